Background: an optimization exercise with open tools, aiming at small area, a short achievable clock period and few clock cycles per item. Do not read the settings as production practice.
Function was checked by simulation only, so behaviour that the tests miss may differ from the original.
Runs are listed by start time; runs that overlapped did not see each other's results, and the first one shown may already differ from the original design.
Not every run is shown, and edits may drop behaviour that the tests do not exercise.
Power and IR drop assume default switching activity.

$ cat flow/run.sh
#!/bin/bash
# synth_recipe.tcl (not shown) runs the flow's synth.tcl, then flattens the netlist and writes it again
# the make line also repeats each setting of config.mk as NAME=value (left out here)
make -C /OpenROAD-flow-scripts/flow DESIGN_CONFIG=/design/flow/config.mk WORK_HOME=/design/flow/orfs CLKGATE_MAP_FILE= SYNTH_SCRIPT=/design/flow/synth_recipe.tcl finish
$ cat flow/design.v
module mod_mul_serial (
    input  wire        clk,
    input  wire        rst,
    input  wire        start,    
    input  wire [63:0] a,
    input  wire [63:0] b,
    input  wire [63:0] q,
    output wire        busy,
    output reg         done,     
    output reg  [63:0] p
);
    reg        running;
    reg  [5:0] bit_idx;
    reg [63:0] a_r;
    reg [63:0] b_r;
    reg [63:0] q_r;
    wire [63:0] dbl      = {p[62:0], 1'b0};
    wire [63:0] dbl_red  = (dbl >= q_r) ? dbl - q_r : dbl;
    wire [63:0] sum      = dbl_red + (b_r[bit_idx] ? a_r : 64'd0);
    wire [63:0] sum_red  = (sum >= q_r) ? sum - q_r : sum;
    assign busy = running;
    always @(posedge clk) begin
        if (rst) begin
            running <= 1'b0;
            done    <= 1'b0;
            bit_idx <= 6'd0;
        end else begin
            done <= 1'b0;
            if (!running) begin
                if (start) begin
                    running <= 1'b1;
                    bit_idx <= 6'd62;
                    a_r     <= a;
                    b_r     <= b;
                    q_r     <= q;
                    p       <= 64'd0;
                end
            end else begin
                p <= sum_red;
                if (bit_idx == 6'd0) begin
                    running <= 1'b0;
                    done    <= 1'b1;
                end else begin
                    bit_idx <= bit_idx - 6'd1;
                end
            end
        end
    end
endmodule
module ntt_butterfly_core (
    input  wire        clk,
    input  wire        rst,
    input  wire        in_valid,
    output wire        in_ready,
    input  wire [63:0] in_u,
    input  wire [63:0] in_v,
    input  wire [63:0] in_w,
    input  wire [63:0] in_q,
    output reg         out_valid,
    output reg  [63:0] out_a,
    output reg  [63:0] out_b
);
    localparam S_IDLE = 2'd0;
    localparam S_MUL  = 2'd1;
    localparam S_FIN  = 2'd2;
    reg  [1:0] state;
    reg [63:0] u_r;
    reg [63:0] q_r;
    wire        mul_done;
    wire        mul_busy;
    wire [63:0] t;
    wire accept = in_valid && in_ready;
    assign in_ready = (state == S_IDLE);
    mod_mul_serial u_mul (
        .clk   (clk),
        .rst   (rst),
        .start (accept),
        .a     (in_w),
        .b     (in_v),
        .q     (in_q),
        .busy  (mul_busy),
        .done  (mul_done),
        .p     (t)
    );
    wire [63:0] add_raw = u_r + t;
    wire [63:0] add_res = (add_raw >= q_r) ? add_raw - q_r : add_raw;
    wire [63:0] sub_res = (u_r >= t) ? u_r - t : u_r + q_r - t;
    always @(posedge clk) begin
        if (rst) begin
            state     <= S_IDLE;
            out_valid <= 1'b0;
        end else begin
            out_valid <= 1'b0;
            case (state)
                S_IDLE: if (accept) begin
                    u_r   <= in_u;
                    q_r   <= in_q;
                    state <= S_MUL;
                end
                S_MUL: if (mul_done) state <= S_FIN;
                S_FIN: begin
                    out_a     <= add_res;
                    out_b     <= sub_res;
                    out_valid <= 1'b1;
                    state     <= S_IDLE;
                end
                default: state <= S_IDLE;
            endcase
        end
    end
endmodule
$ cat flow/config.mk
export PLATFORM = sky130hd
export DESIGN_NAME = ntt_butterfly_core
export DESIGN_NICKNAME = ntt_butterfly_core
export VERILOG_FILES = /design/flow/design.v
export SDC_FILE = /design/flow/constraint.sdc
export NUM_CORES = 4
export LEC_CHECK = 0
export CAP_MARGIN = 20
export CORE_MARGIN = 2
export CORE_UTILIZATION = 40
export SLEW_MARGIN = 20
$ cat flow/constraint.sdc
create_clock -name core_clock -period 11.0 [get_ports {clk}]
set_input_delay 2.2000 -clock core_clock [delete_from_list [all_inputs] [get_ports {clk}]]
set_output_delay 2.2000 -clock core_clock [all_outputs]
set_load 0.01 [all_outputs]
==> results of run 1 <==
## metrics by stage
stage	cell area (sq um)	instances
after floorplan	48500	5493
after detailed placement	53600	7281
after global routing	55900	7401
after CTS	55900	7401
after global placement	53600	7281
final	55900	7403
## area by class of cell
type	instances	area, sq um
Antenna cell	2	5.00
Tap cell	1612	2020
Clock inverter	44	564
Inverter	537	2020
Multi-Input combinational cell	4199	29900
Timing Repair Buffer	410	4070
Clock buffer	76	1780
Sequential cell	523	15600
Fill cell	11700	64200
## power groups by stage
| stage | Clock [mW] | Sequential (mW) | Combinational (mW) |
|---|---|---|---|
| 2_1_floorplan | 0 | 2.55 | 6.28 |
| 3_3_place_gp | 0 | 2.60 | 8.37 |
| 3_5_place_dp | 0 | 2.61 | 8.32 |
| 4_1_cts | 2.44 | 2.57 | 8.37 |
| 5_1_grt | 2.51 | 2.58 | 9.33 |
| 6_report | 2.38 | 2.57 | 8.54 |
## cell families after synthesis
logic type	synth area share (%)
and+or+nand+nor	14.4
muxes	1.83
adders and majority gates	14.4
DFF	32.2
xor gates and xnor gates	7.32
buffers and inverters	6.33
AOI/OAI and AO/OA	23.5
## synthesized netlist by cell type, types with 78 or more instances
library cell  instances
nor2_1              360
xnor2_1             281
inv_1               529
ha_1                448
and2_1               89
xor2_1              124
o21bai_1            103
edfxtp_1            512
clkbuf_1            134
nor3_1               78
a21oi_1             586
a21o_1              225
nand3_1             106
nand2_1             454
o21ai_0             309
nand4_1              92
## layer usage
layer	wire [microns]	part of all wire, %	global-route usage, %
met2	70000	41	38.5
met5	29	0.017	0
met3	14600	8.4	5.00
met1	83900	49	41.3
met4	4320	2.5	7.32
## worst max-delay path by stage
| stage | startpoint | end | slack [ns] | depth (start not counted) |
|---|---|---|---|---|
| floorplan | rst | q_r[0] | 2.63 | 2 |
| global placement | u_mul.p[18] | u_mul.p[8] | 1.10 | 34 |
| detailed placement | u_mul.p[18] | u_mul.p[43] | 1.00 | 34 |
| CTS | u_mul.p[18] | u_mul.p[8] | 0.91 | 34 |
| global route | u_mul.p[0] | u_mul.p[63] | 0.26 | 34 |
| finish | u_mul.p[18] | u_mul.p[8] | 0.93 | 34 |
## flip-flops by register name, indices dropped and copies added, names as in the netlist
| register | cells |
|---|---|
| out_a | 64 |
| q_r | 64 |
| u_mul.q_r | 64 |
| state | 2 |
| u_mul.bit_idx | 6 |
| out_valid | 1 |
| u_mul.b_r | 64 |
| u_mul.a_r | 64 |
| u_r | 64 |
| u_mul.done | 1 |
| u_mul.p | 64 |
| out_b | 64 |
| u_mul.running | 1 |
## worst register-to-register path, delay by kind of cell, from the launching register on
kind | cells | cell delay (ns)
AND/OR/NAND/NOR | 15 | 3.58
AO/OA/AOI/OAI | 11 | 2.81
adder cells (fa/ha/maj) | 3 | 1.28
buffers and inverters | 3 | 1.07
flip-flops | 1 | 0.53
multiplexers | 1 | 0.35
XOR/XNOR | 1 | 0.14
==> results.json, run 1 <==
{
  "syn_avg_cell_area_sq_um": 8.82,
  "regToRegSetupSlack_ns": 0.93,
  "syn_area_sq_um": 48500,
  "routabilityCongestion": 0.993,
  "postLayoutSetupSlackWorst_ns": 0.929,
  "post-route-util_pct": 46.5,
  "cts_made_buffers": 67,
  "clock_skew_ns": 0.0383,
  "clock_sink_count": 523,
  "grt_pass1_wl_mm": 256,
  "synth-main-ff-cell": "edfxtp_1",
  "critPathArrivalTime_ns": 10.46,
  "clk_pin_slew_worst_paths_ns": 0.06,
  "drive_gt1_share_pct": 4.75,
  "slowest_delay_ns": 0.55,
  "yosysSeqAreaShare_pct": 32.2,
  "crit_top_cell": "nand2_1",
  "die_w_microns": 352,
  "final_net_count": 6514,
  "cp_max_fo": 66,
  "die_h_microns": 352,
  "clk_path_buf_depth": 3,
  "grt_util_all_layers_pct": 27.0,
  "yosys.area.top_type": "edfxtp_1",
  "leakage_nw": 23.1,
  "critical_path_class": "reg2reg",
  "initial_core_util_pct": 40.3,
  "required_ns": 11.39,
  "ys_types": 115,
  "swShare_pct": 47.7,
  "r2r_start": "u_mul.p[18]",
  "routed_wl_mm": 173,
  "crit_slowest_cell": "or3_4",
  "synthToLayoutAreaGrowth_pct": 15.4,
  "drt_iter0_markers": 4416,
  "holdPathStages": 2,
  "ir_worst_vdd_mv": 0.278,
  "hold_slack_ns": 0.439,
  "num_rows": 127,
  "htree_levels": 3,
  "dpl_worst_slack_ns": 1.00,
  "setup_viol": 0,
  "postCtsSetupBuffers": 0,
  "final_common_cell": "a21oi_1",
  "p_seq_share_pct": 19.1,
  "fin_crit_ns": 10.07,
  "core_sq_um": 120000,
  "fmax_mhz": 99.3,
  "status": "timing/DRC/antenna clean",
  "cts_hold_buf": 0,
  "tns_ns": 0,
  "port_buffers": 388,
  "hold_viol": 0,
  "design.portCount": 389,
  "tightest_slew_ns": 1.08,
  "slew_headroom_pct": 27.6,
  "grt_antenna_before_repair": 5,
  "synth_top_cell_area_share_pct": 31.7,
  "cpLargestDelayFamily": "simple AND/OR/NAND/NOR gates",
  "clock_latency_ns": 0.70,
  "reg2reg_depth": 34,
  "ys_async_sr_fraction_pct": 0,
  "power_density_nw_per_um2": 241,
  "p_int_mw": 7.06,
  "rsz0062_at_grt": "false",
  "fin_total_pwr_mw": 13.5,
  "cp_num_buf_inv": 3,
  "synth-seq-cells": 523,
  "ant_nets": 0,
  "clkPwrFrac_pct": 17.6,
  "cp-start-kind": "flip-flop",
  "power.switching_mw": 6.43,
  "cts_tree": "done",
  "pwr-share-comb_pct": 63.3,
  "layout_common_cells": "585 x a21oi_1, 528 x inv_1, 512 x edfxtp_1, 454 x nand2_1, 448 x ha_1",
  "final_max_slew_viol_count": 0,
  "synthTopCellsByArea": "edfxtp_1 32%, ha_1 12%, a21oi_1 6.1%",
  "synth_edf_count": 512,
  "cp-end-kind": "flip-flop",
  "cts_root_buf": "clkbuf_16",
  "dp.final_hpwl_mm": 142,
  "post_drt_wl_per_cell_microns": 23.4,
  "grt-ovfl-total": 0,
  "cts_resized": 0,
  "dr.pass1.iters": 6,
  "die_area_sq_um": 124000,
  "drv_cap": 0,
  "reg2reg_to": "u_mul.p[8]",
  "whs_endpoint": "state[1]",
  "grt_max_degree": 169,
  "synth_warnings": 2,
  "worstHoldStart": "u_mul.done",
  "timing.final.crit_share_pct": 91.6,
  "hold_class": "reg2reg",
  "drt_drc_violations_left": 0,
  "syn_inst": 5493,
  "vias": 42731,
  "routed_via_density": 5.77,
  "grt_pass1_vias": 40685
}
Testbench counts, summed over its fixed seeds: cycles 168,968, items 2,560.
==> inputs of run 2 (changes only) <==
==> flow/design.v (replaced) <==
module ntt_butterfly_core (
    input  wire        clk,
    input  wire        rst,
    input  wire        in_valid,
    output wire        in_ready,
    input  wire [63:0] in_u,
    input  wire [63:0] in_v,
    input  wire [63:0] in_w,
    input  wire [63:0] in_q,
    output reg         out_valid,
    output wire [63:0] out_a,
    output wire [63:0] out_b
);
    reg  [62:0] q_cur;           
    reg         qv;              
    reg         qm_r;            
    reg   [5:0] s_r;             
    reg  [62:0] qn_r;            
    reg  [63:0] nq_r;            
    reg [11:0] r_r;             
    reg [3:0] d_r;             
    reg [3:0] vsh_r;           
    reg         pc_busy;         
    reg         pc_p1;           
    reg   [3:0] pc_cnt;          
    reg  [62:0] w_a;
    reg [63:0] v_a;
    reg  [62:0] u_a;
    reg [3:0] cnt_a;           
    reg         val_a, first_a;
    reg [72:0] s_acc, c_acc;   
    reg  [62:0] w_b;
    reg [63:0] v_b;
    reg  [62:0] u_b;
    reg [3:0] cnt_b;
    reg         val_b;
    reg [72:0] p0_r, p1_r;     
    reg [26:0] ps_r, pc_r;     
    reg  [63:0] xs_r, xc_r;      
    reg  [62:0] ux_r;
    reg         xv;
    reg  [62:0] t_r, u2_r;
    reg         tv;
    reg  [62:0] oa_r, ob_r;
    wire fin_b   = val_b && (cnt_b == 4'd0);
    wire ret_b   = val_b && (cnt_b != 4'd0);
    assign in_ready = !ret_b && qm_r && qv && !pc_busy;
    wire accept  = in_valid && in_ready;
    wire pc_start = in_valid && !(qm_r && qv) && !pc_busy && !val_a && !val_b && !xv && !tv;
    wire [7:0] dig = v_a[63:56];
    wire bd_one0 = dig[0] ^ 1'b0;
    wire bd_two0 = (dig[1] & ~dig[0] & ~1'b0) | (~dig[1] & dig[0] & 1'b0);
    wire bd_neg0 = dig[1];
    wire bd_one1 = dig[2] ^ dig[1];
    wire bd_two1 = (dig[3] & ~dig[2] & ~dig[1]) | (~dig[3] & dig[2] & dig[1]);
    wire bd_neg1 = dig[3];
    wire bd_one2 = dig[4] ^ dig[3];
    wire bd_two2 = (dig[5] & ~dig[4] & ~dig[3]) | (~dig[5] & dig[4] & dig[3]);
    wire bd_neg2 = dig[5];
    wire bd_one3 = dig[6] ^ dig[5];
    wire bd_two3 = (dig[7] & ~dig[6] & ~dig[5]) | (~dig[7] & dig[6] & dig[5]);
    wire bd_neg3 = dig[7];
    wire bd_one4 = 1'b0 ^ dig[7];
    wire bd_two4 = (1'b0 & ~1'b0 & ~dig[7]) | (~1'b0 & 1'b0 & dig[7]);
    wire bd_neg4 = 1'b0;
    wire [72:0] wd0_m = ({73{bd_one0}} & {10'd0, w_a}) | ({73{bd_two0}} & ({10'd0, w_a} << 1));
    wire [72:0] wd0 = (wd0_m ^ {73{bd_neg0}}) << 0;
    wire [72:0] wd1_m = ({73{bd_one1}} & {10'd0, w_a}) | ({73{bd_two1}} & ({10'd0, w_a} << 1));
    wire [72:0] wd1 = (wd1_m ^ {73{bd_neg1}}) << 2;
    wire [72:0] wd2_m = ({73{bd_one2}} & {10'd0, w_a}) | ({73{bd_two2}} & ({10'd0, w_a} << 1));
    wire [72:0] wd2 = (wd2_m ^ {73{bd_neg2}}) << 4;
    wire [72:0] wd3_m = ({73{bd_one3}} & {10'd0, w_a}) | ({73{bd_two3}} & ({10'd0, w_a} << 1));
    wire [72:0] wd3 = (wd3_m ^ {73{bd_neg3}}) << 6;
    wire [72:0] wd4_m = ({73{bd_one4}} & {10'd0, w_a}) | ({73{bd_two4}} & ({10'd0, w_a} << 1));
    wire [72:0] wd4 = (wd4_m ^ {73{bd_neg4}}) << 8;
    wire [7:0] wd_cor = {1'b0, bd_neg3, 1'b0, bd_neg2, 1'b0, bd_neg1, 1'b0, bd_neg0};
    wire [72:0] row_s = {(first_a ? 65'd0 : s_acc[64:0]), wd_cor};
    wire [72:0] row_c = {(first_a ? 65'd0 : c_acc[64:0]), 8'd0};
    wire [72:0] pre_l0_s0 = row_s ^ row_c ^ wd0;
    wire [72:0] pre_l0_c0_m = (row_s & row_c) | (row_s & wd0) | (row_c & wd0);
    wire [72:0] pre_l0_c0 = {pre_l0_c0_m[71:0], 1'b0};
    wire [72:0] pre_l0_s1 = wd1 ^ wd2 ^ wd3;
    wire [72:0] pre_l0_c1_m = (wd1 & wd2) | (wd1 & wd3) | (wd2 & wd3);
    wire [72:0] pre_l0_c1 = {pre_l0_c1_m[71:0], 1'b0};
    wire [72:0] pre_l1_s0 = pre_l0_s0 ^ pre_l0_c0 ^ pre_l0_s1;
    wire [72:0] pre_l1_c0_m = (pre_l0_s0 & pre_l0_c0) | (pre_l0_s0 & pre_l0_s1) | (pre_l0_c0 & pre_l0_s1);
    wire [72:0] pre_l1_c0 = {pre_l1_c0_m[71:0], 1'b0};
    wire [72:0] pre_l2_s0 = pre_l1_s0 ^ pre_l1_c0 ^ pre_l0_c1;
    wire [72:0] pre_l2_c0_m = (pre_l1_s0 & pre_l1_c0) | (pre_l1_s0 & pre_l0_c1) | (pre_l1_c0 & pre_l0_c1);
    wire [72:0] pre_l2_c0 = {pre_l2_c0_m[71:0], 1'b0};
    wire [72:0] pre_l3_s0 = pre_l2_s0 ^ pre_l2_c0 ^ wd4;
    wire [72:0] pre_l3_c0_m = (pre_l2_s0 & pre_l2_c0) | (pre_l2_s0 & wd4) | (pre_l2_c0 & wd4);
    wire [72:0] pre_l3_c0 = {pre_l3_c0_m[71:0], 1'b0};
    wire [72:0] pre_s = pre_l3_s0;
    wire [72:0] pre_c = pre_l3_c0;
    wire [14:0] at_raw = s_acc[72:58] + c_acc[72:58];
    wire [14:0] at = (at_raw[14:13] == 2'b11) ? 15'd0 : at_raw;
    wire [11:0] r_g = first_a ? 12'd0 : r_r;
    wire [26:0] er0 = r_g[0] ? ({12'd0, at} << 0) : 27'd0;
    wire [26:0] er1 = r_g[1] ? ({12'd0, at} << 1) : 27'd0;
    wire [26:0] er2 = r_g[2] ? ({12'd0, at} << 2) : 27'd0;
    wire [26:0] er3 = r_g[3] ? ({12'd0, at} << 3) : 27'd0;
    wire [26:0] er4 = r_g[4] ? ({12'd0, at} << 4) : 27'd0;
    wire [26:0] er5 = r_g[5] ? ({12'd0, at} << 5) : 27'd0;
    wire [26:0] er6 = r_g[6] ? ({12'd0, at} << 6) : 27'd0;
    wire [26:0] er7 = r_g[7] ? ({12'd0, at} << 7) : 27'd0;
    wire [26:0] er8 = r_g[8] ? ({12'd0, at} << 8) : 27'd0;
    wire [26:0] er9 = r_g[9] ? ({12'd0, at} << 9) : 27'd0;
    wire [26:0] er10 = r_g[10] ? ({12'd0, at} << 10) : 27'd0;
    wire [26:0] er11 = r_g[11] ? ({12'd0, at} << 11) : 27'd0;
    wire [26:0] est_l0_s0 = er0 ^ er1 ^ er2;
    wire [26:0] est_l0_c0_m = (er0 & er1) | (er0 & er2) | (er1 & er2);
    wire [26:0] est_l0_c0 = {est_l0_c0_m[25:0], 1'b0};
    wire [26:0] est_l0_s1 = er3 ^ er4 ^ er5;
    wire [26:0] est_l0_c1_m = (er3 & er4) | (er3 & er5) | (er4 & er5);
    wire [26:0] est_l0_c1 = {est_l0_c1_m[25:0], 1'b0};
    wire [26:0] est_l0_s2 = er6 ^ er7 ^ er8;
    wire [26:0] est_l0_c2_m = (er6 & er7) | (er6 & er8) | (er7 & er8);
    wire [26:0] est_l0_c2 = {est_l0_c2_m[25:0], 1'b0};
    wire [26:0] est_l0_s3 = er9 ^ er10 ^ er11;
    wire [26:0] est_l0_c3_m = (er9 & er10) | (er9 & er11) | (er10 & er11);
    wire [26:0] est_l0_c3 = {est_l0_c3_m[25:0], 1'b0};
    wire [26:0] est_l1_s0 = est_l0_s0 ^ est_l0_c0 ^ est_l0_s1;
    wire [26:0] est_l1_c0_m = (est_l0_s0 & est_l0_c0) | (est_l0_s0 & est_l0_s1) | (est_l0_c0 & est_l0_s1);
    wire [26:0] est_l1_c0 = {est_l1_c0_m[25:0], 1'b0};
    wire [26:0] est_l1_s1 = est_l0_c1 ^ est_l0_s2 ^ est_l0_c2;
    wire [26:0] est_l1_c1_m = (est_l0_c1 & est_l0_s2) | (est_l0_c1 & est_l0_c2) | (est_l0_s2 & est_l0_c2);
    wire [26:0] est_l1_c1 = {est_l1_c1_m[25:0], 1'b0};
    wire [26:0] est_l2_s0 = est_l1_s0 ^ est_l1_c0 ^ est_l1_s1;
    wire [26:0] est_l2_c0_m = (est_l1_s0 & est_l1_c0) | (est_l1_s0 & est_l1_s1) | (est_l1_c0 & est_l1_s1);
    wire [26:0] est_l2_c0 = {est_l2_c0_m[25:0], 1'b0};
    wire [26:0] est_l2_s1 = est_l1_c1 ^ est_l0_s3 ^ est_l0_c3;
    wire [26:0] est_l2_c1_m = (est_l1_c1 & est_l0_s3) | (est_l1_c1 & est_l0_c3) | (est_l0_s3 & est_l0_c3);
    wire [26:0] est_l2_c1 = {est_l2_c1_m[25:0], 1'b0};
    wire [26:0] est_l3_s0 = est_l2_s0 ^ est_l2_c0 ^ est_l2_s1;
    wire [26:0] est_l3_c0_m = (est_l2_s0 & est_l2_c0) | (est_l2_s0 & est_l2_s1) | (est_l2_c0 & est_l2_s1);
    wire [26:0] est_l3_c0 = {est_l3_c0_m[25:0], 1'b0};
    wire [26:0] est_l4_s0 = est_l3_s0 ^ est_l3_c0 ^ est_l2_c1;
    wire [26:0] est_l4_c0_m = (est_l3_s0 & est_l3_c0) | (est_l3_s0 & est_l2_c1) | (est_l3_c0 & est_l2_c1);
    wire [26:0] est_l4_c0 = {est_l4_c0_m[25:0], 1'b0};
    wire [26:0] est_s = est_l4_s0;
    wire [26:0] est_c = est_l4_c0;
    wire [26:0] prod = ps_r + pc_r;
    wire [9:0] qe = prod[25:16];
    wire bq_one0 = qe[0] ^ 1'b0;
    wire bq_two0 = (qe[1] & ~qe[0] & ~1'b0) | (~qe[1] & qe[0] & 1'b0);
    wire bq_neg0 = qe[1];
    wire bq_one1 = qe[2] ^ qe[1];
    wire bq_two1 = (qe[3] & ~qe[2] & ~qe[1]) | (~qe[3] & qe[2] & qe[1]);
    wire bq_neg1 = qe[3];
    wire bq_one2 = qe[4] ^ qe[3];
    wire bq_two2 = (qe[5] & ~qe[4] & ~qe[3]) | (~qe[5] & qe[4] & qe[3]);
    wire bq_neg2 = qe[5];
    wire bq_one3 = qe[6] ^ qe[5];
    wire bq_two3 = (qe[7] & ~qe[6] & ~qe[5]) | (~qe[7] & qe[6] & qe[5]);
    wire bq_neg3 = qe[7];
    wire bq_one4 = qe[8] ^ qe[7];
    wire bq_two4 = (qe[9] & ~qe[8] & ~qe[7]) | (~qe[9] & qe[8] & qe[7]);
    wire bq_neg4 = qe[9];
    wire bq_one5 = 1'b0 ^ qe[9];
    wire bq_two5 = (1'b0 & ~1'b0 & ~qe[9]) | (~1'b0 & 1'b0 & qe[9]);
    wire bq_neg5 = 1'b0;
    wire [72:0] qr0_p = ({73{bq_one0}} & {{9{1'b1}}, nq_r}) | ({73{bq_two0}} & ({{9{1'b1}}, nq_r} << 1));
    wire [72:0] qr0_n = ({73{bq_one0}} & {10'd0, qn_r}) | ({73{bq_two0}} & ({10'd0, qn_r} << 1));
    wire [72:0] qr0 = (bq_neg0 ? qr0_n : qr0_p) << 8;
    wire [72:0] qr1_p = ({73{bq_one1}} & {{9{1'b1}}, nq_r}) | ({73{bq_two1}} & ({{9{1'b1}}, nq_r} << 1));
    wire [72:0] qr1_n = ({73{bq_one1}} & {10'd0, qn_r}) | ({73{bq_two1}} & ({10'd0, qn_r} << 1));
    wire [72:0] qr1 = (bq_neg1 ? qr1_n : qr1_p) << 10;
    wire [72:0] qr2_p = ({73{bq_one2}} & {{9{1'b1}}, nq_r}) | ({73{bq_two2}} & ({{9{1'b1}}, nq_r} << 1));
    wire [72:0] qr2_n = ({73{bq_one2}} & {10'd0, qn_r}) | ({73{bq_two2}} & ({10'd0, qn_r} << 1));
    wire [72:0] qr2 = (bq_neg2 ? qr2_n : qr2_p) << 12;
    wire [72:0] qr3_p = ({73{bq_one3}} & {{9{1'b1}}, nq_r}) | ({73{bq_two3}} & ({{9{1'b1}}, nq_r} << 1));
    wire [72:0] qr3_n = ({73{bq_one3}} & {10'd0, qn_r}) | ({73{bq_two3}} & ({10'd0, qn_r} << 1));
    wire [72:0] qr3 = (bq_neg3 ? qr3_n : qr3_p) << 14;
    wire [72:0] qr4_p = ({73{bq_one4}} & {{9{1'b1}}, nq_r}) | ({73{bq_two4}} & ({{9{1'b1}}, nq_r} << 1));
    wire [72:0] qr4_n = ({73{bq_one4}} & {10'd0, qn_r}) | ({73{bq_two4}} & ({10'd0, qn_r} << 1));
    wire [72:0] qr4 = (bq_neg4 ? qr4_n : qr4_p) << 16;
    wire [72:0] qr5_p = ({73{bq_one5}} & {{9{1'b1}}, nq_r}) | ({73{bq_two5}} & ({{9{1'b1}}, nq_r} << 1));
    wire [72:0] qr5_n = ({73{bq_one5}} & {10'd0, qn_r}) | ({73{bq_two5}} & ({10'd0, qn_r} << 1));
    wire [72:0] qr5 = (bq_neg5 ? qr5_n : qr5_p) << 18;
    wire [72:0] mrg_l0_s0 = p0_r ^ p1_r ^ qr0;
    wire [72:0] mrg_l0_c0_m = (p0_r & p1_r) | (p0_r & qr0) | (p1_r & qr0);
    wire [72:0] mrg_l0_c0 = {mrg_l0_c0_m[71:0], 1'b0};
    wire [72:0] mrg_l0_s1 = qr1 ^ qr2 ^ qr3;
    wire [72:0] mrg_l0_c1_m = (qr1 & qr2) | (qr1 & qr3) | (qr2 & qr3);
    wire [72:0] mrg_l0_c1 = {mrg_l0_c1_m[71:0], 1'b0};
    wire [72:0] mrg_l1_s0 = mrg_l0_s0 ^ mrg_l0_c0 ^ mrg_l0_s1;
    wire [72:0] mrg_l1_c0_m = (mrg_l0_s0 & mrg_l0_c0) | (mrg_l0_s0 & mrg_l0_s1) | (mrg_l0_c0 & mrg_l0_s1);
    wire [72:0] mrg_l1_c0 = {mrg_l1_c0_m[71:0], 1'b0};
    wire [72:0] mrg_l1_s1 = mrg_l0_c1 ^ qr4 ^ qr5;
    wire [72:0] mrg_l1_c1_m = (mrg_l0_c1 & qr4) | (mrg_l0_c1 & qr5) | (qr4 & qr5);
    wire [72:0] mrg_l1_c1 = {mrg_l1_c1_m[71:0], 1'b0};
    wire [72:0] mrg_l2_s0 = mrg_l1_s0 ^ mrg_l1_c0 ^ mrg_l1_s1;
    wire [72:0] mrg_l2_c0_m = (mrg_l1_s0 & mrg_l1_c0) | (mrg_l1_s0 & mrg_l1_s1) | (mrg_l1_c0 & mrg_l1_s1);
    wire [72:0] mrg_l2_c0 = {mrg_l2_c0_m[71:0], 1'b0};
    wire [72:0] mrg_l3_s0 = mrg_l2_s0 ^ mrg_l2_c0 ^ mrg_l1_c1;
    wire [72:0] mrg_l3_c0_m = (mrg_l2_s0 & mrg_l2_c0) | (mrg_l2_s0 & mrg_l1_c1) | (mrg_l2_c0 & mrg_l1_c1);
    wire [72:0] mrg_l3_c0 = {mrg_l3_c0_m[71:0], 1'b0};
    wire [72:0] mrg_s = mrg_l3_s0;
    wire [72:0] mrg_c = mrg_l3_c0;
    reg [5:0] clz;
    integer i;
    always @(*) begin
        clz = 6'd63;
        for (i = 0; i < 63; i = i + 1)
            if (q_cur[i]) clz = 6'd62 - i[5:0];
    end
    wire [62:0] sh_in  = pc_p1 ? q_cur : in_w[62:0];
    wire  [5:0] sh_amt = pc_p1 ? clz   : s_r;
    wire [62:0] sh_out = sh_in << sh_amt;
    wire  [6:0] nbits  = 7'd63 - {1'b0, clz};
    wire  [6:0] ndig   = (nbits + 7'd7) / 7'd8;
    wire  [6:0] dsel   = (ndig == 7'd0) ? 7'd1 : ndig;
    wire [63:0] x_sum = xs_r + xc_r;
    wire [63:0] x_sub = xs_r + xc_r + nq_r;
    wire [63:0] x_red = x_sub[63] ? x_sum : x_sub;
    wire [62:0] t_new = x_red[62:0] >> s_r;
    wire [63:0] a1 = {1'b0, u2_r} + {1'b0, t_r};
    wire [63:0] a2 = a1 - {1'b0, q_cur};
    wire [63:0] b1 = {1'b0, u2_r} - {1'b0, t_r};
    wire [63:0] b2 = b1 + {1'b0, q_cur};
    wire [62:0] oa = a2[63] ? a1[62:0] : a2[62:0];
    wire [62:0] ob = b1[63] ? b2[62:0] : b1[62:0];
    assign out_a = {1'b0, oa_r};
    assign out_b = {1'b0, ob_r};
    always @(posedge clk) begin
        qm_r <= (in_q[62:0] == q_cur) && !accept;
        if (rst) begin
            qv <= 1'b0; pc_busy <= 1'b0; pc_p1 <= 1'b0; pc_cnt <= 0;
            val_a <= 1'b0; val_b <= 1'b0; first_a <= 1'b0;
            xv <= 1'b0; tv <= 1'b0; out_valid <= 1'b0;
        end else begin
            if (pc_start) begin
                q_cur   <= in_q[62:0];
                qv      <= 1'b0;
                pc_busy <= 1'b1;
                pc_p1   <= 1'b1;
            end
            if (pc_p1) begin
                pc_p1  <= 1'b0;
                s_r    <= clz;
                qn_r   <= sh_out;
                nq_r   <= 64'd0 - {1'b0, sh_out};
                d_r    <= dsel[3:0];
                vsh_r  <= 8 - dsel[3:0];
                pc_cnt <= 12;
            end
            if (pc_busy && !pc_p1 && pc_cnt != 0) begin
                r_r    <= {r_r[10:0], !x_sub[63]};
                pc_cnt <= pc_cnt - 1'b1;
                if (pc_cnt == 1) begin
                    pc_busy <= 1'b0;
                    qv <= 1'b1;
                end
            end
            val_b <= val_a;
            if (accept) begin
                val_a   <= 1'b1;
                first_a <= 1'b1;
            end else begin
                val_a   <= ret_b;
                first_a <= 1'b0;
            end
            xv <= fin_b;
            tv <= xv;
            out_valid <= tv;
        end
        w_b   <= w_a;
        v_b   <= v_a << 8;
        u_b   <= u_a;
        cnt_b <= cnt_a;
        p0_r  <= pre_s;
        p1_r  <= pre_c;
        ps_r  <= est_s;
        pc_r  <= est_c;
        s_acc <= mrg_s;
        c_acc <= mrg_c;
        if (accept) begin
            w_a   <= sh_out;
            v_a   <= {in_v} << (8 * vsh_r);
            u_a   <= in_u[62:0];
            cnt_a <= d_r;
        end else begin
            w_a   <= w_b;
            v_a   <= v_b;
            u_a   <= u_b;
            cnt_a <= cnt_b - 1'b1;
        end
        if (fin_b) begin
            xs_r <= mrg_s[71:8];
            xc_r <= mrg_c[71:8];
            ux_r <= u_b;
        end else if (pc_p1) begin
            xs_r <= 64'h8000_0000_0000_0000;
            xc_r <= 64'd0;
        end else if (pc_busy) begin
            xs_r <= {x_red[62:0], 1'b0};
        end
        if (xv) begin
            t_r  <= t_new;
            u2_r <= ux_r;
        end
        if (tv) begin
            oa_r <= oa;
            ob_r <= ob;
        end
    end
endmodule
==> run 2 against run 1 <==
  * Via count increased by 140%
  * Non-clock buffer count increased by 207
  * Count of clock-buffer cells in the layout increased by 134
  * Final cell count increased by 120%
  * Global-route usage increased by 5.4 points
  * Clock skew increased by 0.069 ns
  * Register-to-register slack improved by 0.18 ns
  * Sequential share of layout area decreased by 1.0 points
  * Worst setup slack improved by 0.18 ns
==> results.json, run 2 <==
{
  "status": "timing/DRC/antenna clean",
  "post_drt_wl_per_cell_microns": 30.1,
  "required_ns": 11.54,
  "ant_nets": 0,
  "dp.final_hpwl_mm": 371,
  "setup_viol": 0,
  "synth-seq-cells": 1371,
  "highest_layer": "met5",
  "cp-end-kind": "flip-flop",
  "synth_common_cells": "1,114 x inv_1, 890 x nor2_1, 861 x a21oi_1",
  "cts_resized": 0,
  "ys_async_sr_fraction_pct": 0,
  "synth_warnings": 1,
  "fillers": 27290,
  "cts_hold_buf": 0,
  "route.met2.wl_mm": 211,
  "slew_headroom_pct": 13.9,
  "r2r_start": "xc_r[5]",
  "clk_pin_slew_worst_paths_ns": 0.08,
  "dr.pass1.iters": 14,
  "syn_avg_cell_area_sq_um": 9.22,
  "drt_iter0_markers": 12994,
  "fmax_mhz": 101,
  "die_h_microns": 538,
  "critical_path_class": "reg2reg",
  "synthTopCellsByArea": "edfxtp_1 17%, fa_1 14%, dfxtp_1 13%",
  "yosysSeqAreaShare_pct": 29.8,
  "grt_util_all_layers_pct": 32.4,
  "htree_levels": 4,
  "hold_class": "reg2reg",
  "grt-ovfl-total": 0,
  "clock_skew_ns": 0.107,
  "synthToLayoutAreaGrowth_pct": 11.0,
  "synth_top_cell_area_share_pct": 17.3,
  "yosysMostFrequentCell": "inv_1",
  "routabilityCongestion": 1.00,
  "drt_drc_violations_left": 0,
  "whs_endpoint": "cnt_b[3]",
  "grt_antenna_before_repair": 76,
  "critPathArrivalTime_ns": 10.43,
  "ys_types": 120,
  "holdPathStages": 0,
  "drt-met1-wl_mm": 192,
  "reg2reg_to": "t_r[5]",
  "vias": 101101,
  "slowest_delay_ns": 0.65,
  "num_rows": 196,
  "routed_via_density": 6.29,
  "final_net_count": 13713,
  "die_w_microns": 538,
  "reg2reg_depth": 31,
  "hold_viol": 0,
  "cp-start-kind": "flip-flop",
  "regToRegSetupSlack_ns": 1.11,
  "drive_gt1_share_pct": 7.91,
  "grt_pass1_vias": 98112,
  "register_area_sq_um": 34100,
  "cts_tree": "done",
  "crit_top_cell": "o21ai_0",
  "layout_common_cells": "1,109 x inv_1, 882 x nor2_1, 860 x a21oi_1, 808 x fa_1, 701 x dfxtp_1",
  "synth-main-ff-cell": "dfxtp_1",
  "initial_core_util_pct": 40.1,
  "clock_latency_ns": 0.87,
  "clock_sink_count": 1371,
  "postCtsSetupBuffers": 0,
  "crit_slowest_cell": "nor4_1",
  "drv_cap": 0,
  "clk_path_buf_depth": 4,
  "cts_root_buf": "clkbuf_16",
  "fin_crit_ns": 9.89,
  "syn_inst": 12381,
  "yosys.area.top_type": "edfxtp_1",
  "wl_met3_mm": 49.2,
  "tightest_slew_ns": 1.28,
  "syn_area_sq_um": 114000,
  "worstHoldStart": "cnt_a[3]",
  "design.portCount": 389,
  "die_area_sq_um": 290000,
  "rsz0062_at_grt": "false",
  "routed_wl_mm": 483,
  "cts_made_buffers": 163,
  "cp_max_fo": 29,
  "final_common_cell": "inv_1",
  "synth_edf_count": 657,
  "largestRegisters": "p0_r: 73 flops, s_acc: 73 flops, p1_r: 69 flops",
  "port_buffers": 383,
  "setup.worst_path.start": "xc_r[5]",
  "grt_max_degree": 168,
  "final_max_slew_viol_count": 0,
  "tns_ns": 0,
  "grt_pass1_wl_mm": 693,
  "multiInputGateArea_sq_um": 72200,
  "timing.final.crit_share_pct": 89.9,
  "core_sq_um": 284000
}
run 2: routing by layer:
| layer | global-route usage, % | up-vias |
|---|---|---|
| li1 | - | 43629 |
| met1 | 41.9 | 49981 |
| met2 | 49.7 | 6077 |
| met3 | 7.94 | 1346 |
| met4 | 17.8 | 68 |
| met5 | 0 | - |
run 2: how the worst max path moves through the flow:
stage | end | slack (ns) | depth (start not counted)
2_1_floorplan | d_r[1] | 2.44 | 2
3_3_place_gp | t_r[5] | 1.24 | 31
3_5_place_dp | t_r[5] | 1.20 | 31
4_1_cts | t_r[5] | 1.09 | 31
5_1_grt | t_r[37] | 0.57 | 31
6_report | t_r[5] | 1.11 | 31
run 2: cell type report:
type,count,share of cell area [%]
Multi-Input combinational cell,8867,57.0
Antenna cell,36,0.0711
Sequential cell,1371,26.9
Clock inverter,91,0.819
Timing Repair Buffer,617,4.50
Clock buffer,210,3.64
Tap cell,3762,3.72
Inverter,1127,3.35
run 2: cell families (layout without fill, tap and decap cells):
| logic type | after synthesis | in the layout | share of synthesized area (%) |
|---|---|---|---|
| xor gates and xnor gates | 591 | 591 | 4.54 |
| and+or+nand+nor | 2738 | 2738 | 11.5 |
| adders and majority gates | 1308 | 1308 | 19.7 |
| buffers and inverters | 2145 | 2045 | 7.26 |
| AOI/OAI and AO/OA | 3630 | 3630 | 21.1 |
| DFF | 1371 | 1371 | 29.8 |
| muxes | 597 | 597 | 6.18 |
| other | 1 | 39 | 0.00329 |
run 2: stage by stage:
step | instance area [sq um] | std cells | util, % | hold slack (ns) | setup WS [ns]
CTS | 127000 | 16043 | 44.5 | 0.315 | 1.09
finish | 127000 | 16081 | 44.5 | 0.309 | 1.11
detailed placement | 121000 | 15742 | 42.5 | 0.312 | 1.20
global route | 127000 | 16048 | 44.5 | 0.323 | 0.568
floorplan | 114000 | 12383 | - | 0.310 | 2.44
global placement | 121000 | 15741 | 42.5 | 0.310 | 1.24
run 2: worst max-delay path, delay by kind of cell (launching register included):
kind,cells,cell delay [ns]
flip-flops,1,0.36
AO/OA/AOI/OAI,15,4.23
adder cells (fa/ha/maj),2,0.68
XOR/XNOR,2,0.34
AND/OR/NAND/NOR,6,1.58
multiplexers,2,1.01
buffers and inverters,4,1.27
Testbench counts for the RTL of run 2, summed over its fixed seeds: cycles 21,248, items 2,560.
Power of run 2 is not shown: default switching activity piles up to over one toggle a cycle in this logic, so the estimate is an artifact.
==> inputs of run 3 (changes only) <==
==> flow/design.v (replaced) <==
module nb_pre (
    input  wire [72:0] s_acc,
    input  wire [72:0] c_acc,
    input  wire          first,
    input  wire   [62:0] w,
    input  wire [7:0] dig,
    output wire [72:0] pre_s,
    output wire [72:0] pre_c
);
    wire bd_one0 = dig[0] ^ 1'b0;
    wire bd_two0 = (dig[1] & ~dig[0] & ~1'b0) | (~dig[1] & dig[0] & 1'b0);
    wire bd_neg0 = dig[1];
    wire bd_one1 = dig[2] ^ dig[1];
    wire bd_two1 = (dig[3] & ~dig[2] & ~dig[1]) | (~dig[3] & dig[2] & dig[1]);
    wire bd_neg1 = dig[3];
    wire bd_one2 = dig[4] ^ dig[3];
    wire bd_two2 = (dig[5] & ~dig[4] & ~dig[3]) | (~dig[5] & dig[4] & dig[3]);
    wire bd_neg2 = dig[5];
    wire bd_one3 = dig[6] ^ dig[5];
    wire bd_two3 = (dig[7] & ~dig[6] & ~dig[5]) | (~dig[7] & dig[6] & dig[5]);
    wire bd_neg3 = dig[7];
    wire bd_one4 = 1'b0 ^ dig[7];
    wire bd_two4 = (1'b0 & ~1'b0 & ~dig[7]) | (~1'b0 & 1'b0 & dig[7]);
    wire bd_neg4 = 1'b0;
    wire [72:0] wd0_m = ({73{bd_one0}} & {10'd0, w}) | ({73{bd_two0}} & ({10'd0, w} << 1));
    wire [72:0] wd0 = (wd0_m ^ {73{bd_neg0}}) << 0;
    wire [72:0] wd1_m = ({73{bd_one1}} & {10'd0, w}) | ({73{bd_two1}} & ({10'd0, w} << 1));
    wire [72:0] wd1 = (wd1_m ^ {73{bd_neg1}}) << 2;
    wire [72:0] wd2_m = ({73{bd_one2}} & {10'd0, w}) | ({73{bd_two2}} & ({10'd0, w} << 1));
    wire [72:0] wd2 = (wd2_m ^ {73{bd_neg2}}) << 4;
    wire [72:0] wd3_m = ({73{bd_one3}} & {10'd0, w}) | ({73{bd_two3}} & ({10'd0, w} << 1));
    wire [72:0] wd3 = (wd3_m ^ {73{bd_neg3}}) << 6;
    wire [72:0] wd4_m = ({73{bd_one4}} & {10'd0, w}) | ({73{bd_two4}} & ({10'd0, w} << 1));
    wire [72:0] wd4 = (wd4_m ^ {73{bd_neg4}}) << 8;
    wire [7:0] wd_cor = {1'b0, bd_neg3, 1'b0, bd_neg2, 1'b0, bd_neg1, 1'b0, bd_neg0};
    wire [72:0] row_s = {(first ? 65'd0 : s_acc[64:0]), wd_cor};
    wire [72:0] row_c = {(first ? 65'd0 : c_acc[64:0]), 8'd0};
    wire [72:0] pre_l0_s0 = row_s ^ row_c ^ wd0;
    wire [72:0] pre_l0_c0_m = (row_s & row_c) | (row_s & wd0) | (row_c & wd0);
    wire [72:0] pre_l0_c0 = {pre_l0_c0_m[71:0], 1'b0};
    wire [72:0] pre_l0_s1 = wd1 ^ wd2 ^ wd3;
    wire [72:0] pre_l0_c1_m = (wd1 & wd2) | (wd1 & wd3) | (wd2 & wd3);
    wire [72:0] pre_l0_c1 = {pre_l0_c1_m[71:0], 1'b0};
    wire [72:0] pre_l1_s0 = pre_l0_s0 ^ pre_l0_c0 ^ pre_l0_s1;
    wire [72:0] pre_l1_c0_m = (pre_l0_s0 & pre_l0_c0) | (pre_l0_s0 & pre_l0_s1) | (pre_l0_c0 & pre_l0_s1);
    wire [72:0] pre_l1_c0 = {pre_l1_c0_m[71:0], 1'b0};
    wire [72:0] pre_l2_s0 = pre_l1_s0 ^ pre_l1_c0 ^ pre_l0_c1;
    wire [72:0] pre_l2_c0_m = (pre_l1_s0 & pre_l1_c0) | (pre_l1_s0 & pre_l0_c1) | (pre_l1_c0 & pre_l0_c1);
    wire [72:0] pre_l2_c0 = {pre_l2_c0_m[71:0], 1'b0};
    wire [72:0] pre_l3_s0 = pre_l2_s0 ^ pre_l2_c0 ^ wd4;
    wire [72:0] pre_l3_c0_m = (pre_l2_s0 & pre_l2_c0) | (pre_l2_s0 & wd4) | (pre_l2_c0 & wd4);
    wire [72:0] pre_l3_c0 = {pre_l3_c0_m[71:0], 1'b0};
    assign pre_s = pre_l3_s0;
    assign pre_c = pre_l3_c0;
endmodule
module nb_est (
    input  wire [14:0] s_top,
    input  wire [14:0] c_top,
    input  wire [11:0] r,
    output wire [26:0] est_s,
    output wire [26:0] est_c
);
    wire [14:0] at_raw = s_top + c_top;
    wire [14:0] at = (at_raw[14:13] == 2'b11) ? 15'd0 : at_raw;
    wire [26:0] er0 = r[0] ? ({12'd0, at} << 0) : 27'd0;
    wire [26:0] er1 = r[1] ? ({12'd0, at} << 1) : 27'd0;
    wire [26:0] er2 = r[2] ? ({12'd0, at} << 2) : 27'd0;
    wire [26:0] er3 = r[3] ? ({12'd0, at} << 3) : 27'd0;
    wire [26:0] er4 = r[4] ? ({12'd0, at} << 4) : 27'd0;
    wire [26:0] er5 = r[5] ? ({12'd0, at} << 5) : 27'd0;
    wire [26:0] er6 = r[6] ? ({12'd0, at} << 6) : 27'd0;
    wire [26:0] er7 = r[7] ? ({12'd0, at} << 7) : 27'd0;
    wire [26:0] er8 = r[8] ? ({12'd0, at} << 8) : 27'd0;
    wire [26:0] er9 = r[9] ? ({12'd0, at} << 9) : 27'd0;
    wire [26:0] er10 = r[10] ? ({12'd0, at} << 10) : 27'd0;
    wire [26:0] er11 = r[11] ? ({12'd0, at} << 11) : 27'd0;
    wire [26:0] est_l0_s0 = er0 ^ er1 ^ er2;
    wire [26:0] est_l0_c0_m = (er0 & er1) | (er0 & er2) | (er1 & er2);
    wire [26:0] est_l0_c0 = {est_l0_c0_m[25:0], 1'b0};
    wire [26:0] est_l0_s1 = er3 ^ er4 ^ er5;
    wire [26:0] est_l0_c1_m = (er3 & er4) | (er3 & er5) | (er4 & er5);
    wire [26:0] est_l0_c1 = {est_l0_c1_m[25:0], 1'b0};
    wire [26:0] est_l0_s2 = er6 ^ er7 ^ er8;
    wire [26:0] est_l0_c2_m = (er6 & er7) | (er6 & er8) | (er7 & er8);
    wire [26:0] est_l0_c2 = {est_l0_c2_m[25:0], 1'b0};
    wire [26:0] est_l0_s3 = er9 ^ er10 ^ er11;
    wire [26:0] est_l0_c3_m = (er9 & er10) | (er9 & er11) | (er10 & er11);
    wire [26:0] est_l0_c3 = {est_l0_c3_m[25:0], 1'b0};
    wire [26:0] est_l1_s0 = est_l0_s0 ^ est_l0_c0 ^ est_l0_s1;
    wire [26:0] est_l1_c0_m = (est_l0_s0 & est_l0_c0) | (est_l0_s0 & est_l0_s1) | (est_l0_c0 & est_l0_s1);
    wire [26:0] est_l1_c0 = {est_l1_c0_m[25:0], 1'b0};
    wire [26:0] est_l1_s1 = est_l0_c1 ^ est_l0_s2 ^ est_l0_c2;
    wire [26:0] est_l1_c1_m = (est_l0_c1 & est_l0_s2) | (est_l0_c1 & est_l0_c2) | (est_l0_s2 & est_l0_c2);
    wire [26:0] est_l1_c1 = {est_l1_c1_m[25:0], 1'b0};
    wire [26:0] est_l2_s0 = est_l1_s0 ^ est_l1_c0 ^ est_l1_s1;
    wire [26:0] est_l2_c0_m = (est_l1_s0 & est_l1_c0) | (est_l1_s0 & est_l1_s1) | (est_l1_c0 & est_l1_s1);
    wire [26:0] est_l2_c0 = {est_l2_c0_m[25:0], 1'b0};
    wire [26:0] est_l2_s1 = est_l1_c1 ^ est_l0_s3 ^ est_l0_c3;
    wire [26:0] est_l2_c1_m = (est_l1_c1 & est_l0_s3) | (est_l1_c1 & est_l0_c3) | (est_l0_s3 & est_l0_c3);
    wire [26:0] est_l2_c1 = {est_l2_c1_m[25:0], 1'b0};
    wire [26:0] est_l3_s0 = est_l2_s0 ^ est_l2_c0 ^ est_l2_s1;
    wire [26:0] est_l3_c0_m = (est_l2_s0 & est_l2_c0) | (est_l2_s0 & est_l2_s1) | (est_l2_c0 & est_l2_s1);
    wire [26:0] est_l3_c0 = {est_l3_c0_m[25:0], 1'b0};
    wire [26:0] est_l4_s0 = est_l3_s0 ^ est_l3_c0 ^ est_l2_c1;
    wire [26:0] est_l4_c0_m = (est_l3_s0 & est_l3_c0) | (est_l3_s0 & est_l2_c1) | (est_l3_c0 & est_l2_c1);
    wire [26:0] est_l4_c0 = {est_l4_c0_m[25:0], 1'b0};
    assign est_s = est_l4_s0;
    assign est_c = est_l4_c0;
endmodule
module nb_mrg (
    input  wire [26:0] ps,
    input  wire [26:0] pc,
    input  wire [72:0] p0,
    input  wire [72:0] p1,
    input  wire   [62:0] qn,
    input  wire   [63:0] nq,
    output wire [72:0] mrg_s,
    output wire [72:0] mrg_c
);
    wire [26:0] prod = ps + pc;
    wire [9:0] qe = prod[25:16];
    wire bq_one0 = qe[0] ^ 1'b0;
    wire bq_two0 = (qe[1] & ~qe[0] & ~1'b0) | (~qe[1] & qe[0] & 1'b0);
    wire bq_neg0 = qe[1];
    wire bq_one1 = qe[2] ^ qe[1];
    wire bq_two1 = (qe[3] & ~qe[2] & ~qe[1]) | (~qe[3] & qe[2] & qe[1]);
    wire bq_neg1 = qe[3];
    wire bq_one2 = qe[4] ^ qe[3];
    wire bq_two2 = (qe[5] & ~qe[4] & ~qe[3]) | (~qe[5] & qe[4] & qe[3]);
    wire bq_neg2 = qe[5];
    wire bq_one3 = qe[6] ^ qe[5];
    wire bq_two3 = (qe[7] & ~qe[6] & ~qe[5]) | (~qe[7] & qe[6] & qe[5]);
    wire bq_neg3 = qe[7];
    wire bq_one4 = qe[8] ^ qe[7];
    wire bq_two4 = (qe[9] & ~qe[8] & ~qe[7]) | (~qe[9] & qe[8] & qe[7]);
    wire bq_neg4 = qe[9];
    wire bq_one5 = 1'b0 ^ qe[9];
    wire bq_two5 = (1'b0 & ~1'b0 & ~qe[9]) | (~1'b0 & 1'b0 & qe[9]);
    wire bq_neg5 = 1'b0;
    wire [72:0] qr0_p = ({73{bq_one0}} & {{9{1'b1}}, nq}) | ({73{bq_two0}} & ({{9{1'b1}}, nq} << 1));
    wire [72:0] qr0_n = ({73{bq_one0}} & {10'd0, qn}) | ({73{bq_two0}} & ({10'd0, qn} << 1));
    wire [72:0] qr0 = (bq_neg0 ? qr0_n : qr0_p) << 8;
    wire [72:0] qr1_p = ({73{bq_one1}} & {{9{1'b1}}, nq}) | ({73{bq_two1}} & ({{9{1'b1}}, nq} << 1));
    wire [72:0] qr1_n = ({73{bq_one1}} & {10'd0, qn}) | ({73{bq_two1}} & ({10'd0, qn} << 1));
    wire [72:0] qr1 = (bq_neg1 ? qr1_n : qr1_p) << 10;
    wire [72:0] qr2_p = ({73{bq_one2}} & {{9{1'b1}}, nq}) | ({73{bq_two2}} & ({{9{1'b1}}, nq} << 1));
    wire [72:0] qr2_n = ({73{bq_one2}} & {10'd0, qn}) | ({73{bq_two2}} & ({10'd0, qn} << 1));
    wire [72:0] qr2 = (bq_neg2 ? qr2_n : qr2_p) << 12;
    wire [72:0] qr3_p = ({73{bq_one3}} & {{9{1'b1}}, nq}) | ({73{bq_two3}} & ({{9{1'b1}}, nq} << 1));
    wire [72:0] qr3_n = ({73{bq_one3}} & {10'd0, qn}) | ({73{bq_two3}} & ({10'd0, qn} << 1));
    wire [72:0] qr3 = (bq_neg3 ? qr3_n : qr3_p) << 14;
    wire [72:0] qr4_p = ({73{bq_one4}} & {{9{1'b1}}, nq}) | ({73{bq_two4}} & ({{9{1'b1}}, nq} << 1));
    wire [72:0] qr4_n = ({73{bq_one4}} & {10'd0, qn}) | ({73{bq_two4}} & ({10'd0, qn} << 1));
    wire [72:0] qr4 = (bq_neg4 ? qr4_n : qr4_p) << 16;
    wire [72:0] qr5_p = ({73{bq_one5}} & {{9{1'b1}}, nq}) | ({73{bq_two5}} & ({{9{1'b1}}, nq} << 1));
    wire [72:0] qr5_n = ({73{bq_one5}} & {10'd0, qn}) | ({73{bq_two5}} & ({10'd0, qn} << 1));
    wire [72:0] qr5 = (bq_neg5 ? qr5_n : qr5_p) << 18;
    wire [72:0] mrg_l0_s0 = p0 ^ p1 ^ qr0;
    wire [72:0] mrg_l0_c0_m = (p0 & p1) | (p0 & qr0) | (p1 & qr0);
    wire [72:0] mrg_l0_c0 = {mrg_l0_c0_m[71:0], 1'b0};
    wire [72:0] mrg_l0_s1 = qr1 ^ qr2 ^ qr3;
    wire [72:0] mrg_l0_c1_m = (qr1 & qr2) | (qr1 & qr3) | (qr2 & qr3);
    wire [72:0] mrg_l0_c1 = {mrg_l0_c1_m[71:0], 1'b0};
    wire [72:0] mrg_l1_s0 = mrg_l0_s0 ^ mrg_l0_c0 ^ mrg_l0_s1;
    wire [72:0] mrg_l1_c0_m = (mrg_l0_s0 & mrg_l0_c0) | (mrg_l0_s0 & mrg_l0_s1) | (mrg_l0_c0 & mrg_l0_s1);
    wire [72:0] mrg_l1_c0 = {mrg_l1_c0_m[71:0], 1'b0};
    wire [72:0] mrg_l1_s1 = mrg_l0_c1 ^ qr4 ^ qr5;
    wire [72:0] mrg_l1_c1_m = (mrg_l0_c1 & qr4) | (mrg_l0_c1 & qr5) | (qr4 & qr5);
    wire [72:0] mrg_l1_c1 = {mrg_l1_c1_m[71:0], 1'b0};
    wire [72:0] mrg_l2_s0 = mrg_l1_s0 ^ mrg_l1_c0 ^ mrg_l1_s1;
    wire [72:0] mrg_l2_c0_m = (mrg_l1_s0 & mrg_l1_c0) | (mrg_l1_s0 & mrg_l1_s1) | (mrg_l1_c0 & mrg_l1_s1);
    wire [72:0] mrg_l2_c0 = {mrg_l2_c0_m[71:0], 1'b0};
    wire [72:0] mrg_l3_s0 = mrg_l2_s0 ^ mrg_l2_c0 ^ mrg_l1_c1;
    wire [72:0] mrg_l3_c0_m = (mrg_l2_s0 & mrg_l2_c0) | (mrg_l2_s0 & mrg_l1_c1) | (mrg_l2_c0 & mrg_l1_c1);
    wire [72:0] mrg_l3_c0 = {mrg_l3_c0_m[71:0], 1'b0};
    assign mrg_s = mrg_l3_s0;
    assign mrg_c = mrg_l3_c0;
endmodule
module nb_fu (
    input  wire [63:0] a,
    input  wire [63:0] b,
    input  wire [63:0] c,
    input  wire        cin,
    input  wire        selb,
    output wire [62:0] res
);
    wire [63:0] r1 = a + b + {63'd0, cin};
    wire [63:0] ks = a ^ b ^ c;
    wire [63:0] km = (a & b) | (a & c) | (b & c);
    wire [63:0] r2 = ks + {km[62:0], 1'b1};
    wire take2 = selb ? r1[63] : !r2[63];
    assign res = take2 ? r2[62:0] : r1[62:0];
endmodule
module nb_shl (
    input  wire [62:0] x,
    input  wire  [5:0] sh,
    output wire [62:0] y
);
    assign y = x << sh;
endmodule
module ntt_butterfly_core (
    input  wire        clk,
    input  wire        rst,
    input  wire        in_valid,
    output wire        in_ready,
    input  wire [63:0] in_u,
    input  wire [63:0] in_v,
    input  wire [63:0] in_w,
    input  wire [63:0] in_q,
    output reg         out_valid,
    output wire [63:0] out_a,
    output wire [63:0] out_b
);
    reg  [62:0] q_cur;           
    reg         qv;              
    reg         qm_r;            
    reg   [5:0] s_r;             
    reg  [62:0] qn_r;            
    reg  [63:0] nq_r;            
    reg [11:0] r_r;             
    reg [3:0] d_r;             
    reg [3:0] vsh_r;           
    reg         pc_busy;         
    reg         pc_p1;           
    reg         pc_p2;           
    reg   [3:0] pc_cnt;          
    reg  [16:0] dv_rem;          
    reg  [62:0] w_a;
    reg [63:0] v_a;
    reg  [62:0] u_a;
    reg [3:0] cnt_a;           
    reg         val_a, first_a;
    reg [72:0] s_acc, c_acc;   
    reg  [62:0] w_b;
    reg [63:0] v_b;
    reg  [62:0] u_b;
    reg [3:0] cnt_b;
    reg         val_b;
    reg [72:0] p0_r, p1_r;     
    reg [26:0] ps_r, pc_r;     
    reg         xv;              
    reg  [62:0] t_r, u2_r;         
    reg         t2v, t3v;
    reg   [1:0] gap;             
    reg         tv;
    reg  [62:0] oa_r;
    wire fin_b   = val_b && (cnt_b == 4'd0);
    wire ret_b   = val_b && (cnt_b != 4'd0);
    assign in_ready = !ret_b && qm_r && qv && !pc_busy && (gap == 2'd0);
    wire accept  = in_valid && in_ready;
    wire pc_start = in_valid && !(qm_r && qv) && !pc_busy && !val_a && !val_b && !xv && !tv && !t2v && !t3v;
    wire [72:0] pre_s, pre_c, mrg_s, mrg_c;
    wire [26:0] est_s, est_c;
    nb_pre u_pre (.s_acc(s_acc), .c_acc(c_acc), .first(first_a), .w(w_a),
                  .dig(v_a[63:56]), .pre_s(pre_s), .pre_c(pre_c));
    nb_est u_est (.s_top(s_acc[72:58]), .c_top(c_acc[72:58]),
                  .r(first_a ? 12'd0 : r_r), .est_s(est_s), .est_c(est_c));
    nb_mrg u_mrg (.ps(ps_r), .pc(pc_r), .p0(p0_r), .p1(p1_r), .qn(qn_r), .nq(nq_r),
                  .mrg_s(mrg_s), .mrg_c(mrg_c));
    reg [5:0] clz;
    integer i;
    always @(*) begin
        clz = 6'd63;
        for (i = 0; i < 63; i = i + 1)
            if (q_cur[i]) clz = 6'd62 - i[5:0];
    end
    wire [62:0] sh_out;
    nb_shl u_shl (.x(pc_p1 ? q_cur : in_w[62:0]), .sh(pc_p1 ? clz : s_r), .y(sh_out));
    wire  [6:0] nbits  = 7'd63 - {1'b0, clz};
    wire  [6:0] ndig   = (nbits + 7'd7) / 7'd8;
    wire  [6:0] dsel   = (ndig < 7'd4) ? 7'd4 : ndig;
    reg  [16:0] dv;              
    wire [17:0] dv_d1 = {dv_rem, 1'b0};
    wire [17:0] dv_s1 = dv_d1 - {1'b0, dv};
    wire        dv_b1 = !dv_s1[17];
    wire [16:0] dv_r1 = dv_b1 ? dv_s1[16:0] : dv_d1[16:0];
    wire [17:0] dv_d2 = {dv_r1, 1'b0};
    wire [17:0] dv_s2 = dv_d2 - {1'b0, dv};
    wire        dv_b2 = !dv_s2[17];
    wire [16:0] dv_r2 = dv_b2 ? dv_s2[16:0] : dv_d2[16:0];
    wire [62:0] fu_res;
    nb_fu u_fu (.a(xv ? s_acc[71:8] : {1'b0, u2_r}),
                .b(xv ? c_acc[71:8] : ({1'b0, t_r} ^ {64{t3v}})),
                .c(xv ? ~{1'b0, qn_r} : ({1'b0, q_cur} ^ {64{!t3v}})),
                .cin(t3v), .selb(t3v), .res(fu_res));
    assign out_a = {1'b0, oa_r};
    assign out_b = {1'b0, t_r};
    always @(posedge clk) begin
        qm_r <= (in_q[62:0] == q_cur) && !accept;
        if (rst) begin
            qv <= 1'b0; pc_busy <= 1'b0; pc_p1 <= 1'b0; pc_p2 <= 1'b0; pc_cnt <= 0;
            val_a <= 1'b0; val_b <= 1'b0; first_a <= 1'b0;
            xv <= 1'b0; tv <= 1'b0; t2v <= 1'b0; t3v <= 1'b0; out_valid <= 1'b0; gap <= 2'd0;
        end else begin
            if (pc_start) begin
                q_cur   <= in_q[62:0];
                qv      <= 1'b0;
                pc_busy <= 1'b1;
                pc_p1   <= 1'b1;
            end
            if (pc_p2) begin
                pc_p2  <= 1'b0;
                nq_r   <= 64'd0 - {1'b0, qn_r};
            end
            if (pc_p1) begin
                pc_p1  <= 1'b0;
                pc_p2  <= 1'b1;
                s_r    <= clz;
                qn_r   <= sh_out;
                d_r    <= dsel[3:0];
                vsh_r  <= 8 - dsel[3:0];
                pc_cnt <= 6;
            end
            if (pc_p2) begin
                dv_rem <= 17'h08000;
                dv     <= {1'b0, qn_r[62:47]} + 17'd1;
            end
            if (pc_busy && !pc_p1 && !pc_p2 && pc_cnt != 0) begin
                dv_rem <= dv_r2;
                r_r    <= {r_r[9:0], dv_b1, dv_b2};
                pc_cnt <= pc_cnt - 1'b1;
                if (pc_cnt == 1) begin
                    pc_busy <= 1'b0;
                    qv <= 1'b1;
                end
            end
            val_b <= val_a;
            if (accept) begin
                val_a   <= 1'b1;
                first_a <= 1'b1;
            end else begin
                val_a   <= ret_b;
                first_a <= 1'b0;
            end
            xv <= fin_b;
            tv <= xv;
            t2v <= tv;
            t3v <= t2v;
            out_valid <= t3v;
            gap <= accept ? 2'd3 : (gap != 2'd0 ? gap - 2'd1 : 2'd0);
        end
        w_b   <= w_a;
        v_b   <= v_a << 8;
        u_b   <= u_a;
        cnt_b <= cnt_a;
        p0_r  <= pre_s;
        p1_r  <= pre_c;
        ps_r  <= est_s;
        pc_r  <= est_c;
        s_acc <= mrg_s;
        c_acc <= mrg_c;
        if (accept) begin
            w_a   <= sh_out;
            v_a   <= {in_v} << (8 * vsh_r);
            u_a   <= in_u[62:0];
            cnt_a <= d_r;
        end else begin
            w_a   <= w_b;
            v_a   <= v_b;
            u_a   <= u_b;
            cnt_a <= cnt_b - 1'b1;
        end
        if (fin_b) u2_r <= u_b;
        if (xv) t_r <= fu_res;
        if (tv) t_r <= t_r >> s_r;
        if (t2v) oa_r <= fu_res;
        if (t3v) t_r <= fu_res;
    end
endmodule
--- a/flow/config.mk
+++ b/flow/config.mk
@@ -7,5 +7,7 @@
 export LEC_CHECK = 0
 export CAP_MARGIN = 20
 export CORE_MARGIN = 2
-export CORE_UTILIZATION = 40
+export CORE_UTILIZATION = 45
+export SETUP_SLACK_MARGIN = 5
 export SLEW_MARGIN = 20
+export SYNTH_HIERARCHICAL = 1
==> run 3 against run 2 <==
  * Still clean on timing, DRC and antenna
  * First-iteration DRC count shrank 20%
  * Non-clock buffer count grew 1
  * Die area shrank 21%
  * Global-route usage grew 3.0 points
  * Core utilization grew 6.1 points
  * Count of clock-buffer cells in the layout shrank 24
  * Synthesized area shrank 12%
  * Design area shrank 11%
  * Largest cell class unchanged
==> results.json, run 3 <==
{
  "cts_root_buf": "clkbuf_16",
  "grt_antenna_before_repair": 29,
  "grt-ovfl-total": 0,
  "hold_slack_ns": 0.305,
  "clock_skew_ns": 0.0438,
  "post_drt_wl_per_cell_microns": 31.2,
  "num_rows": 173,
  "reg2reg_depth": 17,
  "fmax_mhz": 165,
  "hold_class": "reg2reg",
  "initial_core_util_pct": 45.3,
  "critical_path_class": "reg2reg",
  "drive_gt1_share_pct": 10.5,
  "hold_viol": 0,
  "routed_via_density": 6.44,
  "routed_wl_mm": 417,
  "timing.final.crit_share_pct": 55.0,
  "drt_drc_violations_left": 0,
  "critPathArrivalTime_ns": 6.63,
  "drt_iter0_markers": 10374,
  "cts_made_buffers": 141,
  "setup_viol": 0,
  "dr.pass1.iters": 9,
  "grt_max_degree": 211,
  "final_max_slew_viol_count": 0,
  "syn_inst": 10499,
  "required_ns": 11.59,
  "design.portCount": 389,
  "cts_tree": "done",
  "dpl_cell_area_sq_um": 106000,
  "layout_common_cells": "1,059 x nand2_1, 877 x fa_1, 730 x inv_1, 730 x dfxtp_1, 530 x o21ai_0",
  "tns_ns": 0,
  "clock_latency_ns": 0.83,
  "rsz0062_at_grt": "true",
  "synthToLayoutAreaGrowth_pct": 11.6,
  "grt_pass1_wl_mm": 597,
  "clk_pin_slew_worst_paths_ns": 0.06,
  "die_w_microns": 477,
  "die_area_sq_um": 228000,
  "highest_layer": "met5",
  "grt_util_all_layers_pct": 35.4,
  "die_h_microns": 477,
  "holdPathStages": 0,
  "design_area_sq_um": 113000,
  "core_sq_um": 223000,
  "syn_avg_cell_area_sq_um": 9.61,
  "cp-end-kind": "flip-flop",
  "post-route-util_pct": 50.6,
  "final_common_cell": "nand2_1",
  "routabilityCongestion": 0.998,
  "clk_path_buf_depth": 3,
  "htree_levels": 4,
  "ant_nets": 0,
  "cts_hold_buf": 0,
  "slew_headroom_pct": 10.8,
  "drv_cap": 0,
  "syn_area_sq_um": 101000,
  "final_net_count": 11675,
  "wl_met3_mm": 43.8,
  "route.met2.wl_mm": 181,
  "tightest_slew_ns": 1.33,
  "synth_warnings": 7,
  "status": "timing/DRC/antenna clean",
  "clock_sink_count": 1181,
  "cp_max_fo": 27,
  "drt-met1-wl_mm": 163,
  "fin_crit_ns": 6.04,
  "port_buffers": 383,
  "grt_pass1_vias": 83514,
  "dp.final_hpwl_mm": 307,
  "vias": 85864,
  "fillers": 20662,
  "cp-start-kind": "flip-flop"
}
[run 3: final timing paths]
| kind | startpoint | end | slack [ns] |
|---|---|---|---|
| max | xv | t_r[34] | 4.96 |
| min | u_a[1] | u_b[1] | 0.31 |
| max reg2reg | xv | t_r[34] | 4.96 |
| min reg2reg | u_a[1] | u_b[1] | 0.31 |
[run 3: through the flow]
step | worst slack, ns | instances
4_1_cts | 4.98 | 13296
6_report | 4.96 | 13340
5_1_grt | 4.96 | 13331
3_5_place_dp | 2.76 | 13010
2_1_floorplan | 5.00 | 10512
3_3_place_gp | 2.72 | 13010
[run 3: cell type report]
cell class / instances / area [sq um] / share of cell area, %
Antenna cell: 10 / 25.0 / 0.0222
Clock buffer: 186 / 4050 / 3.60
Clock inverter: 74 / 896 / 0.796
Inverter: 744 / 2810 / 2.49
Multi-Input combinational cell: 7552 / 66600 / 59.2
Sequential cell: 1181 / 28100 / 24.9
Tap cell: 2975 / 3720 / 3.31
Timing Repair Buffer: 618 / 6370 / 5.66
[run 3: layer usage]
metal	global-route usage (%)	up-vias
li1	-	36863
met1	46.0	42788
met2	53.6	5149
met3	9.09	1054
met5	0	-
met4	20.0	10
[run 3: critical path: stages, from the launching register on]
cell and delay [ns]:
dfxtp_4 0.52, buf_16 0.23, mux2_2 0.45, ha_1 0.40, a21o_1 0.22, or3_1 0.34
o221ai_1 0.36, o21ai_0 0.20, a21bo_2 0.29, a21oi_1 0.72, a21oi_2 0.24, a21oi_1 0.48
o31ai_4 0.16, xnor2_4 0.21, buf_12 0.19, buf_16 0.17, mux2_2 0.35, a22o_1 0.21
[run 3: what timing repair did]
action | in CTS | in global routing
pin swaps | 12 | 20
setup buffers | 16 | 24
resized for setup | 81 | 105
endpoints found under the setup margin | 286 | 250
cloned | 10 | 9
hold endpoints to repair | 0 | 0
Testbench counts for the RTL of run 3, summed over its fixed seeds: cycles 21,184, items 2,560.
Power of run 3 is left out for the same reason.
==> inputs of run 4 (changes only) <==
==> flow/design.v (replaced) <==
module nb_pre (
    input  wire [73:0] s_acc,
    input  wire [73:0] c_acc,
    input  wire          first,
    input  wire   [62:0] w,
    input  wire [8:0] dig,
    output wire [73:0] pre_s,
    output wire [73:0] pre_c
);
    wire bd_one0 = dig[0] ^ 1'b0;
    wire bd_two0 = (dig[1] & ~dig[0] & ~1'b0) | (~dig[1] & dig[0] & 1'b0);
    wire bd_neg0 = dig[1];
    wire bd_one1 = dig[2] ^ dig[1];
    wire bd_two1 = (dig[3] & ~dig[2] & ~dig[1]) | (~dig[3] & dig[2] & dig[1]);
    wire bd_neg1 = dig[3];
    wire bd_one2 = dig[4] ^ dig[3];
    wire bd_two2 = (dig[5] & ~dig[4] & ~dig[3]) | (~dig[5] & dig[4] & dig[3]);
    wire bd_neg2 = dig[5];
    wire bd_one3 = dig[6] ^ dig[5];
    wire bd_two3 = (dig[7] & ~dig[6] & ~dig[5]) | (~dig[7] & dig[6] & dig[5]);
    wire bd_neg3 = dig[7];
    wire bd_one4 = dig[8] ^ dig[7];
    wire bd_two4 = (1'b0 & ~dig[8] & ~dig[7]) | (~1'b0 & dig[8] & dig[7]);
    wire bd_neg4 = 1'b0;
    wire [73:0] wd0_m = ({74{bd_one0}} & {11'd0, w}) | ({74{bd_two0}} & ({11'd0, w} << 1));
    wire [73:0] wd0 = (wd0_m ^ {74{bd_neg0}}) << 0;
    wire [73:0] wd1_m = ({74{bd_one1}} & {11'd0, w}) | ({74{bd_two1}} & ({11'd0, w} << 1));
    wire [73:0] wd1 = (wd1_m ^ {74{bd_neg1}}) << 2;
    wire [73:0] wd2_m = ({74{bd_one2}} & {11'd0, w}) | ({74{bd_two2}} & ({11'd0, w} << 1));
    wire [73:0] wd2 = (wd2_m ^ {74{bd_neg2}}) << 4;
    wire [73:0] wd3_m = ({74{bd_one3}} & {11'd0, w}) | ({74{bd_two3}} & ({11'd0, w} << 1));
    wire [73:0] wd3 = (wd3_m ^ {74{bd_neg3}}) << 6;
    wire [73:0] wd4_m = ({74{bd_one4}} & {11'd0, w}) | ({74{bd_two4}} & ({11'd0, w} << 1));
    wire [73:0] wd4 = (wd4_m ^ {74{bd_neg4}}) << 8;
    wire [8:0] wd_cor = {1'b0, 1'b0, bd_neg3, 1'b0, bd_neg2, 1'b0, bd_neg1, 1'b0, bd_neg0};
    wire [73:0] row_s = {(first ? 65'd0 : s_acc[64:0]), wd_cor};
    wire [73:0] row_c = {(first ? 65'd0 : c_acc[64:0]), 9'd0};
    wire [73:0] pre_l0_s0 = row_s ^ row_c ^ wd0;
    wire [73:0] pre_l0_c0_m = (row_s & row_c) | (row_s & wd0) | (row_c & wd0);
    wire [73:0] pre_l0_c0 = {pre_l0_c0_m[72:0], 1'b0};
    wire [73:0] pre_l0_s1 = wd1 ^ wd2 ^ wd3;
    wire [73:0] pre_l0_c1_m = (wd1 & wd2) | (wd1 & wd3) | (wd2 & wd3);
    wire [73:0] pre_l0_c1 = {pre_l0_c1_m[72:0], 1'b0};
    wire [73:0] pre_l1_s0 = pre_l0_s0 ^ pre_l0_c0 ^ pre_l0_s1;
    wire [73:0] pre_l1_c0_m = (pre_l0_s0 & pre_l0_c0) | (pre_l0_s0 & pre_l0_s1) | (pre_l0_c0 & pre_l0_s1);
    wire [73:0] pre_l1_c0 = {pre_l1_c0_m[72:0], 1'b0};
    wire [73:0] pre_l2_s0 = pre_l1_s0 ^ pre_l1_c0 ^ pre_l0_c1;
    wire [73:0] pre_l2_c0_m = (pre_l1_s0 & pre_l1_c0) | (pre_l1_s0 & pre_l0_c1) | (pre_l1_c0 & pre_l0_c1);
    wire [73:0] pre_l2_c0 = {pre_l2_c0_m[72:0], 1'b0};
    wire [73:0] pre_l3_s0 = pre_l2_s0 ^ pre_l2_c0 ^ wd4;
    wire [73:0] pre_l3_c0_m = (pre_l2_s0 & pre_l2_c0) | (pre_l2_s0 & wd4) | (pre_l2_c0 & wd4);
    wire [73:0] pre_l3_c0 = {pre_l3_c0_m[72:0], 1'b0};
    assign pre_s = pre_l3_s0;
    assign pre_c = pre_l3_c0;
endmodule
module nb_est (
    input  wire [15:0] s_top,
    input  wire [15:0] c_top,
    input  wire [12:0] r,
    output wire [28:0] est_s,
    output wire [28:0] est_c
);
    wire [15:0] at_raw = s_top + c_top;
    wire [15:0] at = (at_raw[15:14] == 2'b11) ? 16'd0 : at_raw;
    wire [28:0] er0 = r[0] ? ({13'd0, at} << 0) : 29'd0;
    wire [28:0] er1 = r[1] ? ({13'd0, at} << 1) : 29'd0;
    wire [28:0] er2 = r[2] ? ({13'd0, at} << 2) : 29'd0;
    wire [28:0] er3 = r[3] ? ({13'd0, at} << 3) : 29'd0;
    wire [28:0] er4 = r[4] ? ({13'd0, at} << 4) : 29'd0;
    wire [28:0] er5 = r[5] ? ({13'd0, at} << 5) : 29'd0;
    wire [28:0] er6 = r[6] ? ({13'd0, at} << 6) : 29'd0;
    wire [28:0] er7 = r[7] ? ({13'd0, at} << 7) : 29'd0;
    wire [28:0] er8 = r[8] ? ({13'd0, at} << 8) : 29'd0;
    wire [28:0] er9 = r[9] ? ({13'd0, at} << 9) : 29'd0;
    wire [28:0] er10 = r[10] ? ({13'd0, at} << 10) : 29'd0;
    wire [28:0] er11 = r[11] ? ({13'd0, at} << 11) : 29'd0;
    wire [28:0] er12 = r[12] ? ({13'd0, at} << 12) : 29'd0;
    wire [28:0] est_l0_s0 = er0 ^ er1 ^ er2;
    wire [28:0] est_l0_c0_m = (er0 & er1) | (er0 & er2) | (er1 & er2);
    wire [28:0] est_l0_c0 = {est_l0_c0_m[27:0], 1'b0};
    wire [28:0] est_l0_s1 = er3 ^ er4 ^ er5;
    wire [28:0] est_l0_c1_m = (er3 & er4) | (er3 & er5) | (er4 & er5);
    wire [28:0] est_l0_c1 = {est_l0_c1_m[27:0], 1'b0};
    wire [28:0] est_l0_s2 = er6 ^ er7 ^ er8;
    wire [28:0] est_l0_c2_m = (er6 & er7) | (er6 & er8) | (er7 & er8);
    wire [28:0] est_l0_c2 = {est_l0_c2_m[27:0], 1'b0};
    wire [28:0] est_l0_s3 = er9 ^ er10 ^ er11;
    wire [28:0] est_l0_c3_m = (er9 & er10) | (er9 & er11) | (er10 & er11);
    wire [28:0] est_l0_c3 = {est_l0_c3_m[27:0], 1'b0};
    wire [28:0] est_l1_s0 = est_l0_s0 ^ est_l0_c0 ^ est_l0_s1;
    wire [28:0] est_l1_c0_m = (est_l0_s0 & est_l0_c0) | (est_l0_s0 & est_l0_s1) | (est_l0_c0 & est_l0_s1);
    wire [28:0] est_l1_c0 = {est_l1_c0_m[27:0], 1'b0};
    wire [28:0] est_l1_s1 = est_l0_c1 ^ est_l0_s2 ^ est_l0_c2;
    wire [28:0] est_l1_c1_m = (est_l0_c1 & est_l0_s2) | (est_l0_c1 & est_l0_c2) | (est_l0_s2 & est_l0_c2);
    wire [28:0] est_l1_c1 = {est_l1_c1_m[27:0], 1'b0};
    wire [28:0] est_l1_s2 = est_l0_s3 ^ est_l0_c3 ^ er12;
    wire [28:0] est_l1_c2_m = (est_l0_s3 & est_l0_c3) | (est_l0_s3 & er12) | (est_l0_c3 & er12);
    wire [28:0] est_l1_c2 = {est_l1_c2_m[27:0], 1'b0};
    wire [28:0] est_l2_s0 = est_l1_s0 ^ est_l1_c0 ^ est_l1_s1;
    wire [28:0] est_l2_c0_m = (est_l1_s0 & est_l1_c0) | (est_l1_s0 & est_l1_s1) | (est_l1_c0 & est_l1_s1);
    wire [28:0] est_l2_c0 = {est_l2_c0_m[27:0], 1'b0};
    wire [28:0] est_l2_s1 = est_l1_c1 ^ est_l1_s2 ^ est_l1_c2;
    wire [28:0] est_l2_c1_m = (est_l1_c1 & est_l1_s2) | (est_l1_c1 & est_l1_c2) | (est_l1_s2 & est_l1_c2);
    wire [28:0] est_l2_c1 = {est_l2_c1_m[27:0], 1'b0};
    wire [28:0] est_l3_s0 = est_l2_s0 ^ est_l2_c0 ^ est_l2_s1;
    wire [28:0] est_l3_c0_m = (est_l2_s0 & est_l2_c0) | (est_l2_s0 & est_l2_s1) | (est_l2_c0 & est_l2_s1);
    wire [28:0] est_l3_c0 = {est_l3_c0_m[27:0], 1'b0};
    wire [28:0] est_l4_s0 = est_l3_s0 ^ est_l3_c0 ^ est_l2_c1;
    wire [28:0] est_l4_c0_m = (est_l3_s0 & est_l3_c0) | (est_l3_s0 & est_l2_c1) | (est_l3_c0 & est_l2_c1);
    wire [28:0] est_l4_c0 = {est_l4_c0_m[27:0], 1'b0};
    assign est_s = est_l4_s0;
    assign est_c = est_l4_c0;
endmodule
module nb_mrg (
    input  wire [28:0] ps,
    input  wire [28:0] pc,
    input  wire [73:0] p0,
    input  wire [73:0] p1,
    input  wire   [62:0] qn,
    input  wire   [63:0] nq,
    output wire [73:0] mrg_s,
    output wire [73:0] mrg_c
);
    wire [28:0] prod = ps + pc;
    wire [10:0] qe = prod[27:17];
    wire bq_one0 = qe[0] ^ 1'b0;
    wire bq_two0 = (qe[1] & ~qe[0] & ~1'b0) | (~qe[1] & qe[0] & 1'b0);
    wire bq_neg0 = qe[1];
    wire bq_one1 = qe[2] ^ qe[1];
    wire bq_two1 = (qe[3] & ~qe[2] & ~qe[1]) | (~qe[3] & qe[2] & qe[1]);
    wire bq_neg1 = qe[3];
    wire bq_one2 = qe[4] ^ qe[3];
    wire bq_two2 = (qe[5] & ~qe[4] & ~qe[3]) | (~qe[5] & qe[4] & qe[3]);
    wire bq_neg2 = qe[5];
    wire bq_one3 = qe[6] ^ qe[5];
    wire bq_two3 = (qe[7] & ~qe[6] & ~qe[5]) | (~qe[7] & qe[6] & qe[5]);
    wire bq_neg3 = qe[7];
    wire bq_one4 = qe[8] ^ qe[7];
    wire bq_two4 = (qe[9] & ~qe[8] & ~qe[7]) | (~qe[9] & qe[8] & qe[7]);
    wire bq_neg4 = qe[9];
    wire bq_one5 = qe[10] ^ qe[9];
    wire bq_two5 = (1'b0 & ~qe[10] & ~qe[9]) | (~1'b0 & qe[10] & qe[9]);
    wire bq_neg5 = 1'b0;
    wire [73:0] qr0_p = ({74{bq_one0}} & {{10{1'b1}}, nq}) | ({74{bq_two0}} & ({{10{1'b1}}, nq} << 1));
    wire [73:0] qr0_n = ({74{bq_one0}} & {11'd0, qn}) | ({74{bq_two0}} & ({11'd0, qn} << 1));
    wire [73:0] qr0 = (bq_neg0 ? qr0_n : qr0_p) << 9;
    wire [73:0] qr1_p = ({74{bq_one1}} & {{10{1'b1}}, nq}) | ({74{bq_two1}} & ({{10{1'b1}}, nq} << 1));
    wire [73:0] qr1_n = ({74{bq_one1}} & {11'd0, qn}) | ({74{bq_two1}} & ({11'd0, qn} << 1));
    wire [73:0] qr1 = (bq_neg1 ? qr1_n : qr1_p) << 11;
    wire [73:0] qr2_p = ({74{bq_one2}} & {{10{1'b1}}, nq}) | ({74{bq_two2}} & ({{10{1'b1}}, nq} << 1));
    wire [73:0] qr2_n = ({74{bq_one2}} & {11'd0, qn}) | ({74{bq_two2}} & ({11'd0, qn} << 1));
    wire [73:0] qr2 = (bq_neg2 ? qr2_n : qr2_p) << 13;
    wire [73:0] qr3_p = ({74{bq_one3}} & {{10{1'b1}}, nq}) | ({74{bq_two3}} & ({{10{1'b1}}, nq} << 1));
    wire [73:0] qr3_n = ({74{bq_one3}} & {11'd0, qn}) | ({74{bq_two3}} & ({11'd0, qn} << 1));
    wire [73:0] qr3 = (bq_neg3 ? qr3_n : qr3_p) << 15;
    wire [73:0] qr4_p = ({74{bq_one4}} & {{10{1'b1}}, nq}) | ({74{bq_two4}} & ({{10{1'b1}}, nq} << 1));
    wire [73:0] qr4_n = ({74{bq_one4}} & {11'd0, qn}) | ({74{bq_two4}} & ({11'd0, qn} << 1));
    wire [73:0] qr4 = (bq_neg4 ? qr4_n : qr4_p) << 17;
    wire [73:0] qr5_p = ({74{bq_one5}} & {{10{1'b1}}, nq}) | ({74{bq_two5}} & ({{10{1'b1}}, nq} << 1));
    wire [73:0] qr5_n = ({74{bq_one5}} & {11'd0, qn}) | ({74{bq_two5}} & ({11'd0, qn} << 1));
    wire [73:0] qr5 = (bq_neg5 ? qr5_n : qr5_p) << 19;
    wire [73:0] mrg_l0_s0 = p0 ^ p1 ^ qr0;
    wire [73:0] mrg_l0_c0_m = (p0 & p1) | (p0 & qr0) | (p1 & qr0);
    wire [73:0] mrg_l0_c0 = {mrg_l0_c0_m[72:0], 1'b0};
    wire [73:0] mrg_l0_s1 = qr1 ^ qr2 ^ qr3;
    wire [73:0] mrg_l0_c1_m = (qr1 & qr2) | (qr1 & qr3) | (qr2 & qr3);
    wire [73:0] mrg_l0_c1 = {mrg_l0_c1_m[72:0], 1'b0};
    wire [73:0] mrg_l1_s0 = mrg_l0_s0 ^ mrg_l0_c0 ^ mrg_l0_s1;
    wire [73:0] mrg_l1_c0_m = (mrg_l0_s0 & mrg_l0_c0) | (mrg_l0_s0 & mrg_l0_s1) | (mrg_l0_c0 & mrg_l0_s1);
    wire [73:0] mrg_l1_c0 = {mrg_l1_c0_m[72:0], 1'b0};
    wire [73:0] mrg_l1_s1 = mrg_l0_c1 ^ qr4 ^ qr5;
    wire [73:0] mrg_l1_c1_m = (mrg_l0_c1 & qr4) | (mrg_l0_c1 & qr5) | (qr4 & qr5);
    wire [73:0] mrg_l1_c1 = {mrg_l1_c1_m[72:0], 1'b0};
    wire [73:0] mrg_l2_s0 = mrg_l1_s0 ^ mrg_l1_c0 ^ mrg_l1_s1;
    wire [73:0] mrg_l2_c0_m = (mrg_l1_s0 & mrg_l1_c0) | (mrg_l1_s0 & mrg_l1_s1) | (mrg_l1_c0 & mrg_l1_s1);
    wire [73:0] mrg_l2_c0 = {mrg_l2_c0_m[72:0], 1'b0};
    wire [73:0] mrg_l3_s0 = mrg_l2_s0 ^ mrg_l2_c0 ^ mrg_l1_c1;
    wire [73:0] mrg_l3_c0_m = (mrg_l2_s0 & mrg_l2_c0) | (mrg_l2_s0 & mrg_l1_c1) | (mrg_l2_c0 & mrg_l1_c1);
    wire [73:0] mrg_l3_c0 = {mrg_l3_c0_m[72:0], 1'b0};
    assign mrg_s = mrg_l3_s0;
    assign mrg_c = mrg_l3_c0;
endmodule
module nb_fu (
    input  wire [63:0] a,
    input  wire [63:0] b,
    input  wire [63:0] c,
    input  wire        cin,
    input  wire        selb,
    output wire [62:0] res
);
    wire [63:0] r1 = a + b + {63'd0, cin};
    wire [63:0] ks = a ^ b ^ c;
    wire [63:0] km = (a & b) | (a & c) | (b & c);
    wire [63:0] r2 = ks + {km[62:0], 1'b1};
    wire take2 = selb ? r1[63] : !r2[63];
    assign res = take2 ? r2[62:0] : r1[62:0];
endmodule
module nb_div (
    input  wire [16:0] rem,
    input  wire [16:0] dv,
    output wire [16:0] rem_o,
    output wire [1:0] bits
);
    wire [17:0] dv_d1 = {rem, 1'b0};
    wire [17:0] dv_s1 = dv_d1 - {1'b0, dv};
    wire        dv_b1 = !dv_s1[17];
    wire [16:0] dv_r1 = dv_b1 ? dv_s1[16:0] : dv_d1[16:0];
    wire [17:0] dv_d2 = {dv_r1, 1'b0};
    wire [17:0] dv_s2 = dv_d2 - {1'b0, dv};
    wire        dv_b2 = !dv_s2[17];
    wire [16:0] dv_r2 = dv_b2 ? dv_s2[16:0] : dv_d2[16:0];
    assign rem_o = dv_r2;
    assign bits = {dv_b1, dv_b2};
endmodule
module nb_shl (
    input  wire [62:0] x,
    input  wire  [5:0] sh,
    output wire [62:0] y
);
    assign y = x << sh;
endmodule
module ntt_butterfly_core (
    input  wire        clk,
    input  wire        rst,
    input  wire        in_valid,
    output wire        in_ready,
    input  wire [63:0] in_u,
    input  wire [63:0] in_v,
    input  wire [63:0] in_w,
    input  wire [63:0] in_q,
    output reg         out_valid,
    output wire [63:0] out_a,
    output wire [63:0] out_b
);
    reg  [62:0] q_cur;           
    reg         qv;              
    reg         qm_r;            
    reg   [5:0] s_r;             
    reg  [62:0] qn_r;            
    reg  [63:0] nq_r;            
    reg [13:0] r_r;             
    reg [2:0] d_r;             
    reg [2:0] vsh_r;           
    reg         pc_busy;         
    reg         pc_p1;           
    reg         pc_p2;           
    reg   [3:0] pc_cnt;          
    reg  [16:0] dv_rem;          
    reg  [62:0] w_a;
    reg [62:0] v_a;
    reg  [62:0] u_a;
    reg [2:0] cnt_a;           
    reg         val_a, first_a;
    reg [73:0] s_acc, c_acc;   
    reg  [62:0] w_b;
    reg [62:0] v_b;
    reg  [62:0] u_b;
    reg [2:0] cnt_b;
    reg         val_b;
    reg [73:0] p0_r, p1_r;     
    reg [28:0] ps_r, pc_r;     
    reg         xv;              
    reg  [62:0] t_r, u2_r;         
    reg         t2v, t3v;
    reg   [1:0] gap;             
    reg         tv;
    reg  [62:0] oa_r;
    wire fin_b   = val_b && (cnt_b == 3'd0);
    wire ret_b   = val_b && (cnt_b != 3'd0);
    assign in_ready = !ret_b && qm_r && qv && !pc_busy && (gap == 2'd0) && !tv;
    wire accept  = in_valid && in_ready;
    wire pc_start = in_valid && !(qm_r && qv) && !pc_busy && !val_a && !val_b && !xv && !tv && !t2v && !t3v;
    wire [73:0] pre_s, pre_c, mrg_s, mrg_c;
    wire [28:0] est_s, est_c;
    nb_pre u_pre (.s_acc(s_acc), .c_acc(c_acc), .first(first_a), .w(w_a),
                  .dig(v_a[62:54]), .pre_s(pre_s), .pre_c(pre_c));
    nb_est u_est (.s_top(s_acc[73:58]), .c_top(c_acc[73:58]),
                  .r(first_a ? 13'd0 : r_r[13:1]), .est_s(est_s), .est_c(est_c));
    nb_mrg u_mrg (.ps(ps_r), .pc(pc_r), .p0(p0_r), .p1(p1_r), .qn(qn_r), .nq(nq_r),
                  .mrg_s(mrg_s), .mrg_c(mrg_c));
    wire [63:0] lz_x = {q_cur, 1'b1};
    wire lz_v0_0 = lz_x[1] | lz_x[0];
    wire [0:0] lz_c0_0 = ~lz_x[1];
    wire lz_v0_1 = lz_x[3] | lz_x[2];
    wire [0:0] lz_c0_1 = ~lz_x[3];
    wire lz_v0_2 = lz_x[5] | lz_x[4];
    wire [0:0] lz_c0_2 = ~lz_x[5];
    wire lz_v0_3 = lz_x[7] | lz_x[6];
    wire [0:0] lz_c0_3 = ~lz_x[7];
    wire lz_v0_4 = lz_x[9] | lz_x[8];
    wire [0:0] lz_c0_4 = ~lz_x[9];
    wire lz_v0_5 = lz_x[11] | lz_x[10];
    wire [0:0] lz_c0_5 = ~lz_x[11];
    wire lz_v0_6 = lz_x[13] | lz_x[12];
    wire [0:0] lz_c0_6 = ~lz_x[13];
    wire lz_v0_7 = lz_x[15] | lz_x[14];
    wire [0:0] lz_c0_7 = ~lz_x[15];
    wire lz_v0_8 = lz_x[17] | lz_x[16];
    wire [0:0] lz_c0_8 = ~lz_x[17];
    wire lz_v0_9 = lz_x[19] | lz_x[18];
    wire [0:0] lz_c0_9 = ~lz_x[19];
    wire lz_v0_10 = lz_x[21] | lz_x[20];
    wire [0:0] lz_c0_10 = ~lz_x[21];
    wire lz_v0_11 = lz_x[23] | lz_x[22];
    wire [0:0] lz_c0_11 = ~lz_x[23];
    wire lz_v0_12 = lz_x[25] | lz_x[24];
    wire [0:0] lz_c0_12 = ~lz_x[25];
    wire lz_v0_13 = lz_x[27] | lz_x[26];
    wire [0:0] lz_c0_13 = ~lz_x[27];
    wire lz_v0_14 = lz_x[29] | lz_x[28];
    wire [0:0] lz_c0_14 = ~lz_x[29];
    wire lz_v0_15 = lz_x[31] | lz_x[30];
    wire [0:0] lz_c0_15 = ~lz_x[31];
    wire lz_v0_16 = lz_x[33] | lz_x[32];
    wire [0:0] lz_c0_16 = ~lz_x[33];
    wire lz_v0_17 = lz_x[35] | lz_x[34];
    wire [0:0] lz_c0_17 = ~lz_x[35];
    wire lz_v0_18 = lz_x[37] | lz_x[36];
    wire [0:0] lz_c0_18 = ~lz_x[37];
    wire lz_v0_19 = lz_x[39] | lz_x[38];
    wire [0:0] lz_c0_19 = ~lz_x[39];
    wire lz_v0_20 = lz_x[41] | lz_x[40];
    wire [0:0] lz_c0_20 = ~lz_x[41];
    wire lz_v0_21 = lz_x[43] | lz_x[42];
    wire [0:0] lz_c0_21 = ~lz_x[43];
    wire lz_v0_22 = lz_x[45] | lz_x[44];
    wire [0:0] lz_c0_22 = ~lz_x[45];
    wire lz_v0_23 = lz_x[47] | lz_x[46];
    wire [0:0] lz_c0_23 = ~lz_x[47];
    wire lz_v0_24 = lz_x[49] | lz_x[48];
    wire [0:0] lz_c0_24 = ~lz_x[49];
    wire lz_v0_25 = lz_x[51] | lz_x[50];
    wire [0:0] lz_c0_25 = ~lz_x[51];
    wire lz_v0_26 = lz_x[53] | lz_x[52];
    wire [0:0] lz_c0_26 = ~lz_x[53];
    wire lz_v0_27 = lz_x[55] | lz_x[54];
    wire [0:0] lz_c0_27 = ~lz_x[55];
    wire lz_v0_28 = lz_x[57] | lz_x[56];
    wire [0:0] lz_c0_28 = ~lz_x[57];
    wire lz_v0_29 = lz_x[59] | lz_x[58];
    wire [0:0] lz_c0_29 = ~lz_x[59];
    wire lz_v0_30 = lz_x[61] | lz_x[60];
    wire [0:0] lz_c0_30 = ~lz_x[61];
    wire lz_v0_31 = lz_x[63] | lz_x[62];
    wire [0:0] lz_c0_31 = ~lz_x[63];
    wire lz_v1_0 = lz_v0_1 | lz_v0_0;
    wire [1:0] lz_c1_0 = lz_v0_1 ? {1'b0, lz_c0_1} : {1'b1, lz_c0_0};
    wire lz_v1_1 = lz_v0_3 | lz_v0_2;
    wire [1:0] lz_c1_1 = lz_v0_3 ? {1'b0, lz_c0_3} : {1'b1, lz_c0_2};
    wire lz_v1_2 = lz_v0_5 | lz_v0_4;
    wire [1:0] lz_c1_2 = lz_v0_5 ? {1'b0, lz_c0_5} : {1'b1, lz_c0_4};
    wire lz_v1_3 = lz_v0_7 | lz_v0_6;
    wire [1:0] lz_c1_3 = lz_v0_7 ? {1'b0, lz_c0_7} : {1'b1, lz_c0_6};
    wire lz_v1_4 = lz_v0_9 | lz_v0_8;
    wire [1:0] lz_c1_4 = lz_v0_9 ? {1'b0, lz_c0_9} : {1'b1, lz_c0_8};
    wire lz_v1_5 = lz_v0_11 | lz_v0_10;
    wire [1:0] lz_c1_5 = lz_v0_11 ? {1'b0, lz_c0_11} : {1'b1, lz_c0_10};
    wire lz_v1_6 = lz_v0_13 | lz_v0_12;
    wire [1:0] lz_c1_6 = lz_v0_13 ? {1'b0, lz_c0_13} : {1'b1, lz_c0_12};
    wire lz_v1_7 = lz_v0_15 | lz_v0_14;
    wire [1:0] lz_c1_7 = lz_v0_15 ? {1'b0, lz_c0_15} : {1'b1, lz_c0_14};
    wire lz_v1_8 = lz_v0_17 | lz_v0_16;
    wire [1:0] lz_c1_8 = lz_v0_17 ? {1'b0, lz_c0_17} : {1'b1, lz_c0_16};
    wire lz_v1_9 = lz_v0_19 | lz_v0_18;
    wire [1:0] lz_c1_9 = lz_v0_19 ? {1'b0, lz_c0_19} : {1'b1, lz_c0_18};
    wire lz_v1_10 = lz_v0_21 | lz_v0_20;
    wire [1:0] lz_c1_10 = lz_v0_21 ? {1'b0, lz_c0_21} : {1'b1, lz_c0_20};
    wire lz_v1_11 = lz_v0_23 | lz_v0_22;
    wire [1:0] lz_c1_11 = lz_v0_23 ? {1'b0, lz_c0_23} : {1'b1, lz_c0_22};
    wire lz_v1_12 = lz_v0_25 | lz_v0_24;
    wire [1:0] lz_c1_12 = lz_v0_25 ? {1'b0, lz_c0_25} : {1'b1, lz_c0_24};
    wire lz_v1_13 = lz_v0_27 | lz_v0_26;
    wire [1:0] lz_c1_13 = lz_v0_27 ? {1'b0, lz_c0_27} : {1'b1, lz_c0_26};
    wire lz_v1_14 = lz_v0_29 | lz_v0_28;
    wire [1:0] lz_c1_14 = lz_v0_29 ? {1'b0, lz_c0_29} : {1'b1, lz_c0_28};
    wire lz_v1_15 = lz_v0_31 | lz_v0_30;
    wire [1:0] lz_c1_15 = lz_v0_31 ? {1'b0, lz_c0_31} : {1'b1, lz_c0_30};
    wire lz_v2_0 = lz_v1_1 | lz_v1_0;
    wire [2:0] lz_c2_0 = lz_v1_1 ? {1'b0, lz_c1_1} : {1'b1, lz_c1_0};
    wire lz_v2_1 = lz_v1_3 | lz_v1_2;
    wire [2:0] lz_c2_1 = lz_v1_3 ? {1'b0, lz_c1_3} : {1'b1, lz_c1_2};
    wire lz_v2_2 = lz_v1_5 | lz_v1_4;
    wire [2:0] lz_c2_2 = lz_v1_5 ? {1'b0, lz_c1_5} : {1'b1, lz_c1_4};
    wire lz_v2_3 = lz_v1_7 | lz_v1_6;
    wire [2:0] lz_c2_3 = lz_v1_7 ? {1'b0, lz_c1_7} : {1'b1, lz_c1_6};
    wire lz_v2_4 = lz_v1_9 | lz_v1_8;
    wire [2:0] lz_c2_4 = lz_v1_9 ? {1'b0, lz_c1_9} : {1'b1, lz_c1_8};
    wire lz_v2_5 = lz_v1_11 | lz_v1_10;
    wire [2:0] lz_c2_5 = lz_v1_11 ? {1'b0, lz_c1_11} : {1'b1, lz_c1_10};
    wire lz_v2_6 = lz_v1_13 | lz_v1_12;
    wire [2:0] lz_c2_6 = lz_v1_13 ? {1'b0, lz_c1_13} : {1'b1, lz_c1_12};
    wire lz_v2_7 = lz_v1_15 | lz_v1_14;
    wire [2:0] lz_c2_7 = lz_v1_15 ? {1'b0, lz_c1_15} : {1'b1, lz_c1_14};
    wire lz_v3_0 = lz_v2_1 | lz_v2_0;
    wire [3:0] lz_c3_0 = lz_v2_1 ? {1'b0, lz_c2_1} : {1'b1, lz_c2_0};
    wire lz_v3_1 = lz_v2_3 | lz_v2_2;
    wire [3:0] lz_c3_1 = lz_v2_3 ? {1'b0, lz_c2_3} : {1'b1, lz_c2_2};
    wire lz_v3_2 = lz_v2_5 | lz_v2_4;
    wire [3:0] lz_c3_2 = lz_v2_5 ? {1'b0, lz_c2_5} : {1'b1, lz_c2_4};
    wire lz_v3_3 = lz_v2_7 | lz_v2_6;
    wire [3:0] lz_c3_3 = lz_v2_7 ? {1'b0, lz_c2_7} : {1'b1, lz_c2_6};
    wire lz_v4_0 = lz_v3_1 | lz_v3_0;
    wire [4:0] lz_c4_0 = lz_v3_1 ? {1'b0, lz_c3_1} : {1'b1, lz_c3_0};
    wire lz_v4_1 = lz_v3_3 | lz_v3_2;
    wire [4:0] lz_c4_1 = lz_v3_3 ? {1'b0, lz_c3_3} : {1'b1, lz_c3_2};
    wire lz_v5_0 = lz_v4_1 | lz_v4_0;
    wire [5:0] lz_c5_0 = lz_v4_1 ? {1'b0, lz_c4_1} : {1'b1, lz_c4_0};
    wire [5:0] clz = lz_c5_0;
    wire [62:0] sh_out;
    reg  [62:0] t_rev, sh_rev;
    integer j;
    always @(*) begin
        for (j = 0; j < 63; j = j + 1) begin
            t_rev[j]  = t_r[62 - j];
            sh_rev[j] = sh_out[62 - j];
        end
    end
    nb_shl u_shl (.x(pc_p1 ? q_cur : (tv ? t_rev : in_w[62:0])), .sh(pc_p1 ? clz : s_r), .y(sh_out));
    wire  [6:0] nbits  = 7'd63 - {1'b0, clz};
    wire  [6:0] ndig   = (nbits + 7'd8) / 7'd9;
    wire  [6:0] dsel   = (ndig < 7'd4) ? 7'd4 : ndig;
    reg  [16:0] dv;              
    wire [16:0] dv_next;
    wire [1:0] dv_q;
    nb_div u_div (.rem(dv_rem), .dv(dv), .rem_o(dv_next), .bits(dv_q));
    wire [62:0] fu_res;
    nb_fu u_fu (.a(xv ? s_acc[72:9] : {1'b0, u2_r}),
                .b(xv ? c_acc[72:9] : ({1'b0, t_r} ^ {64{t3v}})),
                .c(xv ? ~{1'b0, qn_r} : ({1'b0, q_cur} ^ {64{!t3v}})),
                .cin(t3v), .selb(t3v), .res(fu_res));
    assign out_a = {1'b0, oa_r};
    assign out_b = {1'b0, t_r};
    always @(posedge clk) begin
        qm_r <= (in_q[62:0] == q_cur) && !accept;
        if (rst) begin
            qv <= 1'b0; pc_busy <= 1'b0; pc_p1 <= 1'b0; pc_p2 <= 1'b0; pc_cnt <= 0;
            val_a <= 1'b0; val_b <= 1'b0; first_a <= 1'b0;
            xv <= 1'b0; tv <= 1'b0; t2v <= 1'b0; t3v <= 1'b0; out_valid <= 1'b0; gap <= 2'd0;
        end else begin
            if (pc_start) begin
                q_cur   <= in_q[62:0];
                qv      <= 1'b0;
                pc_busy <= 1'b1;
                pc_p1   <= 1'b1;
            end
            if (pc_p2) begin
                pc_p2  <= 1'b0;
                nq_r   <= 64'd0 - {1'b0, qn_r};
            end
            if (pc_p1) begin
                pc_p1  <= 1'b0;
                pc_p2  <= 1'b1;
                s_r    <= clz;
                qn_r   <= sh_out;
                d_r    <= dsel[2:0];
                vsh_r  <= 7 - dsel[2:0];
                pc_cnt <= 7;
            end
            if (pc_p2) begin
                dv_rem <= 17'h08000;
                dv     <= {1'b0, qn_r[62:47]} + 17'd1;
            end
            if (pc_busy && !pc_p1 && !pc_p2 && pc_cnt != 0) begin
                dv_rem <= dv_next;
                r_r    <= {r_r[11:0], dv_q};
                pc_cnt <= pc_cnt - 1'b1;
                if (pc_cnt == 1) begin
                    pc_busy <= 1'b0;
                    qv <= 1'b1;
                end
            end
            val_b <= val_a;
            if (accept) begin
                val_a   <= 1'b1;
                first_a <= 1'b1;
            end else begin
                val_a   <= ret_b;
                first_a <= 1'b0;
            end
            xv <= fin_b;
            tv <= xv;
            t2v <= tv;
            t3v <= t2v;
            out_valid <= t3v;
            gap <= accept ? 2'd3 : (gap != 2'd0 ? gap - 2'd1 : 2'd0);
        end
        w_b   <= w_a;
        v_b   <= v_a << 9;
        u_b   <= u_a;
        cnt_b <= cnt_a;
        p0_r  <= pre_s;
        p1_r  <= pre_c;
        ps_r  <= est_s;
        pc_r  <= est_c;
        s_acc <= mrg_s;
        c_acc <= mrg_c;
        if (accept) begin
            w_a   <= sh_out;
            v_a   <= in_v[62:0] << (9 * vsh_r);
            u_a   <= in_u[62:0];
            cnt_a <= d_r;
        end else begin
            w_a   <= w_b;
            v_a   <= v_b;
            u_a   <= u_b;
            cnt_a <= cnt_b - 1'b1;
        end
        if (fin_b) u2_r <= u_b;
        if (xv) t_r <= fu_res;
        if (tv) t_r <= sh_rev;
        if (t2v) oa_r <= fu_res;
        if (t3v) t_r <= fu_res;
    end
endmodule
--- a/flow/config.mk
+++ b/flow/config.mk
@@ -5,6 +5,7 @@
 export SDC_FILE = /design/flow/constraint.sdc
 export NUM_CORES = 4
 export LEC_CHECK = 0
+export ABC_AREA = 1
 export CAP_MARGIN = 20
 export CORE_MARGIN = 2
 export CORE_UTILIZATION = 45
==> run 4 against run 3 <==
  * Still clean on timing, DRC and antenna
  * Maximum frequency decreased by 0.81%
  * Core utilization decreased by 0.26 points
  * Synthesized area increased by 1.5%
  * Hold slack improved by 0.016 ns
  * Via count increased by 18%
  * Die area increased by 1.5%
  * Critical path type unchanged
==> results.json, run 4 <==
{
  "status": "timing/DRC/antenna clean",
  "die_h_microns": 481,
  "routed_via_density": 5.97,
  "layout_common_cells": "4,114 x nand2_1, 1,917 x inv_1, 1,043 x nand3_1, 903 x fa_1, 723 x dfxtp_1",
  "grt_pass1_wl_mm": 696,
  "drv_cap": 0,
  "synth_warnings": 7,
  "regToRegSetupSlack_ns": 4.91,
  "clk_pin_slew_worst_paths_ns": 0.06,
  "timing.final.crit_share_pct": 55.4,
  "vias": 100978,
  "design.portCount": 389,
  "initial_core_util_pct": 45.1,
  "critical_path_class": "reg2reg",
  "required_ns": 11.66,
  "cts_hold_buf": 0,
  "tns_ns": 0,
  "routed_wl_mm": 504,
  "drt_drc_violations_left": 0,
  "cts_tree": "done",
  "post_drt_wl_per_cell_microns": 29.8,
  "die_w_microns": 481,
  "cp-end-kind": "flip-flop",
  "port_buffers": 382,
  "drive_gt1_share_pct": 5.06,
  "final_common_cell": "nand2_1",
  "die_area_sq_um": 231000,
  "dpl_worst_slack_ns": 3.89,
  "rsz0062_at_grt": "true",
  "hold_viol": 0,
  "hold_class": "reg2reg",
  "grt-ovfl-total": 0,
  "syn_avg_cell_area_sq_um": 7.43,
  "ant_nets": 0,
  "use_met2_pct": 60.0,
  "postLayoutSetupSlackWorst_ns": 4.91,
  "clock_skew_ns": 0.0814,
  "use_met1_pct": 54.7,
  "critPathArrivalTime_ns": 6.75,
  "htree_levels": 4,
  "routabilityCongestion": 1.09,
  "clock_latency_ns": 0.87,
  "drt_iter0_markers": 14375,
  "grt_max_degree": 109,
  "grt_pass1_vias": 94522,
  "tightest_slew_ns": 1.41,
  "dp.cells": 16587,
  "slew_headroom_pct": 5.32,
  "dr.pass1.iters": 11,
  "grt_antenna_before_repair": 57,
  "core_sq_um": 227000,
  "cp_max_fo": 64,
  "final_cells": 16923,
  "fin_crit_ns": 6.09,
  "clock_sink_count": 1185,
  "grt_util_all_layers_pct": 42.3,
  "cts_root_buf": "clkbuf_16",
  "clk_path_buf_depth": 3,
  "synthToLayoutAreaGrowth_pct": 11.6,
  "grt_util_met3_pct": 14.1,
  "grt_busiest_layer": "met2",
  "final_max_slew_viol_count": 0,
  "syn_inst": 13769,
  "final_net_count": 15229,
  "syn_area_sq_um": 102000,
  "fmax_mhz": 164,
  "cp-start-kind": "flip-flop",
  "cts_made_buffers": 142,
  "setup_viol": 0,
  "dp.final_hpwl_mm": 402,
  "num_rows": 175
}
## run 4: final timing paths
kind                  start      end  depth (start not counted)
hold / removal      v_a[49]  v_b[58]                          0
hold reg to reg     v_a[49]  v_b[58]                          0
setup reg to reg  q_cur[41]  t_r[57]                         18
setup / recovery  q_cur[41]  t_r[57]                         18
## run 4: per-stage QoR
step	util [%]	instance area, sq um	hold slack [ns]
after floorplan	-	102000	0.310
after global placement	47.6	108000	0.310
after detailed placement	47.6	108000	0.312
after CTS	50.1	114000	0.322
after global routing	50.3	114000	0.324
final	50.3	114000	0.322
## run 4: critical path: stages (launching register included)
cell and delay [ns]:
edfxtp_1 0.64, nor2_2 0.21, nand2_1 0.13, nor2_4 0.15, nand2_2 0.14, nor2_4 0.25, nand3_1 0.19, nand2_2 0.28
inv_1 0.16, o21ai_4 0.13, buf_4 0.59, inv_4 0.46, nand3_1 0.29, nand2_1 0.11, nand2_1 0.12, nand3_1 0.14
nor3_1 0.84, inv_1 0.67, o21ai_0 0.30
## run 4: per-layer routing
| metal | vias to the layer above | routed length (microns) |
|---|---|---|
| met4 | 32 | 41000 |
| met3 | 1399 | 66300 |
| li1 | 44363 | - |
| met2 | 6812 | 204000 |
| met1 | 48372 | 193000 |
| met5 | - | 273 |
## run 4: cell type report
cell class	instances	area, sq um
clock inverter	83	1210
antenna	47	118
clock buffer	181	4020
sequential	1185	28200
tap	3009	3760
multi-input combinational	9925	64400
inverter	1971	7460
timing repair buffer	522	5110
fill	22325	113000
## run 4: timing repair
item | in CTS | in global routing
gates resized for setup | 72 | 112
cloned | 5 | 7
setup buffers | 2 | 10
endpoints found under the setup margin | 273 | 260
pin swaps | 5 | 10
Testbench counts for the RTL of run 4, summed over its fixed seeds: cycles 19,928, items 2,560.
Power of run 4 is left out for the same reason.
==> inputs of run 5 (changes only) <==
==> flow/flow/run.sh (new file) <==
#!/bin/bash
set -euo pipefail
sed 's/ "\${@:-finish}"/ SETUP_SLACK_MARGIN=6 "${@:-finish}"/' standard.sh > flow_std.sh
grep -q 'SETUP_SLACK_MARGIN=6 "' flow_std.sh
bash flow_std.sh > flow_std.log 2>&1
test -s out/final.def
==> flow/standard.sh (new file) <==
#!/bin/bash
# synth_recipe.tcl (not shown) runs the flow's synth.tcl, then flattens the netlist and writes it again
# the make line also repeats each setting of config.mk as NAME=value (left out here)
make -C /OpenROAD-flow-scripts/flow DESIGN_CONFIG=/design/flow/config.mk WORK_HOME=/design/flow/orfs CLKGATE_MAP_FILE= SYNTH_SCRIPT=/design/flow/synth_recipe.tcl "${@:-finish}"
removed: flow/run.sh
==> run 5 against run 4 <==
  * Via count up 3.5%
  * Clock skew down 0.011 ns
  * Final cell count up 1.5%
  * Sequential cell count unchanged
  * Count of clock-buffer cells in the layout up 7
  * Die area unchanged
  * Hold slack worse by 0.020 ns
  * Core utilization up 3.2 points
  * Critical path depth up 4
  * Non-clock buffer count up 252
  * Sequential share of layout area down 1.4 points
  * Maximum frequency up 20%
==> results.json, run 5 <==
{
  "clock_latency_ns": 0.87,
  "cpLargestDelayFamily": "adder cells",
  "drt_iter0_markers": 16181,
  "synthToLayoutAreaGrowth_pct": 18.7,
  "grt_pass1_vias": 96695,
  "cp-end-kind": "flip-flop",
  "grt_max_degree": 115,
  "routed_via_density": 6.09,
  "grt-ovfl-total": 0,
  "setup_viol": 0,
  "post_drt_wl_per_cell_microns": 31.6,
  "grt_pass1_wl_mm": 729,
  "tightest_slew_ns": 1.33,
  "slew_headroom_pct": 11.3,
  "syn_area_sq_um": 102000,
  "clock_sink_count": 1185,
  "drt_drc_violations_left": 0,
  "required_ns": 11.71,
  "fillers": 21445,
  "vias": 104551,
  "cp_max_fo": 18,
  "critical_path_class": "reg2reg",
  "initial_core_util_pct": 45.1,
  "final_max_slew_viol_count": 0,
  "timing.final.crit_share_pct": 46.1,
  "cp-start-kind": "flip-flop",
  "ant_nets": 0,
  "syn_inst": 13769,
  "drv_cap": 0,
  "clk_path_buf_depth": 3,
  "die_area_sq_um": 231000,
  "dp.final_hpwl_mm": 410,
  "path_cells": "ha_1 -> nand2_1 -> inv_1 -> a21oi_2 -> nand2_1 -> buf_4 -> nand2_1 -> nand2_2 -> nand2_2 -> nand3_4 -> nand2_8 -> buf_16 -> nand2_8 -> buf_16 -> buf_12 -> o21ai_0 -> fa_1 -> inv_1 -> fa_2 -> fa_1 -> inv_1 -> fa_1",
  "tns_ns": 0,
  "port_buffers": 382,
  "drive_gt1_share_pct": 11.1,
  "fin_crit_ns": 5.07,
  "routed_wl_mm": 543,
  "cts_hold_buf": 0,
  "design.portCount": 389,
  "clock_skew_ns": 0.0708,
  "crit_slowest_cell": "o21ai_0",
  "status": "timing/DRC/antenna clean",
  "slowest_delay_ns": 0.59,
  "die_w_microns": 481,
  "hold_class": "reg2reg",
  "grt_antenna_before_repair": 64,
  "cts_root_buf": "clkbuf_16",
  "layout_common_cells": "3,961 x nand2_1, 1,882 x inv_1, 1,023 x nand3_1, 859 x fa_1, 693 x dfxtp_1",
  "final_net_count": 15497,
  "clk_pin_slew_worst_paths_ns": 0.06,
  "rsz0062_at_grt": "true",
  "synth_warnings": 7,
  "hold_viol": 0,
  "core_sq_um": 227000,
  "cts_made_buffers": 142,
  "grt_util_all_layers_pct": 44.6,
  "num_rows": 175,
  "cp_num_buf_inv": 7,
  "routabilityCongestion": 1.09,
  "cts_tree": "done",
  "fmax_mhz": 197,
  "final_common_cell": "nand2_1",
  "syn_avg_cell_area_sq_um": 7.43,
  "critPathArrivalTime_ns": 5.78,
  "die_h_microns": 481,
  "dr.pass1.iters": 13,
  "htree_levels": 4
}
run 5: final timing paths:
path / cells past startpoint / slack [ns] / to / start
worst max-delay path: 22 / 5.93 / s_acc[37] / pc_r[3]
worst min-delay path: 0 / 0.30 / v_b[37] / v_a[28]
worst max register to register: 22 / 5.93 / s_acc[37] / pc_r[3]
worst min register to register: 0 / 0.30 / v_b[37] / v_a[28]
run 5: cell type report:
| class | count | area (sq um) | area share [%] |
|---|---|---|---|
| repair buffers | 774 | 8540 | 7.03 |
| repair inverters | 7 | 66.3 | 0.0546 |
| well taps | 3009 | 3760 | 3.10 |
| multi-input cells | 9934 | 68100 | 56.0 |
| clock buffers | 188 | 4040 | 3.33 |
| clock inverters | 73 | 1050 | 0.868 |
| inverters | 1971 | 7590 | 6.25 |
| flip-flops and latches | 1185 | 28300 | 23.3 |
| diodes | 33 | 82.6 | 0.0680 |
run 5: stage by stage:
step	hold WS [ns]	cell area [sq um]	setup slack, ns	cells	util (%)
2_1_floorplan	0.310	102000	6.02	13782	-
3_3_place_gp	0.310	108000	3.93	16590	47.6
3_5_place_dp	0.312	108000	3.83	16592	47.6
4_1_cts	0.312	117000	5.97	16963	51.5
5_1_grt	0.318	121000	5.78	17149	53.5
6_report	0.302	122000	5.93	17174	53.6
run 5: repair_timing:
item	4_1_cts	5_1_grt
cloned	39	36
endpoints found under the setup margin	429	356
resized for setup	623	606
setup buffers	71	139
pin swaps	67	145
hold endpoints to repair	0	0
run 5: routing by layer:
metal  vias to the layer above  GRT usage, %  wire, microns
met1                     50203          57.6         202000
met3                      1672          14.7          74200
li1                      44973             -              -
met4                        44          31.1          49100
met5                         -             0            437
met2                      7659          62.5         217000
Power of run 5 is left out for the same reason.
==> inputs of run 6 (changes only) <==
--- a/flow/config.mk
+++ b/flow/config.mk
@@ -12,3 +12,4 @@
 export SETUP_SLACK_MARGIN = 5
 export SLEW_MARGIN = 20
 export SYNTH_HIERARCHICAL = 1
+export TNS_END_PERCENT = 5
==> run 6 against run 5 <==
  * Core utilization is 0.85 points lower
  * Die area stayed put
  * Synthesized cell count stayed put
  * Largest cell class unchanged
  * Worst setup slack worse by 0.27 ns
  * Global-route usage is 0.074 points lower
  * Synthesized area stayed put
  * Non-clock buffer count is 82 lower
  * Still clean
  * Critical path type unchanged
==> results.json, run 6 <==
{
  "status": "timing/DRC/antenna clean",
  "hold_class": "reg2reg",
  "critPathArrivalTime_ns": 5.94,
  "grt_pass1_wl_mm": 727,
  "routed_wl_mm": 537,
  "grt_pass1_vias": 96915,
  "die_area_sq_um": 231000,
  "routed_via_density": 6.10,
  "cts_hold_buf": 0,
  "required_ns": 11.60,
  "grt_util_all_layers_pct": 44.5,
  "port_buffers": 382,
  "setup_viol": 0,
  "post_drt_wl_per_cell_microns": 31.4,
  "die_h_microns": 481,
  "final_max_slew_viol_count": 0,
  "cp-start-kind": "flip-flop",
  "design.portCount": 389,
  "vias": 104349,
  "design_area_sq_um": 120000,
  "final_cells": 17112,
  "cp-end-kind": "flip-flop",
  "core_sq_um": 227000,
  "cts_tree": "done",
  "synthToLayoutAreaGrowth_pct": 16.8,
  "htree_levels": 4,
  "synth_warnings": 7,
  "cp_max_fo": 7,
  "hold_viol": 0,
  "multiInputGateArea_sq_um": 66800,
  "hold_slack_ns": 0.322,
  "final_common_cell": "nand2_1",
  "timing.final.crit_share_pct": 48.5,
  "drv_cap": 0,
  "final_net_count": 15412,
  "fin_crit_ns": 5.34,
  "dp.cells": 16587,
  "clock_sink_count": 1185,
  "clock_skew_ns": 0.0783,
  "dp.final_hpwl_mm": 402,
  "dr.pass1.iters": 10,
  "clk_path_buf_depth": 3,
  "syn_area_sq_um": 102000,
  "routabilityCongestion": 1.09,
  "initial_core_util_pct": 45.1,
  "tns_ns": 0,
  "cts_root_buf": "clkbuf_16",
  "cts_made_buffers": 142,
  "drive_gt1_share_pct": 9.21,
  "syn_avg_cell_area_sq_um": 7.43,
  "num_rows": 175,
  "fillers": 21829,
  "drt_iter0_markers": 15654,
  "critical_path_class": "reg2reg",
  "clk_pin_slew_worst_paths_ns": 0.06,
  "fmax_mhz": 187,
  "die_w_microns": 481,
  "grt_max_degree": 109,
  "ant_nets": 0,
  "dpl_cell_area_sq_um": 108000,
  "rsz0062_at_grt": "true",
  "grt_antenna_before_repair": 70,
  "clock_latency_ns": 0.88,
  "tightest_slew_ns": 1.30,
  "syn_inst": 13769,
  "register_area_sq_um": 28200,
  "slew_headroom_pct": 13.7,
  "drt_drc_violations_left": 0,
  "grt-ovfl-total": 0,
  "layout_common_cells": "4,007 x nand2_1, 1,907 x inv_1, 1,023 x nand3_1, 871 x fa_1, 698 x dfxtp_1"
}
==> run 6: worst paths after layout <==
path	from	to	slack, ns	cells after the start
min	u_a[54]	u_b[54]	0.32	0
max reg2reg	qn_r[1]	nq_r[58]	5.66	14
min reg2reg	u_a[54]	u_b[54]	0.32	0
max	qn_r[1]	nq_r[58]	5.66	14
==> run 6: final cells by class <==
class | count | share of cell area [%]
diodes | 53 | 0.111
multi-input cells | 9932 | 55.8
clock buffers | 181 | 3.36
repair buffers | 692 | 6.49
inverters | 1971 | 6.36
well taps | 3009 | 3.15
clock inverters | 83 | 1.01
flip-flops and latches | 1185 | 23.6
repair inverters | 6 | 0.0460
==> run 6: worst max-delay path, cell delays in order (launching register included) <==
cell      delay [ns]
edfxtp_1        0.74
inv_1           0.22
ha_1            0.22
nand2_1         0.08
nor2_2          0.13
nand2_1         0.12
nor3_2          0.20
nand2_1         0.40
nor2_1          0.88
inv_2           0.16
nor2_1          0.22
nand4_1         0.40
nor3_1          0.53
nand2_1         0.30
xor2_1          0.47
==> run 6: stage by stage <==
step / util (%) / setup slack [ns]
2_1_floorplan: - / 5.19
3_3_place_gp: 47.6 / 3.96
3_5_place_dp: 47.6 / 3.89
4_1_cts: 51.3 / 5.71
5_1_grt: 52.7 / 5.74
6_report: 52.7 / 5.66
==> run 6: what timing repair did <==
action                     in CTS  in global routing
setup endpoints to repair     427                490
gates cloned                   46                 27
pin swaps                      50                 71
setup buffers                  68                 66
gates resized for setup       447                488
==> run 6: per-layer routing <==
metal / track usage, % / vias to the layer above / routed length (microns)
met3: 16.5 / 1877 / 74800
li1: - / 44777 / -
met2: 62.2 / 7739 / 215000
met1: 56.3 / 49924 / 198000
met5: 0.684 / - / 590
met4: 31.6 / 32 / 49100
Power of run 6 is left out for the same reason.
==> inputs of run 7 (changes only) <==
--- a/flow/config.mk
+++ b/flow/config.mk
@@ -12,4 +12,4 @@
 export SETUP_SLACK_MARGIN = 5
 export SLEW_MARGIN = 20
 export SYNTH_HIERARCHICAL = 1
-export TNS_END_PERCENT = 5
+export TNS_END_PERCENT = 30
==> run 7 against run 6 <==
  * Now fails the layout checks on max-capacitance violations, max-slew violations
  * Critical path depth did not move
  * Synthesized area unchanged
  * Via count is 1.7% higher
  * Global-route usage grew 0.096 points
  * Clock skew is 0.017 ns lower
  * Worst setup slack worse by 0.042 ns
  * Core utilization rose by 1.3 points
  * Synthesized cell count did not move
  * Routed wire length increased by 4.7%
  * Count of clock-buffer cells in the layout is 2 higher
  * Sequential share of layout area shrank 0.56 points
  * Critical endpoint unchanged
==> results.json, run 7 <==
{
  "post-route-util_pct": 54.0,
  "synthToLayoutAreaGrowth_pct": 19.8,
  "cp-end-kind": "flip-flop",
  "grt_pass1_wl_mm": 730,
  "critical_path_class": "reg2reg",
  "grt_max_degree": 119,
  "port_buffers": 382,
  "setup_viol": 0,
  "initial_core_util_pct": 45.1,
  "tightest_slew_ns": 1.73,
  "tns_ns": 0,
  "drive_gt1_share_pct": 11.6,
  "critPathArrivalTime_ns": 5.96,
  "fillers": 21377,
  "cts_tree": "done",
  "dp.final_hpwl_mm": 406,
  "cts_made_buffers": 139,
  "grt-ovfl-total": 0,
  "design_area_sq_um": 123000,
  "ant_nets": 0,
  "die_h_microns": 481,
  "cp-start-kind": "flip-flop",
  "timing.final.crit_share_pct": 48.9,
  "clock_latency_ns": 0.87,
  "vias": 106118,
  "routabilityCongestion": 1.08,
  "dr.pass1.iters": 13,
  "cts_root_buf": "clkbuf_16",
  "fmax_mhz": 186,
  "drt_drc_violations_left": 0,
  "num_rows": 175,
  "routed_via_density": 6.17,
  "final_max_slew_viol_count": 10,
  "slew_headroom_pct": -15.0,
  "hold_viol": 0,
  "grt_util_all_layers_pct": 44.6,
  "htree_levels": 4,
  "synth_warnings": 7,
  "die_w_microns": 481,
  "hold_class": "reg2reg",
  "rsz0062_at_grt": "true",
  "syn_avg_cell_area_sq_um": 7.43,
  "layout_common_cells": "3,943 x nand2_1, 1,865 x inv_1, 1,020 x nand3_1, 845 x fa_1, 685 x dfxtp_1",
  "status": "finished with violations",
  "die_area_sq_um": 231000,
  "final_net_count": 15497,
  "routed_wl_mm": 562,
  "fin_crit_ns": 5.38,
  "drv_cap": 1,
  "grt_antenna_before_repair": 83,
  "drt_iter0_markers": 16205,
  "clock_sink_count": 1185,
  "post_drt_wl_per_cell_microns": 32.7,
  "clock_skew_ns": 0.0614,
  "clk_path_buf_depth": 3,
  "check.faults": "max-capacitance violations, max-slew violations",
  "syn_area_sq_um": 102000,
  "required_ns": 11.58,
  "cp_max_fo": 5,
  "design.portCount": 389,
  "grt_pass1_vias": 96661,
  "core_sq_um": 227000,
  "clk_pin_slew_worst_paths_ns": 0.06,
  "dpl_cell_area_sq_um": 108000,
  "final_common_cell": "nand2_1",
  "syn_inst": 13769
}
## run 7: path summary, 6_finish.rpt
path	start	to	slack, ns	depth (start not counted)
max	qn_r[1]	nq_r[58]	5.62	14
min	v_a[3]	v_b[12]	0.32	0
max reg2reg	qn_r[1]	nq_r[58]	5.62	14
min reg2reg	v_a[3]	v_b[12]	0.32	0
## run 7: cell type report
class                   count  area (sq um)  area share [%]
flip-flops and latches   1185         28300            23.1
clock buffers             183          3900            3.18
diodes                     64           160           0.131
repair buffers            784          9380            7.65
clock inverters            74           905           0.738
well taps                3009          3760            3.07
repair inverters            5          61.3          0.0500
multi-input cells        9929         68600            55.9
inverters                1971          7590            6.19
## run 7: per-layer routing
| layer | share of wire [%] | vias up | GRT usage (%) |
|---|---|---|---|
| met5 | 0.072 | - | 0 |
| li1 | - | 44980 | - |
| met1 | 36 | 50693 | 57.3 |
| met4 | 9.6 | 34 | 31.1 |
| met3 | 15 | 2150 | 15.3 |
| met2 | 39 | 8261 | 62.5 |
## run 7: worst max-delay path: stages (launching register included)
cell and delay (ns):
edfxtp_1 0.76, inv_1 0.23, ha_1 0.21, nand2_1 0.11, nor2_2 0.15, nand2_1 0.13
nor3_2 0.18, nand2_1 0.38, nor2_1 0.63, inv_2 0.14, nor2_1 0.27, nand4_1 0.48
nor3_1 0.64, nand2_1 0.54, xor2_1 0.27
## run 7: repair_timing
action,CTS,global route
hold buffers,0,0
hold endpoints to repair,0,0
pin swaps,53,190
gates cloned,44,60
resized for setup,659,708
endpoints found under the setup margin,425,439
setup buffers,80,126
## run 7: metrics by stage
step | setup slack, ns | cells | hold WS (ns)
after floorplan | 5.36 | 13782 | 0.310
after global placement | 4.07 | 16572 | 0.310
after detailed placement | 4.07 | 16572 | 0.312
after CTS | 5.82 | 16953 | 0.326
after global routing | 5.71 | 17153 | 0.322
final | 5.62 | 17204 | 0.321
Power of run 7 is left out for the same reason.

## afterwards: timing with drivers on the ports
No port has a modelled driver above. Below, the same layouts with a new extraction and two added sets of constraints.
Step 1 sets driving cells, clkbuf_16 on the clock port and buf_2 on the other inputs (assumed; they add their load-dependent delay and slew).
Step 2, shift: input delay + t, output delay - t, t = (earliest + latest rising clock arrival at the registers) / 2. This alone moves slack from input paths to output paths.
a / b / c = no drivers / after step 1 / after step 2; a / b = the first two.
| run | shift t [ns] | setup WS [ns] | worst hold slack (ns) | worst slew at a driven data input, ns |
|---|---|---|---|---|
| run 1 | 0.754 | 0.929 / 0.929 / 0.929 | 0.439 / 0.439 / 0.439 | 0.12 |
| run 2 | 0.935 | 1.107 / 1.107 / 1.107 | 0.309 / 0.309 / 0.309 | 0.12 |
| run 3 | 0.917 | 4.955 / 4.955 / 4.955 | 0.305 / 0.305 / 0.305 | 0.19 |
| run 4 | 0.931 | 4.906 / 4.906 / 4.747 | 0.322 / 0.322 / 0.322 | 0.09 |
| run 5 | 0.933 | 5.926 / 5.926 / 5.187 | 0.302 / 0.302 / 0.302 | 0.10 |
| run 6 | 0.947 | 5.661 / 5.661 / 5.032 | 0.322 / 0.322 / 0.322 | 0.09 |
| run 7 | 0.939 | 5.619 / 5.619 / 5.181 | 0.321 / 0.321 / 0.321 | 0.10 |
The setup slack of run 5, which loses most, moves by 0.000 ns with the drivers and by -0.739 ns with both steps.
